Source: an optimization exercise on an open RTL-to-GDS flow (aim: small area, a short achievable clock period and few clock cycles per item). Production flows keep margins and buffers that such runs may drop.
RTL that was checked went through simulation tests only; none was proved equivalent to the original.
The runs stand in the order in which they began. Some may have run side by side, so a run need not build on the results above it, and the first need not be the original design.
Some runs may be left out. An edit can pass the tests and still lose a function that they never use.
No functional check of the RTL was part of run 1.

**design/flow/run.sh**
```bash
#!/bin/bash
# synth_recipe.tcl (not shown) runs the flow's synth.tcl, then flattens the netlist and writes it again
# the make line also repeats each setting of config.mk as NAME=value (left out here)
make -C /OpenROAD-flow-scripts/flow DESIGN_CONFIG=/design/flow/config.mk WORK_HOME=/design/flow/orfs CLKGATE_MAP_FILE= SYNTH_SCRIPT=/design/flow/synth_recipe.tcl finish
```
**design/flow/config.mk**
```make
export PLATFORM = sky130hd
export DESIGN_NAME = modexp64
export DESIGN_NICKNAME = modexp64
export VERILOG_FILES = /design/flow/design.v
export SDC_FILE = /design/flow/constraint.sdc
export NUM_CORES = 4
export LEC_CHECK = 0
export CAP_MARGIN = 20
export CORE_MARGIN = 2
export CORE_UTILIZATION = 40
export SLEW_MARGIN = 20
```
**design/flow/constraint.sdc**
```tcl
create_clock -name core_clock -period 15.0 [get_ports {clk}]
set_input_delay 3.0000 -clock core_clock [delete_from_list [all_inputs] [get_ports {clk}]]
set_output_delay 3.0000 -clock core_clock [all_outputs]
set_load 0.01 [all_outputs]
```
**design/flow/design.v**
```verilog
module modexp64 (
    input  wire        clk,
    input  wire        rst,
    input  wire        start,
    input  wire        op,
    input  wire [63:0] a,
    input  wire [63:0] e,
    input  wire [63:0] m,
    output wire        ready,
    output reg         done,
    output reg  [63:0] result,
    output reg  [3:0]  errcode
);
    localparam [3:0] ERR_NONE    = 4'd0;
    localparam [3:0] ERR_DOMAIN  = 4'd5;
    localparam [3:0] ERR_NOT_INV = 4'd7;
    localparam [3:0] S_IDLE  = 4'd0;
    localparam [3:0] S_RED   = 4'd1;    
    localparam [3:0] S_PCHK  = 4'd2;    
    localparam [3:0] S_MULR  = 4'd3;    
    localparam [3:0] S_MULB  = 4'd4;    
    localparam [3:0] S_ICHK  = 4'd5;    
    localparam [3:0] S_IDIV  = 4'd6;    
    reg [3:0]  state;
    reg        op_r;
    reg [63:0] mod_r;      
    reg [63:0] exp_r;      
    reg [63:0] base_r;     
    reg [63:0] res_r;      
    reg [63:0] r0, r1;     
    reg [63:0] t0, t1;     
    reg        neg0, neg1; 
    reg [5:0]  cnt;        
    assign ready = (state == S_IDLE);
    reg  [63:0] dvd;       
    reg  [63:0] dsr;       
    reg  [63:0] rem;       
    reg  [63:0] hacc;      
    wire [64:0] rem_sh   = {rem, dvd[63]};
    wire        q_bit    = (rem_sh >= {1'b0, dsr});
    wire [64:0] rem_sub  = rem_sh - {1'b0, dsr};
    wire [63:0] rem_next = q_bit ? rem_sub[63:0] : rem_sh[63:0];
    wire [63:0] hacc_next = {hacc[62:0], 1'b0} + (q_bit ? t1 : 64'd0);
    reg  [63:0] mx;        
    reg  [63:0] my;        
    reg  [63:0] macc;      
    wire [65:0] m_ext     = {2'b00, mod_r};
    wire [65:0] mac_sum   = {1'b0, macc, 1'b0} + (my[63] ? {2'b00, mx} : 66'd0);
    wire [65:0] mac_red1  = (mac_sum  >= m_ext) ? mac_sum  - m_ext : mac_sum;
    wire [65:0] mac_red2  = (mac_red1 >= m_ext) ? mac_red1 - m_ext : mac_red1;
    always @(posedge clk) begin
        if (rst) begin
            state   <= S_IDLE;
            done    <= 1'b0;
        end else begin
            done <= 1'b0;
            case (state)
            S_IDLE: begin
                if (start) begin
                    op_r  <= op;
                    mod_r <= m;
                    exp_r <= e;
                    if (m == 64'd0) begin
                        done    <= 1'b1;
                        errcode <= ERR_DOMAIN;
                    end else begin
                        dvd   <= a;
                        dsr   <= m;
                        rem   <= 64'd0;
                        hacc  <= 64'd0;
                        cnt   <= 6'd0;
                        state <= S_RED;
                    end
                end
            end
            S_RED: begin
                dvd <= {dvd[62:0], 1'b0};
                rem <= rem_next;
                cnt <= cnt + 6'd1;
                if (cnt == 6'd63) begin
                    if (op_r == 1'b0) begin
                        base_r <= rem_next;
                        res_r  <= (mod_r == 64'd1) ? 64'd0 : 64'd1;
                        state  <= S_PCHK;
                    end else begin
                        r0    <= mod_r;
                        r1    <= rem_next;
                        t0    <= 64'd0;
                        t1    <= 64'd1;
                        neg0  <= 1'b0;
                        neg1  <= 1'b0;
                        state <= S_ICHK;
                    end
                end
            end
            S_PCHK: begin
                cnt  <= 6'd0;
                macc <= 64'd0;
                if (exp_r == 64'd0) begin
                    done    <= 1'b1;
                    errcode <= ERR_NONE;
                    result  <= res_r;
                    state   <= S_IDLE;
                end else if (exp_r[0]) begin
                    mx    <= base_r;
                    my    <= res_r;
                    state <= S_MULR;
                end else begin
                    mx    <= base_r;
                    my    <= base_r;
                    state <= S_MULB;
                end
            end
            S_MULR: begin
                macc <= mac_red2[63:0];
                my   <= {my[62:0], 1'b0};
                cnt  <= cnt + 6'd1;
                if (cnt == 6'd63) begin
                    res_r <= mac_red2[63:0];
                    cnt   <= 6'd0;
                    macc  <= 64'd0;
                    mx    <= base_r;
                    my    <= base_r;
                    state <= S_MULB;
                end
            end
            S_MULB: begin
                macc <= mac_red2[63:0];
                my   <= {my[62:0], 1'b0};
                cnt  <= cnt + 6'd1;
                if (cnt == 6'd63) begin
                    base_r <= mac_red2[63:0];
                    exp_r  <= exp_r >> 1;
                    state  <= S_PCHK;
                end
            end
            S_ICHK: begin
                if (r1 == 64'd0) begin
                    done <= 1'b1;
                    if (r0 != 64'd1) begin
                        errcode <= ERR_NOT_INV;
                    end else begin
                        errcode <= ERR_NONE;
                        result  <= (neg0 && t0 != 64'd0) ? mod_r - t0 : t0;
                    end
                    state <= S_IDLE;
                end else begin
                    dvd   <= r0;
                    dsr   <= r1;
                    rem   <= 64'd0;
                    hacc  <= 64'd0;
                    cnt   <= 6'd0;
                    state <= S_IDIV;
                end
            end
            S_IDIV: begin
                dvd  <= {dvd[62:0], 1'b0};
                rem  <= rem_next;
                hacc <= hacc_next;
                cnt  <= cnt + 6'd1;
                if (cnt == 6'd63) begin
                    r0    <= r1;
                    r1    <= rem_next;
                    t0    <= t1;
                    t1    <= t0 + hacc_next;
                    neg0  <= neg1;
                    neg1  <= ~neg1;
                    state <= S_ICHK;
                end
            end
            default: state <= S_IDLE;
            endcase
        end
    end
endmodule
```
==> metrics.md, run 1 <==
| Metric | Value |
|---|---|
| Synth warn | `1` |
| Hpwl dp | `205000 um` |
| Syn_nets | `7837` |
| Die Span Y | `419 um` |
| Status | `complete, no violations` |
| Synth cell types | `98` |
| Final WL | `267000 um` |
| Worst slew margin | `about an eighth` |
| IO Pins | `266` |
| Area added between synthesis and finish | `13.2%` |
| Nature of the critical path startpoint | `flip-flop` |
| Non-Filler Instances | `9728` |
| Fillcell total | `16500` |
| EDFF count, synth | `1034` |
| Final worst slack | `2.47 ns` |
| R2R cell count | `42` |
| Setup TNS | `0 ns` |
| Initial antenna violation count | `9` |
| Critical path data required time | `roughly 16 ns` |
| Placed cell count | `9507` |
| Synth area leaders | `edfxtp_1 (45%), ha_1 (8.1%), nand2_1 (5.2%)` |
| Largest area contributor in the netlist | `edfxtp_1` |
| Worst Path Max Fanout | `66` |
| Routed via count | `57600` |
| Placer Congestion | `1.02` |
| Fin. max-slew vios | `0` |
| Total GRT Usage | `29.7%` |
| Resize count post-CTS | `0` |
| Worst setup path start | `my[63]` |
| # nets final | `7965` |
| Cell count after synthesis | `~7200` |
| Critical Path AT | `roughly 13 ns` |
| H-tree Lvls | `3` |
| Via/cell ratio | `approximately 6` |
| Critical path's largest stage delay | `0.87 ns` |
| Hold Crit Depth | `0` |
| FF+latch count, synth | `1038` |
| Hold crit path type | `flip-flop to flip-flop` |
| Cell Rows | `152` |
| Number of CTS-inserted buffers | `119` |
| Synth async-reset ratio | `0%` |
| Reg2reg end | `base_r[49]` |
| Tmin final | `12.53 ns` |
| Final setup viols | `0` |
| WHS Endpoint | `mx[38]` |
| List of most frequent post-synthesis cells | `edfxtp_1 (1034), nand2_1 (947), nor2_1 (577)` |
| Setup crit end kind | `flip-flop` |
| DR pass1 iterations | `9` |
| Syn Area/Cell | `9.59 um2` |
| Remaining DRCs | `0` |
| Root Buffer | `clkbuf_16` |
| Fmax | `79.8 MHz` |
| Sinks on Clock Net | `1038` |
| Period utilization | `roughly 84%` |
| RSZ-0062 raised after global routing | `no` |
| Place WS | `2.45 ns` |
| Final Skew | `0.0542 ns` |
| Die Wd | `419 um` |
| CTS tree | `done` |
| Post-Syn Area | `between 0.06 and 0.07 mm2` |
| WL per Instance | `27.4 um` |
| Placeable Area | `between 0.15 and 0.2 mm2` |
| WP buf/inv | `4` |
| Post-synth top area share | `45.0%` |
| Detailed Route Iter0 Violations | `6751` |
| Cts hold-fix bufs | `0` |
| Die area | `0.176 mm2` |
| Hold_sp | `base_r[38]` |
| Largest net degree at the start of global routing | `189` |
| Register area share after synthesis | `a little under half` |
| CP delay by family, top | `compound AO/OA/AOI/OAI gates` |
| Clock Tree Buf Depth | `3` |
| Share of cells above drive strength 1 | `5.45%` |
| Crit Reg-Reg Startpoint | `my[63]` |
| Reg2reg setup slack | `2.47 ns` |
| Postcts setup bufs | `0` |
| Worst-skew pair later-pin latency | `0.82 ns` |
| Vias in the first global route | `around 55000` |
| CP max-delay cell | `edfxtp_1` |
| Antenna Nets Post-Route | `0` |
| Setup CP Type | `flip-flop to flip-flop` |
| Main flop type after synthesis | `edfxtp_1` |
| Max Cap Violations | `0` |
| Most numerous cell in the Yosys netlist | `edfxtp_1` |
| Initial Utilization | `40.2%` |
| First-pass GRT wire length | `381000 um` |
| Port bufs | `264` |
| Hold Violations, Final | `0` |
| Slew of the pin with the lowest slew margin | `approximately 1.3 ns` |
| Reg clk slew, reported paths | `0.07 ns` |
| Grt ovf | `0` |
[worst max path at each step]
stage                 end  slack, ns  cells after the start
2_1_floorplan    exp_r[0]       0.94                      3
3_3_place_gp   base_r[49]       2.43                     39
3_5_place_dp   base_r[49]       2.45                     42
4_1_cts        base_r[49]       2.37                     42
5_1_grt        base_r[49]       1.91                     39
6_report       base_r[49]       2.47                     42
[cell usage in the layout (no fill, tap or decap), drive strengths merged, types with 155 or more instances in the layout]
| master | netlist | layout |
|---|---|---|
| nand2 | 947 | 947 |
| mux2i | 155 | 155 |
| edfxtp | 1034 | 1034 |
| inv | 429 | 434 |
| xnor2 | 236 | 236 |
| nor2 | 580 | 580 |
| and2 | 222 | 222 |
| a21o | 271 | 271 |
| clkdlybuf4s50 | 0 | 264 |
| a21oi | 550 | 550 |
| ha | 444 | 444 |
| o21ai | 408 | 408 |
| xor2 | 165 | 165 |
[metal layers]
layer / share of wire [%] / global-route usage [%] / wire (um)
met1: 42 / 39.1 / 111000
met2: 44 / 46.3 / 119000
met3: 7.3 / 4.98 / 19400
met4: 6.5 / 16.8 / 17300
met5: 0.015 / 0 / 41
[final cells by class]
cell class	count	area, um2	area share, %
timing repair buffer	334	3230	4.14
clock inverter	77	912	1.17
clock buffer	141	3060	3.92
inverter	430	1610	2.07
sequential	1038	31100	39.9
antenna	3	7.51	0.00962
tap	2310	2890	3.70
multi-input combinational	5395	35200	45.1
[sequential cells by signal, summed over array words and instances, names as in the netlist, 2 cells and up]
signal and flops:
dvd 64, my 64, base_r 64, t1 64
t0 64, r1 64, errcode 2, macc 64
mod_r 64, res_r 64, result 64, exp_r 64
r0 64, hacc 63, dsr 64, cnt 6
mx 64, rem 64, state 3
[cells by family (layout without fill, tap and decap cells)]
kind of cell	Yosys count	after routing	share of synthesized area (%)
AO/OA/AOI/OAI	1822	1822	17.0
XOR/XNOR	401	401	5.09
adder cells (fa/ha/maj)	451	451	8.26
buffers and inverters	757	982	4.24
flip-flops	1038	1038	45.1
multiplexers	221	221	3.33
other	1	4	0.00544
AND/OR/NAND/NOR	2499	2499	16.9
[metrics by stage]
step                      hold WS, ns  util (%)  instance area (um2)
final                           0.447      45.5                78100
after global routing            0.460      45.5                78100
after CTS                       0.451      45.5                78100
after detailed placement        0.440      43.2                74100
after global placement          0.430      43.2                74000
after floorplan                 0.427         -                69000
Power of run 1 is not shown: the default activity estimate is doubtful for this run.
==> inputs of run 2 (changes only) <==
==> design/flow/design.v (replaced) <==
module modexp64 (
    input  wire        clk,
    input  wire        rst,
    input  wire        start,
    input  wire        op,
    input  wire [63:0] a,
    input  wire [63:0] e,
    input  wire [63:0] m,
    output wire        ready,
    output reg         done,
    output wire [63:0] result,
    output reg  [3:0]  errcode
);
    localparam integer K  = 6;                    
    localparam integer ND = (66 + K - 1) / K;     
    localparam integer N  = ND * K;               
    localparam [4:0] S_IDLE   = 5'd0;
    localparam [4:0] S_CHK    = 5'd1;
    localparam [4:0] S_ALIGN  = 5'd2;
    localparam [4:0] S_REDUCE = 5'd3;
    localparam [4:0] S_SWAP   = 5'd4;
    localparam [4:0] S_FIN    = 5'd5;    
    localparam [4:0] S_PSET   = 5'd6;    
    localparam [4:0] S_L2     = 5'd7;
    localparam [4:0] S_DBL    = 5'd8;    
    localparam [4:0] S_CONVB  = 5'd9;
    localparam [4:0] S_HEAD   = 5'd10;
    localparam [4:0] S_MRUN   = 5'd11;   
    localparam [4:0] S_SRUN   = 5'd12;   
    localparam [4:0] S_FRUN   = 5'd13;   
    localparam [4:0] S_MCONV  = 5'd14;
    localparam [4:0] S_SCONV  = 5'd15;
    localparam [4:0] S_FCONV  = 5'd16;
    reg [4:0]  st;
    reg        rdy;
    reg [63:0] M;          
    reg [63:0] E;          
    reg [64:0] B;          
    reg [64:0] Rs;         
    reg [65:0] XM;         
    reg [64:0] S;          
    reg [65:0] C;          
    reg        op_r;
    reg        neg0;       
    reg        res_one;    
    reg        sadd;       
    reg [6:0]  cnt;
    reg [3:0]  j;
    reg [2:0]  b;
    assign ready  = rdy;
    assign result = Rs[63:0];
    wire fast = M[0];
    wire [66:0] cpa1 = {2'b00, S} + {1'b0, C};
    wire inv_mode = (st == S_ALIGN) || (st == S_REDUCE);
    wire z_plus   = (st == S_CONVB) || (st == S_MCONV) || (st == S_SCONV) || (st == S_FIN);
    wire z_neg    = !inv_mode && !z_plus;
    wire sinv     = (st == S_FIN);
    wire cin2     = inv_mode || z_neg || sinv;
    wire [67:0] p2 = inv_mode ? {3'b000, B}  : ({3'b000, S} ^ {68{sinv}});
    wire [67:0] q2 = inv_mode ? ~{3'b000, Rs} : {2'b00, C};
    wire [67:0] z2 = z_plus ? {4'b0000, M} : (z_neg ? ~{4'b0000, M} : 68'd0);
    wire [67:0] s2 = p2 ^ q2 ^ z2;
    wire [67:0] c2 = {((p2 & q2) | (p2 & z2) | (q2 & z2)), cin2};
    wire [67:0] cpa2 = s2 + c2;
    wire        ge = !cpa2[67];
    wire s_nz = |S;
    wire alu_sel = (st == S_FIN) ? (neg0 && s_nz) : ge;
    wire [64:0] alu = alu_sel ? cpa2[64:0] : cpa1[64:0];
    wire [N-1:0] ysrc = {{(N-65){1'b0}}, ((st == S_SRUN) ? B : Rs)};
    wire [K-1:0] ydig_raw = ysrc[K*j +: K];
    wire [K-1:0] ydig = (st == S_FRUN) ? ((j == 4'd0) ? {{(K-1){1'b0}}, 1'b1} : {K{1'b0}}) : ydig_raw;
    wire         ybit = ydig_raw[b];
    reg [64:0] ms;
    reg [65:0] mc;
    reg [65:0] addend, sum, mj;
    reg        q, yb;
    integer    t;
    always @* begin
        ms = S;
        mc = C;
        for (t = 0; t < K; t = t + 1) begin
            yb = ydig[t];
            q  = ms[0] ^ mc[0] ^ (yb & B[0]);
            addend = yb ? (q ? XM : {1'b0, B}) : (q ? {2'b00, M} : 66'd0);
            sum = {1'b0, ms} ^ mc ^ addend;
            mj  = ({1'b0, ms} & mc) | ({1'b0, ms} & addend) | (mc & addend);
            ms  = sum[65:1];
            mc  = mj;
        end
    end
    wire e_z2 = (E[63:2] == 62'd0);
    wire e_z1 = e_z2 && !E[1];
    wire e_z0 = e_z1 && !E[0];
    wire last_bit = (j == 4'd0) && (b == 3'd0);
    always @(posedge clk) begin
        if (rst) begin
            st   <= S_IDLE;
            rdy  <= 1'b1;
            done <= 1'b0;
        end else begin
            done <= 1'b0;
            case (st)
            S_IDLE: begin
                M    <= m;
                E    <= e;
                B    <= {1'b0, a};
                Rs   <= {1'b0, m};
                S    <= 65'd1;
                C    <= 66'd0;
                op_r <= op;
                neg0 <= 1'b0;
                cnt  <= 7'd0;
                if (start) begin
                    st  <= S_CHK;
                    rdy <= 1'b0;
                end
            end
            S_CHK: begin
                if (M == 64'd0) begin
                    done    <= 1'b1;
                    errcode <= 4'd5;
                    st      <= S_IDLE;
                    rdy     <= 1'b1;
                end else if (!op_r && e_z0) begin
                    Rs      <= alu;           
                    done    <= 1'b1;
                    errcode <= 4'd0;
                    st      <= S_IDLE;
                    rdy     <= 1'b1;
                end else begin
                    st <= S_ALIGN;
                end
            end
            S_ALIGN: begin
                if (cnt == 7'd0 && Rs == 65'd0) begin
                    if (B != 65'd1) begin
                        done    <= 1'b1;
                        errcode <= 4'd7;
                        st      <= S_IDLE;
                        rdy     <= 1'b1;
                    end else begin
                        C  <= 66'd0;
                        st <= S_FIN;
                    end
                end else if (ge) begin
                    Rs  <= {Rs[63:0], 1'b0};
                    C   <= {C[64:0], 1'b0};
                    cnt <= cnt + 7'd1;
                end else if (cnt == 7'd0) begin
                    st <= op_r ? S_SWAP : S_PSET;
                end else begin
                    Rs  <= {1'b0, Rs[64:1]};
                    C   <= {1'b0, C[65:1]};
                    cnt <= cnt - 7'd1;
                    st  <= S_REDUCE;
                end
            end
            S_REDUCE: begin
                if (ge) begin
                    B <= cpa2[64:0];
                    S <= cpa1[64:0];
                end
                if (cnt == 7'd0) begin
                    st <= op_r ? S_SWAP : S_PSET;
                end else begin
                    Rs  <= {1'b0, Rs[64:1]};
                    C   <= {1'b0, C[65:1]};
                    cnt <= cnt - 7'd1;
                end
            end
            S_SWAP: begin
                B    <= Rs;
                Rs   <= B;
                S    <= C[64:0];
                C    <= {1'b0, S};
                neg0 <= !neg0;
                st   <= S_ALIGN;
            end
            S_FIN: begin
                Rs      <= alu;
                done    <= 1'b1;
                errcode <= 4'd0;
                st      <= S_IDLE;
                rdy     <= 1'b1;
            end
            S_PSET: begin
                res_one <= 1'b1;
                cnt     <= 7'd0;
                if (fast) begin
                    C  <= {1'b0, B};
                    st <= S_L2;
                end else begin
                    S  <= 65'd0;
                    C  <= 66'd0;
                    st <= S_HEAD;
                end
            end
            S_L2: begin
                S  <= C[64:0];
                st <= S_DBL;
            end
            S_DBL: begin
                S   <= alu;
                C   <= (cnt == N - 1) ? 66'd0 : {1'b0, alu};
                cnt <= cnt + 7'd1;
                if (cnt == N - 1) st <= S_CONVB;
            end
            S_CONVB: begin
                B  <= cpa1[64:0];
                XM <= cpa2[65:0];
                S  <= 65'd0;
                C  <= 66'd0;
                st <= S_HEAD;
            end
            S_HEAD: begin
                j    <= fast ? 4'd0 : (ND - 1);
                b    <= K - 1;
                sadd <= 1'b0;
                if (E[0]) begin
                    Rs      <= B;
                    res_one <= 1'b0;
                    if (e_z2 && !E[1]) begin
                        if (fast) begin
                            st <= S_FRUN;
                        end else begin
                            done    <= 1'b1;
                            errcode <= 4'd0;
                            st      <= S_IDLE;
                            rdy     <= 1'b1;
                        end
                    end else begin
                        st <= S_SRUN;
                    end
                end else begin
                    st <= S_SRUN;
                end
            end
            S_MRUN, S_SRUN, S_FRUN: begin
                if (fast) begin
                    S <= ms;
                    C <= mc;
                    j <= j + 4'd1;
                    if (j == ND - 1)
                        st <= (st == S_MRUN) ? S_MCONV : (st == S_SRUN) ? S_SCONV : S_FCONV;
                end else begin
                    S <= alu;
                    if (!sadd && ybit) begin
                        C    <= {1'b0, B};
                        sadd <= 1'b1;
                    end else begin
                        C    <= last_bit ? 66'd0 : {1'b0, alu};
                        sadd <= 1'b0;
                        if (b == 3'd0) begin
                            b <= K - 1;
                            j <= j - 4'd1;
                        end else begin
                            b <= b - 3'd1;
                        end
                        if (last_bit) st <= (st == S_MRUN) ? S_MCONV : S_SCONV;
                    end
                end
            end
            S_MCONV: begin
                S    <= 65'd0;
                C    <= 66'd0;
                j    <= fast ? 4'd0 : (ND - 1);
                b    <= K - 1;
                sadd <= 1'b0;
                if (e_z2 && !E[1]) begin
                    if (fast) begin
                        B  <= cpa1[64:0];
                        XM <= cpa2[65:0];
                        st <= S_FRUN;
                    end else begin
                        Rs      <= cpa1[64:0];
                        done    <= 1'b1;
                        errcode <= 4'd0;
                        st      <= S_IDLE;
                        rdy     <= 1'b1;
                    end
                end else begin
                    Rs <= cpa1[64:0];
                    st <= S_SRUN;
                end
            end
            S_SCONV: begin
                B    <= cpa1[64:0];
                XM   <= cpa2[65:0];
                S    <= 65'd0;
                C    <= 66'd0;
                E    <= {1'b0, E[63:1]};
                j    <= fast ? 4'd0 : (ND - 1);
                b    <= K - 1;
                sadd <= 1'b0;
                if (E[1]) begin
                    if (res_one) begin
                        Rs      <= cpa1[64:0];
                        res_one <= 1'b0;
                        if (e_z2) begin
                            if (fast) begin
                                st <= S_FRUN;
                            end else begin
                                done    <= 1'b1;
                                errcode <= 4'd0;
                                st      <= S_IDLE;
                                rdy     <= 1'b1;
                            end
                        end else begin
                            st <= S_SRUN;
                        end
                    end else begin
                        st <= S_MRUN;
                    end
                end else begin
                    st <= S_SRUN;
                end
            end
            S_FCONV: begin
                Rs      <= alu;
                done    <= 1'b1;
                errcode <= 4'd0;
                st      <= S_IDLE;
                rdy     <= 1'b1;
            end
            default: begin
                st  <= S_IDLE;
                rdy <= 1'b1;
            end
            endcase
        end
    end
endmodule
==> metrics.md, run 2 <==
| Metric | Value |
|---|---|
| Setup TNS | `0 ns (unchanged)` |
| WL per Instance | `37.6 um (+37%)` |
| Routed via count | `67000 (+16%)` |
| WHS Endpoint | `E[12]` |
| Crit Reg-Reg Startpoint | `st[0]` |
| Reg clk slew, reported paths | `0.06 ns (about the same)` |
| Status | `complete, no violations` |
| Slew of the pin with the lowest slew margin | `1.35 ns (+0.0390 ns)` |
| Die Span Y | `392 um (-6.5%)` |
| Critical path data required time | `15.43 ns (-0.08 ns)` |
| First-pass GRT wire length | `489000 um (+28%)` |
| Nature of the critical path startpoint | `flip-flop` |
| Critical path's largest stage delay | `0.68 ns (-0.19 ns)` |
| Main flop type after synthesis | `edfxtp_1` |
| Most numerous cell in the Yosys netlist | `nand2_1` |
| Most used cell, CP | `a21oi_1` |
| Final Skew | `0.0316 ns (-0.0226 ns)` |
| IO Pins | `266 (unchanged)` |
| Reg2reg end | `C[47]` |
| Critical Path AT | `14.05 ns (+1.01 ns)` |
| Clock Tree Buf Depth | `3 (unchanged)` |
| CTS tree | `done` |
| Die Wd | `392 um (-6.5%)` |
| RSZ-0062 raised after global routing | `no` |
| Area added between synthesis and finish | `11.3%` |
| Hpwl dp | `246000 um (+20%)` |
| Hold_sp | `E[13]` |
| Fin. max-slew vios | `0 (unchanged)` |
| Worst-skew pair later-pin latency | `0.70 ns (-0.12 ns)` |
| Fillcell total | `14700 (-11%)` |
| DR pass1 iterations | `9 (unchanged)` |
| Most common cell after layout, fill and taps aside | `nand2_1` |
| Postcts setup bufs | `0 (unchanged)` |
| Register area share after synthesis | `23.9% (-21 points)` |
| Sinks on Clock Net | `482 (-54%)` |
| Commonest non-fill, non-tap cells in the layout | `nand2_1 (1503), a21oi_1 (873), o21ai_0 (559)` |
| Cell count after synthesis | `7478 (+4.0%)` |
| EDFF count, synth | `475 (-54%)` |
| # nets final | `8127 (+2.0%)` |
| WP buf/inv | `8 (+4)` |
| Routed wl met3 | `61500 um (+220%)` |
| CP max-delay cell | `or3b_1` |
| Setup crit end kind | `flip-flop` |
| Max Cap Violations | `0 (unchanged)` |
| Port bufs | `264 (unchanged)` |
| Root Buffer | `clkbuf_16` |
| Initial Utilization | `40.2% (about the same)` |
| Hold Violations, Final | `0 (unchanged)` |
| Final WL | `354000 um (+33%)` |
| Period utilization | `90.8% (+7.3 points)` |
| Die area | `0.153 mm2 (-13%)` |
| Reg2reg setup slack | `1.38 ns (-1.09 ns)` |
| Cell Rows | `142 (-6.6%)` |
| Cts hold-fix bufs | `0 (unchanged)` |
| Detailed Route Iter0 Violations | `12300 (+81%)` |
| Post-Syn Area | `0.0602 mm2 (-13%)` |
| Fmax | `73.4 MHz (-8.0%)` |
| Placer Congestion | `1.04 (+1.6%)` |
| Worst path depth | `49 (+17%)` |
| Synth warn | `1 (unchanged)` |
| Met1 Wirelength | `125000 um (+12%)` |
| Total GRT Usage | `44.9% (+15 points)` |
| Share of cells above drive strength 1 | `7.42% (+2.0 points)` |
| Largest area contributor in the netlist | `edfxtp_1` |
| Synth async-reset ratio | `0% (unchanged)` |
| CP delay by family, top | `adder cells` |
| Final setup viols | `0 (unchanged)` |
| Tmin final | `13.62 ns (+1.09 ns)` |
| Setup CP Type | `flip-flop to flip-flop` |
| Vias in the first global route | `63400 (+16%)` |
| Syn_nets | `8277 (+5.6%)` |
| Hold crit path type | `flip-flop to flip-flop` |
| Synth cell types | `95 (-3.1%)` |
| Largest net degree at the start of global routing | `106 (-44%)` |
| Biggest regs | `C: 66 flops, XM: 66 flops` |
| Resize count post-CTS | `0 (unchanged)` |
| Remaining DRCs | `0 (unchanged)` |
| Grt ovf | `0 (unchanged)` |
| Worst slew margin | `8.82% (-3.0 points)` |
| Placeable Area | `0.150 mm2 (-13%)` |
| Antenna Nets Post-Route | `0 (unchanged)` |
| Number of CTS-inserted buffers | `67 (-44%)` |
| Hold Crit Depth | `2 (+2)` |
| Via/cell ratio | `7.11 (+20%)` |
| R2R cell count | `49 (+17%)` |
| Worst Path Max Fanout | `27 (-59%)` |
| DR WL met2 | `137000 um (+16%)` |
| Initial antenna violation count | `44 (+35)` |
| H-tree Lvls | `3 (unchanged)` |
| FF+latch count, synth | `482 (-54%)` |
| Top sig layer | `met5` |
| Synth area leaders | `edfxtp_1 (24%), fa_1 (15%), nand2_1 (9.5%)` |
| Post-synth top area share | `23.7% (-21 points)` |
| List of most frequent post-synthesis cells | `nand2_1 (1515), a21oi_1 (878), clkbuf_1 (595)` |
| Syn Area/Cell | `8.04 um2 (-16%)` |
run 2: cell types whose count changed after synthesis, moves of 203 or more:
| cell | change |
|---|---|
| nand2_1 | +568 |
| edfxtp_1 | -559 |
| fa_1 | +446 |
| a21oi_1 | +329 |
| clkbuf_1 | +300 |
| ha_1 | -294 |
| a21o_1 | -203 |
run 2: metal layers:
layer  track usage, %  vias up
li1                 -    26400
met1             55.9    32100
met2             60.9     6686
met3             21.3     1728
met4             30.4       38
met5                0        -
run 2: stage by stage:
step | hold slack (ns) | instances | utilization [%] | area, um2 | worst slack [ns]
after floorplan | 0.510 | 7478 | - | 60200 | 0.657
final | 0.540 | 9416 | 44.8 | 67000 | 1.38
after global routing | 0.569 | 9396 | 44.7 | 66900 | 0.898
after global placement | 0.526 | 9274 | 43.3 | 64700 | 1.62
after detailed placement | 0.527 | 9274 | 43.3 | 64700 | 1.61
after CTS | 0.541 | 9391 | 44.7 | 66900 | 1.58
run 2: cells by family after synthesis:
| group | Yosys count | synth area share (%) |
|---|---|---|
| buffers and inverters | 1138 | 7.60 |
| flip-flops | 482 | 23.9 |
| other | 1 | 0.00623 |
| multiplexers | 372 | 6.46 |
| adder cells (fa/ha/maj) | 606 | 18.2 |
| XOR/XNOR | 143 | 2.08 |
| AND/OR/NAND/NOR | 2314 | 16.1 |
| AO/OA/AOI/OAI | 2422 | 25.6 |
run 2: final cells by class:
cell class,count,area [um2],area share (%)
Sequential cell,482,14400,21.5
Tap cell,2016,2520,3.77
Timing Repair Buffer,515,4620,6.90
Multi-Input combinational cell,5858,41700,62.3
Inverter,404,1520,2.27
Antenna cell,24,60.1,0.0897
Clock inverter,33,307,0.458
Clock buffer,84,1830,2.73
run 2: how the worst max path moves through the flow:
stage                from  endpoint  slack (ns)
floorplan           st[3]     C[46]        0.66
global route        st[0]     C[62]        0.90
finish              st[0]     C[47]        1.38
CTS                 st[0]     C[47]        1.58
detailed placement  st[0]     C[47]        1.61
global placement    st[0]     C[62]        1.62
run 2: worst min-delay path, cell delays in order (launching register included):
cell	delay [ns]
edfxtp_1	0.34
nand2_1	0.05
nand2_1	0.04
Testbench counts for the RTL of run 2, summed over its fixed seeds: cycles 171,927, items 192.
Power of run 2 is not shown: default switching activity piles up to over one toggle a cycle in this logic, so the estimate is an artifact.
==> inputs of run 3 (changes only) <==
==> design/flow/design.v (replaced) <==
module modexp64 (
    input  wire        clk,
    input  wire        rst,
    input  wire        start,
    input  wire        op,
    input  wire [63:0] a,
    input  wire [63:0] e,
    input  wire [63:0] m,
    output wire        ready,
    output reg         done,
    output wire [63:0] result,
    output reg  [3:0]  errcode
);
    localparam integer K  = 6;      
    localparam integer ND = 12;     
    localparam integer NB = 72;     
    localparam integer NS = 27;
    localparam [4:0] S_IDLE   = 5'd0;
    localparam [4:0] S_CHK    = 5'd1;
    localparam [4:0] S_E0     = 5'd2;    
    localparam [4:0] S_ALIGN  = 5'd3;
    localparam [4:0] S_REDUCE = 5'd4;
    localparam [4:0] S_SWAP   = 5'd5;
    localparam [4:0] S_FIN1   = 5'd6;    
    localparam [4:0] S_FIN2   = 5'd7;
    localparam [4:0] S_FIN3   = 5'd8;
    localparam [4:0] S_PSET   = 5'd9;    
    localparam [4:0] S_PM1    = 5'd10;
    localparam [4:0] S_PM2    = 5'd11;
    localparam [4:0] S_PM3    = 5'd12;
    localparam [4:0] S_PM4    = 5'd13;
    localparam [4:0] S_PM5    = 5'd14;
    localparam [4:0] S_DBL    = 5'd15;   
    localparam [4:0] S_CVB1   = 5'd16;
    localparam [4:0] S_LDX    = 5'd17;
    localparam [4:0] S_CONVB  = 5'd18;
    localparam [4:0] S_HEAD   = 5'd19;
    localparam [4:0] S_MRUN   = 5'd20;   
    localparam [4:0] S_SRUN   = 5'd21;   
    localparam [4:0] S_FRUN   = 5'd22;   
    localparam [4:0] S_MCONV  = 5'd23;
    localparam [4:0] S_SCONV  = 5'd24;
    localparam [4:0] S_FCONV  = 5'd25;
    localparam [4:0] S_FRED   = 5'd26;   
    localparam [1:0] Z_0 = 2'd0, Z_M = 2'd1, Z_NM = 2'd2, Z_MH = 2'd3;
    reg [4:0]    st;
    reg [NS-1:0] sh;       
    reg          rdy;
    reg [63:0]   M;        
    reg [63:0]   E;        
    reg [63:0]   Mh;       
    reg [70:0]   B;        
    reg [70:0]   Rs;       
    reg [71:0]   XM;       
    reg [71:0]   S;        
    reg [71:0]   C;        
    reg [73:0]   ZR;       
    reg          slot1, slotc, cilo, ci1;
    reg          cin;      
    reg [K-1:0]  Vlow;     
    reg [K-1:0]  ydig_r;   
    reg          op_r;
    reg          fin;      
    reg          neg0;     
    reg          res_one;  
    reg [1:0]    sph;      
    reg [6:0]    cnt;
    reg [3:0]    j;
    reg [2:0]    b;
    assign ready  = rdy;
    assign result = B[63:0];
    wire fast = M[0];
    reg [K-1:0] mp;
    always @* begin
        case (M[5:1])
            5'd0: mp = 6'd63;
            5'd1: mp = 6'd21;
            5'd2: mp = 6'd51;
            5'd3: mp = 6'd9;
            5'd4: mp = 6'd7;
            5'd5: mp = 6'd29;
            5'd6: mp = 6'd59;
            5'd7: mp = 6'd17;
            5'd8: mp = 6'd15;
            5'd9: mp = 6'd37;
            5'd10: mp = 6'd3;
            5'd11: mp = 6'd25;
            5'd12: mp = 6'd23;
            5'd13: mp = 6'd45;
            5'd14: mp = 6'd11;
            5'd15: mp = 6'd33;
            5'd16: mp = 6'd31;
            5'd17: mp = 6'd53;
            5'd18: mp = 6'd19;
            5'd19: mp = 6'd41;
            5'd20: mp = 6'd39;
            5'd21: mp = 6'd61;
            5'd22: mp = 6'd27;
            5'd23: mp = 6'd49;
            5'd24: mp = 6'd47;
            5'd25: mp = 6'd5;
            5'd26: mp = 6'd35;
            5'd27: mp = 6'd57;
            5'd28: mp = 6'd55;
            5'd29: mp = 6'd13;
            5'd30: mp = 6'd43;
            5'd31: mp = 6'd1;
        default: mp = 6'd0;
        endcase
    end
    wire [73:0] cpa1 = {2'b00, S} + {2'b00, C} + {73'd0, cin};
    wire [6:0]  lo7  = {1'b0, Vlow} + {1'b0, Mh[K-1:0]};
    wire        slot = slot1 || (slotc && cin);
    wire        ci2  = ci1 || (cilo && lo7[K]);
    wire [73:0] p2 = {2'b00, S};
    wire [73:0] q2 = {2'b00, C};
    wire [73:0] s2 = p2 ^ q2 ^ ZR;
    wire [73:0] c2 = {((p2 & q2) | (p2 & ZR) | (q2 & ZR)), slot};
    wire [73:0] cpa2 = s2 + c2 + {73'd0, ci2};
    wire [71:0] dsub = {1'b0, B} - {1'b0, Rs};
    wire        ge_inv = !dsub[71];                     
    wire        ge_dbl = ({S, 1'b0} >= {9'd0, M});      
    wire        ge_s   = (S >= {8'd0, M});              
    wire slowrun = !fast && (sh[S_MRUN] || sh[S_SRUN]);
    wire g_inv = sh[S_ALIGN] || sh[S_REDUCE];
    wire g_dbl = sh[S_DBL] || (slowrun && sph == 2'd0);
    wire ge    = g_inv ? ge_inv : g_dbl ? ge_dbl : ge_s;
    wire a_c2 = sh[S_CHK] || sh[S_FRED] || sh[S_PM1] || sh[S_FIN2];
    wire a_ge = sh[S_DBL] || sh[S_E0] || (slowrun && sph != 2'd1);
    wire alu_sel = a_c2 || (a_ge && ge);
    wire fmt = fast && (sh[S_MCONV] || sh[S_SCONV] || sh[S_FCONV] || sh[S_CONVB]);
    wire [71:0] alu_w = alu_sel ? cpa2[71:0] : cpa1[71:0];
    wire [71:0] alu   = fmt ? {cpa1[65:0], Vlow} : alu_w;
    wire [71:0] xm_new = {cpa2[65:0], lo7[K-1:0]};
    wire [3:0]   jn = j + 4'd1;
    wire [71:0]  bpad = {1'b0, B};
    wire [71:0]  rpad = {1'b0, Rs};
    reg  [K-1:0] dig_b, dig_r, ndig_b, ndig_r;
    integer      di;
    always @* begin
        dig_b  = {K{1'b0}};
        dig_r  = {K{1'b0}};
        ndig_b = {K{1'b0}};
        ndig_r = {K{1'b0}};
        for (di = 0; di < ND; di = di + 1) begin
            dig_b  = dig_b  | (bpad[K*di +: K] & {K{j  == di}});
            dig_r  = dig_r  | (rpad[K*di +: K] & {K{j  == di}});
            ndig_b = ndig_b | (bpad[K*di +: K] & {K{jn == di}});
            ndig_r = ndig_r | (rpad[K*di +: K] & {K{jn == di}});
        end
    end
    wire [K-1:0] ydig_raw = sh[S_SRUN] ? dig_b : dig_r;
    wire [K-1:0] ydig_nxt = sh[S_SRUN] ? ndig_b : sh[S_MRUN] ? ndig_r : {K{1'b0}};
    wire         ybit = ydig_raw[b];
    wire [K-1:0] selx  = ydig_r & ~Vlow;
    wire [K-1:0] selm  = ~ydig_r & Vlow;
    wire [K-1:0] selxm = ydig_r & Vlow;
    reg  [71:0]  at [0:K-1];
    integer      t;
    always @* begin
        for (t = 0; t < K; t = t + 1)
            at[t] = ({72{selx[t]}} & {1'b0, B}) | ({72{selxm[t]}} & XM) | ({72{selm[t]}} & {8'd0, Mh});
    end
    wire [77:0] T0 = {6'd0, S};
    wire [77:0] T1 = {6'd0, C};
    wire [77:0] A0 = {6'd0, at[0]};
    wire [77:0] A1 = {5'd0, at[1], 1'b0};
    wire [77:0] A2 = {4'd0, at[2], 2'b0};
    wire [77:0] A3 = {3'd0, at[3], 3'b0};
    wire [77:0] A4 = {2'd0, at[4], 4'b0};
    wire [77:0] A5 = {1'd0, at[5], 5'b0};
    wire [77:0] l1s = T0 ^ T1 ^ A0;
    wire [77:0] l1c = {((T0 & T1) | (T0 & A0) | (T1 & A0)), cin};
    wire [77:0] l2s = A1 ^ A2 ^ A3;
    wire [77:0] l2c = {((A1 & A2) | (A1 & A3) | (A2 & A3)), 1'b0};
    wire [77:0] l3s = l1s ^ l1c ^ l2s;
    wire [77:0] l3c = {((l1s & l1c) | (l1s & l2s) | (l1c & l2s)), 1'b0};
    wire [77:0] l4s = l2c ^ A4 ^ A5;
    wire [77:0] l4c = {((l2c & A4) | (l2c & A5) | (A4 & A5)), 1'b0};
    wire [77:0] l5s = l3s ^ l3c ^ l4s;
    wire [77:0] l5c = {((l3s & l3c) | (l3s & l4s) | (l3c & l4s)), 1'b0};
    wire [77:0] l6s = l5s ^ l5c ^ l4c;
    wire [77:0] l6c = {((l5s & l5c) | (l5s & l4c) | (l5c & l4c)), 1'b0};
    wire [K:0]  vlo = {1'b0, l6s[K-1:0]} + {1'b0, l6c[K-1:0]};
    wire e_z2 = (E[63:2] == 62'd0);
    wire e_z1 = e_z2 && !E[1];
    wire e_z0 = e_z1 && !E[0];
    wire last_bit = (j == 4'd0) && (b == 3'd0);
    task automatic go(input [4:0] ns);
        begin
            st <= ns;
            sh <= {{(NS-1){1'b0}}, 1'b1} << ns;
            slot1 <= 1'b0;
            slotc <= 1'b0;
            cilo  <= 1'b0;
            ci1   <= 1'b0;
            case (ns)
            S_CHK, S_FRED, S_PM1, S_FIN2: ZR <= {10'd0, M};
            S_MCONV, S_SCONV, S_CONVB: begin
                ZR    <= {16'd0, Mh[63:K]};
                slotc <= 1'b1;
                cilo  <= 1'b1;
            end
            S_PM3: begin
                ZR    <= 74'd0;
                slotc <= 1'b1;
                ci1   <= 1'b1;
            end
            default: begin
                ZR    <= ~{10'd0, M};
                slot1 <= 1'b1;
            end
            endcase
        end
    endtask
    task automatic finish(input [3:0] code);
        begin
            done    <= 1'b1;
            errcode <= code;
            rdy     <= 1'b1;
            go(S_IDLE);
        end
    endtask
    task automatic clr_acc;
        begin
            S    <= 72'd0;
            C    <= 72'd0;
            cin  <= 1'b0;
            Vlow <= {K{1'b0}};
        end
    endtask
    always @(posedge clk) begin
        if (rst) begin
            st   <= S_IDLE;
            sh   <= {{(NS-1){1'b0}}, 1'b1};
            rdy  <= 1'b1;
            done <= 1'b0;
        end else begin
            done <= 1'b0;
            case (st)
            S_IDLE: begin
                M    <= m;
                E    <= e;
                B    <= {7'd0, a};
                op_r <= op;
                neg0 <= 1'b0;
                fin  <= 1'b0;
                cnt  <= 7'd0;
                clr_acc;
                if (start) begin
                    rdy <= 1'b0;
                    go(S_CHK);
                end
                ZR <= {10'd0, m};
            end
            S_CHK: begin
                if (M == 64'd0) begin
                    finish(4'd5);
                end else begin
                    Rs <= alu[70:0];          
                    S  <= 72'd1;
                    go((!op_r && e_z0) ? S_E0 : S_ALIGN);
                end
            end
            S_E0: begin
                B <= alu[70:0];               
                finish(4'd0);
            end
            S_ALIGN: begin
                if (cnt == 7'd0 && Rs == 71'd0) begin
                    if (B != 71'd1) begin
                        finish(4'd7);
                    end else begin
                        C <= 72'd0;
                        go(S_FIN1);
                    end
                end else if (ge) begin
                    Rs  <= {Rs[69:0], 1'b0};
                    C   <= {C[70:0], 1'b0};
                    cnt <= cnt + 7'd1;
                end else if (cnt == 7'd0) begin
                    if (fin)       finish(4'd0);
                    else if (op_r) go(S_SWAP);
                    else           go(S_PSET);
                end else begin
                    Rs  <= {1'b0, Rs[70:1]};
                    C   <= {1'b0, C[71:1]};
                    cnt <= cnt - 7'd1;
                    go(S_REDUCE);
                end
            end
            S_REDUCE: begin
                if (ge) begin
                    B <= dsub[70:0];
                    S <= alu;                 
                end
                if (cnt == 7'd0) begin
                    if (fin)       finish(4'd0);
                    else if (op_r) go(S_SWAP);
                    else           go(S_PSET);
                end else begin
                    Rs  <= {1'b0, Rs[70:1]};
                    C   <= {1'b0, C[71:1]};
                    cnt <= cnt - 7'd1;
                end
            end
            S_SWAP: begin
                B    <= Rs;
                Rs   <= B;
                S    <= C;
                C    <= S;
                neg0 <= !neg0;
                go(S_ALIGN);
            end
            S_FIN1: begin
                Rs <= alu[70:0];              
                S  <= 72'd0;
                go(S_FIN2);
            end
            S_FIN2: begin
                B <= alu[70:0];               
                go(S_FIN3);
            end
            S_FIN3: begin
                B <= (neg0 && Rs != 71'd0) ? dsub[70:0] : Rs;
                finish(4'd0);
            end
            S_PSET: begin
                res_one <= 1'b1;
                cnt     <= 7'd0;
                clr_acc;
                if (fast) begin
                    Rs <= B;                  
                    go(S_PM1);
                end else begin
                    go(S_HEAD);
                end
            end
            S_PM1: begin
                B      <= alu[70:0];          
                ydig_r <= mp;
                go(S_PM2);
            end
            S_PM2: begin                      
                S    <= l6s[77:6];
                C    <= l6c[77:6];
                Vlow <= vlo[K-1:0];
                cin  <= vlo[K];
                go(S_PM3);
            end
            S_PM3: begin
                Mh <= cpa2[63:0];             
                B  <= Rs;
                go(S_PM4);
            end
            S_PM4: begin
                C    <= {1'b0, B};
                cin  <= 1'b0;
                Vlow <= {K{1'b0}};
                go(S_PM5);
            end
            S_PM5: begin
                S <= C;
                go(S_DBL);
            end
            S_DBL: begin
                S   <= alu;
                C   <= (cnt == NB - 1) ? 72'd0 : alu;
                cnt <= cnt + 7'd1;
                if (cnt == NB - 1) go(S_CVB1);
            end
            S_CVB1: begin
                B      <= alu[70:0];          
                clr_acc;
                ydig_r <= {{(K-1){1'b0}}, 1'b1};
                go(S_LDX);
            end
            S_LDX: begin                      
                S    <= l6s[77:6];
                C    <= l6c[77:6];
                Vlow <= vlo[K-1:0];
                cin  <= vlo[K];
                go(S_CONVB);
            end
            S_CONVB: begin
                B  <= alu[70:0];
                XM <= xm_new;
                clr_acc;
                go(S_HEAD);
            end
            S_HEAD: begin
                j      <= fast ? 4'd0 : (ND - 1);
                b      <= K - 1;
                sph    <= 2'd0;
                ydig_r <= B[K-1:0];
                if (E[0]) begin
                    Rs      <= B;
                    res_one <= 1'b0;
                    if (e_z2 && !E[1]) begin
                        if (fast) begin
                            ydig_r <= {{(K-1){1'b0}}, 1'b1};
                            go(S_FRUN);
                        end else begin
                            finish(4'd0);
                        end
                    end else begin
                        go(S_SRUN);
                    end
                end else begin
                    go(S_SRUN);
                end
            end
            S_MRUN, S_SRUN, S_FRUN: begin
                if (fast) begin
                    S      <= l6s[77:6];
                    C      <= l6c[77:6];
                    Vlow   <= vlo[K-1:0];
                    cin    <= vlo[K];
                    j      <= j + 4'd1;
                    ydig_r <= ydig_nxt;
                    if (j == ND)
                        go((st == S_MRUN) ? S_MCONV : (st == S_SRUN) ? S_SCONV : S_FCONV);
                end else begin
                    case (sph)
                    2'd0: begin
                        S <= alu;
                        if (ybit) begin
                            C   <= {1'b0, B};
                            sph <= 2'd1;
                        end else begin
                            C <= last_bit ? 72'd0 : alu;
                        end
                    end
                    2'd1: begin
                        S   <= alu;           
                        C   <= 72'd0;
                        sph <= 2'd2;
                    end
                    default: begin
                        S   <= alu;
                        C   <= last_bit ? 72'd0 : alu;
                        sph <= 2'd0;
                    end
                    endcase
                    if (sph == 2'd2 || (sph == 2'd0 && !ybit)) begin
                        if (b == 3'd0) begin
                            b <= K - 1;
                            j <= j - 4'd1;
                        end else begin
                            b <= b - 3'd1;
                        end
                        if (last_bit) go((st == S_MRUN) ? S_MCONV : S_SCONV);
                    end
                end
            end
            S_MCONV: begin
                clr_acc;
                j      <= fast ? 4'd0 : (ND - 1);
                b      <= K - 1;
                sph    <= 2'd0;
                ydig_r <= B[K-1:0];
                if (e_z2 && !E[1]) begin
                    B <= alu[70:0];
                    if (fast) begin
                        XM     <= xm_new;
                        ydig_r <= {{(K-1){1'b0}}, 1'b1};
                        go(S_FRUN);
                    end else begin
                        finish(4'd0);
                    end
                end else begin
                    Rs <= alu[70:0];
                    go(S_SRUN);
                end
            end
            S_SCONV: begin
                B      <= alu[70:0];
                XM     <= xm_new;
                clr_acc;
                E      <= {1'b0, E[63:1]};
                j      <= fast ? 4'd0 : (ND - 1);
                b      <= K - 1;
                sph    <= 2'd0;
                ydig_r <= alu[K-1:0];
                if (E[1]) begin
                    if (res_one) begin
                        Rs      <= alu[70:0];
                        res_one <= 1'b0;
                        if (e_z2) begin
                            if (fast) begin
                                ydig_r <= {{(K-1){1'b0}}, 1'b1};
                                go(S_FRUN);
                            end else begin
                                finish(4'd0);
                            end
                        end else begin
                            go(S_SRUN);
                        end
                    end else begin
                        ydig_r <= Rs[K-1:0];
                        go(S_MRUN);
                    end
                end else begin
                    go(S_SRUN);
                end
            end
            S_FCONV: begin
                B   <= alu[70:0];             
                clr_acc;
                fin <= 1'b1;
                go(S_FRED);
            end
            S_FRED: begin
                Rs  <= alu[70:0];             
                cnt <= 7'd0;
                go(S_ALIGN);
            end
            default: begin
                rdy <= 1'b1;
                go(S_IDLE);
            end
            endcase
        end
    end
endmodule
==> metrics.md, run 3 <==
| Metric | Value |
|---|---|
| Status | `complete, no violations` |
| R2R cell count | `17 (-65%)` |
| Post-synth top area share | `25.5% (+1.7 points)` |
| CP max-delay cell | `nor3_1` |
| WL per Instance | `39.6 um (+5.3%)` |
| Sinks on Clock Net | `682 (+41%)` |
| Share of cells above drive strength 1 | `11.6% (+4.2 points)` |
| Max Cap Violations | `0 (unchanged)` |
| Critical path's largest stage delay | `0.99 ns (+0.31 ns)` |
| Commonest non-fill, non-tap cells in the layout | `nand2_1 (874), inv_1 (784), edfxtp_1 (656)` |
| Most numerous cell in the Yosys netlist | `nand2_1` |
| Largest net degree at the start of global routing | `132 (+25%)` |
| Grt met1 use | `52.8% (-3.0 points)` |
| IO Pins | `266 (unchanged)` |
| Initial Utilization | `40.2% (about the same)` |
| DR pass1 iterations | `13 (+4)` |
| Worst-skew pair later-pin latency | `0.80 ns (+0.10 ns)` |
| Fin. max-slew vios | `0 (unchanged)` |
| Synth async-reset ratio | `0% (unchanged)` |
| Reg2reg end | `S[21]` |
| Most used cell, CP | `buf_4` |
| Final Skew | `0.0571 ns (+0.0255 ns)` |
| # nets final | `9513 (+17%)` |
| Vias in the first global route | `74700 (+18%)` |
| Die Span Y | `444 um (+13%)` |
| Synth warn | `2 (+1)` |
| Antenna Nets Post-Route | `0 (unchanged)` |
| Most common cell after layout, fill and taps aside | `nand2_1` |
| Synth cell types | `92 (-3.2%)` |
| Final WL | `438000 um (+24%)` |
| Detailed Route Iter0 Violations | `13000 (+6.2%)` |
| Routed via count | `77600 (+16%)` |
| RSZ-0062 raised after global routing | `no` |
| Synth area leaders | `edfxtp_1 (25%), fa_1 (13%), mux2_2 (6.7%)` |
| Placer Congestion | `1.05 (+0.82%)` |
| Cell Rows | `161 (+13%)` |
| Remaining DRCs | `0 (unchanged)` |
| FF+latch count, synth | `682 (+41%)` |
| Syn Area/Cell | `9.08 um2 (+13%)` |
| Grt ovf | `0 (unchanged)` |
| Number of CTS-inserted buffers | `92 (+37%)` |
| Critical Path AT | `7.90 ns (-6.15 ns)` |
| Register area share after synthesis | `26.1% (+2.2 points)` |
| Port bufs | `265 (+0.38%)` |
| Setup crit end kind | `flip-flop` |
| CTS tree | `done` |
| Via/cell ratio | `7.02 (-1.3%)` |
| Worst Path Max Fanout | `86 (+220%)` |
| Setup TNS | `0 ns (unchanged)` |
| Crit Reg-Reg Startpoint | `M[12]` |
| Clock Tree Buf Depth | `3 (unchanged)` |
| Critical path data required time | `15.45 ns (+0.02 ns)` |
| H-tree Lvls | `3 (unchanged)` |
| Reg2reg setup slack | `7.55 ns (+6.17 ns)` |
| Total GRT Usage | `43.3% (-1.6 points)` |
| Root Buffer | `clkbuf_16` |
| Initial antenna violation count | `36 (-18%)` |
| Area added between synthesis and finish | `11.0%` |
| Hold Violations, Final | `0 (unchanged)` |
| Placeable Area | `0.192 mm2 (+29%)` |
| Cts hold-fix bufs | `0 (unchanged)` |
| Nature of the critical path startpoint | `flip-flop` |
| Die Wd | `444 um (+13%)` |
| Hpwl dp | `317000 um (+29%)` |
| List of most frequent post-synthesis cells | `nand2_1 (878), inv_1 (784), edfxtp_1 (656)` |
| Met3 usage | `12.7% (-8.6 points)` |
| Largest area contributor in the netlist | `edfxtp_1` |
| Resize count post-CTS | `0 (unchanged)` |
| EDFF count, synth | `656 (+38%)` |
| Postcts setup bufs | `0 (unchanged)` |
| Final setup viols | `0 (unchanged)` |
| Gr busiest metal | `met2` |
| Met2 Use GR | `62.8% (+1.8 points)` |
| Crit path cell chain | `inv_1 > ha_1 > nand3_1 > nor3_1 > o211ai_1 > a21oi_1 > o41ai_1 > buf_4 > a311oi_1 > nor4_4 > o22ai_4 > buf_4 > a21oi_4 > buf_12 > mux2_2 > mux2i_1 > o21ai_0` |
| Reg clk slew, reported paths | `0.06 ns (about the same)` |
| Syn_nets | `9602 (+16%)` |
| Setup CP Type | `flip-flop to flip-flop` |
| Worst slew margin | `9.63% (+0.81 points)` |
| First-pass GRT wire length | `604000 um (+24%)` |
| Biggest regs | `C: 72 flops, S: 72 flops, XM: 72 flops` |
| Slew of the pin with the lowest slew margin | `1.35 ns (+0.000659 ns)` |
| Die area | `0.197 mm2 (+28%)` |
| Critical Path End | `S[21]` |
| Worst setup path start | `M[12]` |
| Fmax | `134 MHz (+83%)` |
| Post-Syn Area | `0.0774 mm2 (+29%)` |
| Main flop type after synthesis | `edfxtp_1` |
| Hold crit path type | `flip-flop to flip-flop` |
| Tmin final | `7.45 ns (-6.17 ns)` |
| Period utilization | `49.7% (-41 points)` |
| Cell count after synthesis | `8522 (+14%)` |
run 3: cell count changes after synthesis, moves of 72 or more:
cell,change
a21oi_1,-394
edfxtp_1,+181
a21o_1,+72
mux2i_1,-132
a222oi_1,+110
a22oi_1,+181
nand2_1,-637
inv_1,+384
a221o_1,+100
nor2_1,+73
o211ai_1,-98
a22o_1,+207
ha_1,+231
mux2_2,+441
run 3: worst min path at each step:
stage,startpoint,endpoint,cells after the start
finish,sh[4],sh[4],2
CTS,sh[4],sh[4],2
global placement,sh[4],sh[4],2
global route,sh[7],sh[7],2
floorplan,sh[4],sh[4],2
detailed placement,sh[4],sh[4],2
run 3: cells by family after synthesis:
group / synth area share, %
DFF: 26.1
muxes: 9.62
AOI/OAI and AO/OA: 23.5
and+or+nand+nor: 11.4
adders and majority gates: 19.2
xor gates and xnor gates: 2.41
buffers and inverters: 7.75
run 3: area by class of cell:
type / instances / area [um2]
Timing Repair Buffer: 543 / 4850
Fill cell: 18700 / 107000
Sequential cell: 682 / 20200
Clock inverter: 54 / 564
Multi-Input combinational cell: 6326 / 51700
Antenna cell: 18 / 45.0
Clock buffer: 113 / 2400
Tap cell: 2526 / 3160
Inverter: 788 / 2960
run 3: metrics by stage:
step	std cells	hold slack (ns)	instance area, um2	worst slack (ns)	utilization, %
after global routing	11000	0.472	85800	7.36	44.6
final	11100	0.451	85900	7.55	44.6
after detailed placement	10900	0.441	82800	7.89	43.0
after CTS	11000	0.450	85700	7.84	44.6
after floorplan	8522	0.427	77400	3.42	-
after global placement	10900	0.434	82800	7.88	43.0
run 3: metal layers:
metal	wire length, um	up-vias
met5	78	-
met4	44000	10
met3	53700	1663
met2	182000	6392
met1	158000	38200
li1	-	31300
run 3: worst max-delay path, delay by kind of cell (launching register included):
kind                       cells  cell delay [ns]
buffers and inverters          4             1.06
muxes                          2             1.43
DFF                            1             0.70
adders and majority gates      1             0.34
AOI/OAI and AO/OA              7             1.96
and+or+nand+nor                3             1.31
Testbench counts for the RTL of run 3, summed over its fixed seeds: cycles 200,055, items 192.
Power of run 3 is left out for the same reason.
==> inputs of run 4 (changes only) <==
--- a/design/flow/design.v
+++ b/design/flow/design.v
@@ -109,13 +109,16 @@
         endcase
     end
-    wire [73:0] cpa1 = {2'b00, S} + {2'b00, C} + {73'd0, cin};
+    wire [74:0] cpa1x = {2'b00, S, 1'b1} + {2'b00, C, cin};
+    wire [73:0] cpa1  = cpa1x[74:1];
     wire [6:0]  lo7  = {1'b0, Vlow} + {1'b0, Mh[K-1:0]};
     wire        slot = slot1 || (slotc && cin);
-    wire        ci2  = ci1 || (cilo && lo7[K]);
+    wire        c6   = (Vlow > ~Mh[K-1:0]);             
+    wire        ci2  = ci1 || (cilo && c6);
     wire [73:0] p2 = {2'b00, S};
     wire [73:0] q2 = {2'b00, C};
     wire [73:0] s2 = p2 ^ q2 ^ ZR;
     wire [73:0] c2 = {((p2 & q2) | (p2 & ZR) | (q2 & ZR)), slot};
-    wire [73:0] cpa2 = s2 + c2 + {73'd0, ci2};
+    wire [74:0] cpa2x = {s2, 1'b1} + {c2, ci2};
+    wire [73:0] cpa2  = cpa2x[74:1];
     wire [71:0] dsub = {1'b0, B} - {1'b0, Rs};
     wire        ge_inv = !dsub[71];                     
@@ -231,10 +234,5 @@
     endtask
     always @(posedge clk) begin
-        if (rst) begin
-            st   <= S_IDLE;
-            sh   <= {{(NS-1){1'b0}}, 1'b1};
-            rdy  <= 1'b1;
-            done <= 1'b0;
-        end else begin
+        begin
             done <= 1'b0;
             case (st)
@@ -482,5 +480,5 @@
                 b      <= K - 1;
                 sph    <= 2'd0;
-                ydig_r <= alu[K-1:0];
+                ydig_r <= Vlow;               
                 if (E[1]) begin
                     if (res_one) begin
@@ -522,4 +520,10 @@
             endcase
         end
+        if (rst) begin
+            st   <= S_IDLE;
+            sh   <= {{(NS-1){1'b0}}, 1'b1};
+            rdy  <= 1'b1;
+            done <= 1'b0;
+        end
     end
 endmodule
==> design/flow/flow/run.sh (new file) <==
#!/bin/bash
# Layout flow: the standard flow (standard.sh, unchanged synthesis and
# steps), with OpenROAD's setup repair asked to leave a larger slack margin,
# so that the gates on the design's own critical paths get sized for a short
# clock period. The SDC (clock period, I/O delays, loads) is not touched.
set -e
export SETUP_SLACK_MARGIN=10.2
bash standard.sh > standard_flow.log 2>&1
==> design/flow/standard.sh (new file) <==
#!/bin/bash
# synth_recipe.tcl (not shown) runs the flow's synth.tcl, then flattens the netlist and writes it again
# the make line also repeats each setting of config.mk as NAME=value (left out here)
make -C /OpenROAD-flow-scripts/flow DESIGN_CONFIG=/design/flow/config.mk WORK_HOME=/design/flow/orfs CLKGATE_MAP_FILE= SYNTH_SCRIPT=/design/flow/synth_recipe.tcl "${@:-finish}"
removed: design/flow/run.sh
==> metrics.md, run 4 <==
| Metric | Value |
|---|---|
| Status | `complete, no violations` |
| Final worst slack | `9.58 ns (+2.03 ns)` |
| Synth async-reset ratio | `0% (unchanged)` |
| Setup CP Type | `flip-flop to flip-flop` |
| IO Pins | `266 (unchanged)` |
| Synth area leaders | `edfxtp_1 (26%), fa_1 (13%), ha_1 (6.2%)` |
| Most numerous cell in the Yosys netlist | `nand2_1` |
| Area added between synthesis and finish | `23.8%` |
| Most common cell after layout, fill and taps aside | `nand2_1` |
| Grt ovf | `0 (unchanged)` |
| Antenna Nets Post-Route | `0 (unchanged)` |
| Setup crit end kind | `flip-flop` |
| Routed via count | `82300 (+6.1%)` |
| EDFF count, synth | `656 (unchanged)` |
| Commonest non-fill, non-tap cells in the layout | `nand2_1 (908), inv_1 (777), edfxtp_1 (656)` |
| Cell Rows | `161 (unchanged)` |
| R2R cell count | `14 (-3)` |
| Worst Path Max Fanout | `27 (-69%)` |
| Die Wd | `443 um (-0.15%)` |
| Initial antenna violation count | `44 (+22%)` |
| Synth cell types | `95 (+3.3%)` |
| Hpwl dp | `300000 um (-5.5%)` |
| WP buf/inv | `4 (unchanged)` |
| Placed inst area | `0.0823 mm2 (-0.57%)` |
| RSZ-0062 raised after global routing | `yes` |
| H-tree Lvls | `3 (unchanged)` |
| Share of cells above drive strength 1 | `20.4% (+8.8 points)` |
| Slew of the pin with the lowest slew margin | `1.39 ns (+0.0388 ns)` |
| Initial Utilization | `40.2% (about the same)` |
| Number of CTS-inserted buffers | `92 (unchanged)` |
| Tmin final | `5.42 ns (-2.03 ns)` |
| Crit path cell chain | `buf_6 > nor4_4 > buf_4 > o221a_2 > o21ai_1 > o41ai_4 > a2bb2oi_4 > buf_6 > a21oi_4 > or2_4 > buf_12 > mux2i_4 > o211ai_1 > a21oi_2` |
| Critical Path AT | `5.89 ns (-2.01 ns)` |
| Fmax | `185 MHz (+37%)` |
| Vias in the first global route | `77000 (+3.1%)` |
| Nature of the critical path startpoint | `flip-flop` |
| Total GRT Usage | `43.1% (-0.13 points)` |
| Synth warn | `2 (unchanged)` |
| Root Buffer | `clkbuf_16` |
| First-pass GRT wire length | `605000 um (+0.21%)` |
| Final Skew | `0.0409 ns (-0.0162 ns)` |
| Final core utilization | `49.8% (+5.1 points)` |
| Die area | `0.196 mm2 (-0.30%)` |
| Final WL | `445000 um (+1.7%)` |
| Via/cell ratio | `7.01 (about the same)` |
| Hold crit path type | `flip-flop to flip-flop` |
| Biggest regs | `C: 72 flops, S: 72 flops, XM: 72 flops` |
| Critical path data required time | `15.47 ns (+0.02 ns)` |
| Worst-skew pair later-pin latency | `0.79 ns (about the same)` |
| Syn Area/Cell | `8.92 um2 (-1.8%)` |
| Cts hold-fix bufs | `0 (unchanged)` |
| Largest area contributor in the netlist | `edfxtp_1` |
| Place WS | `7.71 ns (-0.178 ns)` |
| Sinks on Clock Net | `682 (unchanged)` |
| Register area share after synthesis | `26.2% (+0.081 points)` |
| Placeable Area | `0.192 mm2 (-0.21%)` |
| Hold_sp | `sh[4]` |
| Cell count after synthesis | `8652 (+1.5%)` |
| Fillcell total | `17900 (-4.1%)` |
| Reg2reg setup slack | `9.58 ns (+2.03 ns)` |
| DR pass1 iterations | `14 (+1)` |
| Remaining DRCs | `0 (unchanged)` |
| Placer Congestion | `1.05 (+0.14%)` |
| WHS Endpoint | `sh[4]` |
| Reg2reg end | `B[58]` |
| Hold Crit Depth | `2 (unchanged)` |
| Port bufs | `265 (unchanged)` |
| Fin area | `0.0955 mm2 (+11%)` |
| Syn_nets | `9732 (+1.4%)` |
| Worst slew margin | `7.16% (-2.5 points)` |
| # nets final | `10200 (+7.1%)` |
| Largest net degree at the start of global routing | `139 (+5.3%)` |
| Critical path's largest stage delay | `0.89 ns (-0.10 ns)` |
| CP max-delay cell | `nor4_4` |
| WL per Instance | `37.9 um (-4.3%)` |
| FF+latch count, synth | `682 (unchanged)` |
| Die Span Y | `443 um (-0.15%)` |
| Max Cap Violations | `0 (unchanged)` |
| Period utilization | `36.1% (-14 points)` |
| Final setup viols | `0 (unchanged)` |
| Post-synth top area share | `25.5% (+0.078 points)` |
| CTS tree | `done` |
| Fin. max-slew vios | `0 (unchanged)` |
| Detailed Route Iter0 Violations | `15200 (+17%)` |
| Post-Syn Area | `0.0771 mm2 (-0.31%)` |
| List of most frequent post-synthesis cells | `nand2_1 (922), inv_1 (788), edfxtp_1 (656)` |
| CP delay by family, top | `compound AO/OA/AOI/OAI gates` |
| Most used cell, CP | `buf_6` |
| Setup TNS | `0 ns (unchanged)` |
| Main flop type after synthesis | `edfxtp_1` |
| Hold Violations, Final | `0 (unchanged)` |
| Crit Reg-Reg Startpoint | `M[0]` |
| Reg clk slew, reported paths | `0.07 ns (about the same)` |
| Clock Tree Buf Depth | `3 (unchanged)` |
-- run 4: cell count changes after synthesis, sizes merged, moves of 64 or more --
cell	delta
a21oi	+86
o21ai	+92
mux2i	+152
a22o	-121
mux2	-161
nor2	+64
-- run 4: cell type report --
type                            instances  area [um2]  share of cell area [%]
Multi-Input combinational cell       6436       54900                    57.4
Tap cell                             2526        3160                    3.31
Clock buffer                          118        2480                    2.60
Antenna cell                           29        72.6                  0.0760
Clock inverter                         53         653                   0.684
Timing Repair Buffer                 1100       11000                    11.6
Inverter                              793        3020                    3.17
Sequential cell                       682       20200                    21.2
-- run 4: per-stage QoR --
step / cells / hold WS (ns)
after floorplan: 8652 / 0.427
after global routing: 11700 / 0.490
final: 11700 / 0.451
after CTS: 11400 / 0.450
after global placement: 10900 / 0.438
after detailed placement: 11000 / 0.441
-- run 4: worst max path at each step --
stage	start	end	slack [ns]	cells after the start
floorplan	Rs[19]	S[0]	9.53	18
global placement	B[2]	Rs[22]	7.91	15
detailed placement	B[2]	S[22]	7.71	15
CTS	B[18]	C[12]	10.06	17
global route	M[0]	B[58]	9.70	14
finish	M[0]	B[58]	9.58	14
-- run 4: logic make-up after synthesis --
group / after synthesis / share of synthesized area, %
simple gates: 2020 / 11.6
compound gates: 2635 / 23.3
xor+xnor: 217 / 2.46
buf+inv: 1541 / 7.94
fa+ha+maj: 884 / 19.2
mux: 673 / 9.25
flops: 682 / 26.2
-- run 4: worst min-delay path, stage by stage (launching register included) --
cell	delay, ns
dfxtp_1	0.31
nand2_1	0.05
a21oi_1	0.05
-- run 4: routing by layer --
layer  vias to the layer above  track usage [%]  wire length [um]
li1                      32700                -                 -
met1                     39700             50.8            152000
met2                      7543             61.0            178000
met3                      2353             17.9             66600
met4                        40             35.5             48800
met5                         -            0.440               409
-- run 4: timing repair --
action | CTS | global route
setup endpoints to repair | 722 | 588
setup buffers | 294 | 260
gates cloned | 16 | 11
pin swaps | 49 | 185
gates resized for setup | 644 | 528
Testbench counts for the RTL of run 4, summed over its fixed seeds: cycles 200,055, items 192.
Power of run 4 is left out for the same reason.
==> inputs of run 5 (changes only) <==
==> design/flow/run.sh (new file) <==
#!/bin/bash
# synth_recipe.tcl (not shown) runs the flow's synth.tcl, then flattens the netlist and writes it again
# the make line also repeats each setting of config.mk as NAME=value (left out here)
make -C /OpenROAD-flow-scripts/flow DESIGN_CONFIG=/design/flow/config.mk WORK_HOME=/design/flow/orfs CLKGATE_MAP_FILE= SYNTH_SCRIPT=/design/flow/synth_recipe.tcl finish
removed: design/flow/flow/run.sh
removed: design/flow/standard.sh
==> metrics.md, run 5 <==
| Metric | Value |
|---|---|
| Post-Syn Area | `0.0771 mm2 (unchanged)` |
| Setup crit end kind | `flip-flop` |
| Placer Congestion | `1.05 (+0.49%)` |
| Reg2reg setup slack | `7.23 ns (-2.35 ns)` |
| Initial Utilization | `40.2% (unchanged)` |
| Slew of the pin with the lowest slew margin | `1.33 ns (-0.0627 ns)` |
| Worst Path Max Fanout | `39 (+44%)` |
| Setup TNS | `0 ns (unchanged)` |
| Worst slew margin | `9.03% (+1.9 points)` |
| Placeable Area | `0.192 mm2 (unchanged)` |
| Largest net degree at the start of global routing | `117 (-16%)` |
| Worst-skew pair later-pin latency | `0.78 ns (about the same)` |
| Initial antenna violation count | `23 (-48%)` |
| Port bufs | `265 (unchanged)` |
| Remaining DRCs | `0 (unchanged)` |
| Nature of the critical path startpoint | `flip-flop` |
| Number of CTS-inserted buffers | `90 (-2.2%)` |
| Synth cell types | `95 (unchanged)` |
| Cts hold-fix bufs | `0 (unchanged)` |
| EDFF count, synth | `656 (unchanged)` |
| RSZ-0062 raised after global routing | `no` |
| Via/cell ratio | `6.91 (-1.5%)` |
| DR pass1 iterations | `13 (-1)` |
| WL per Instance | `36.1 um (-4.7%)` |
| Critical Path AT | `8.24 ns (+2.35 ns)` |
| Period utilization | `51.8% (+16 points)` |
| Die Wd | `443 um (unchanged)` |
| Most numerous cell in the Yosys netlist | `nand2_1` |
| Status | `complete, no violations` |
| Hpwl dp | `291000 um (-2.8%)` |
| Share of cells above drive strength 1 | `9.42% (-11 points)` |
| H-tree Lvls | `3 (unchanged)` |
| Main flop type after synthesis | `edfxtp_1` |
| Die area | `0.196 mm2 (unchanged)` |
| CTS tree | `done` |
| Register area share after synthesis | `26.2% (unchanged)` |
| Cell Rows | `161 (unchanged)` |
| Synth async-reset ratio | `0% (unchanged)` |
| IO Pins | `266 (unchanged)` |
| Largest area contributor in the netlist | `edfxtp_1` |
| Grt ovf | `0 (unchanged)` |
| Post-synth top area share | `25.5% (unchanged)` |
| Antenna Nets Post-Route | `0 (unchanged)` |
| Final setup viols | `0 (unchanged)` |
| Root Buffer | `clkbuf_16` |
| FF+latch count, synth | `682 (unchanged)` |
| Tmin final | `7.77 ns (+2.35 ns)` |
| Fmax | `129 MHz (-30%)` |
| Hold crit path type | `flip-flop to flip-flop` |
| Most used cell, CP | `buf_4` |
| Crit path cell chain | `inv_1 > ha_1 > nand4_1 > nor4_1 > nand3_1 > a211o_1 > a31oi_1 > o41ai_1 > a2bb2oi_2 > a21oi_4 > buf_4 > or2_4 > buf_4 > mux2_1 > mux2i_1 > o221ai_1` |
| Most common cell after layout, fill and taps aside | `nand2_1` |
| Sinks on Clock Net | `682 (unchanged)` |
| Setup CP Type | `flip-flop to flip-flop` |
| Vias in the first global route | `74600 (-3.1%)` |
| Syn_nets | `9732 (unchanged)` |
| # nets final | `9605 (-5.7%)` |
| Synth warn | `2 (unchanged)` |
| Max Cap Violations | `0 (unchanged)` |
| CP max-delay cell | `nor4_1` |
| Fin. max-slew vios | `0 (unchanged)` |
| Biggest regs | `C: 72 flops, S: 72 flops, XM: 72 flops` |
| Synth area leaders | `edfxtp_1 (26%), fa_1 (13%), ha_1 (6.2%)` |
| Cell count after synthesis | `8652 (unchanged)` |
| Postcts setup bufs | `0 (-100%)` |
| Detailed Route Iter0 Violations | `12400 (-18%)` |
| Resize count post-CTS | `0 (-100%)` |
| Reg clk slew, reported paths | `0.06 ns (about the same)` |
| Final Skew | `0.0417 ns (+0.000755 ns)` |
| Critical path data required time | `15.47 ns (about the same)` |
| Critical path's largest stage delay | `0.78 ns (-0.11 ns)` |
| Hold Violations, Final | `0 (unchanged)` |
| Routed via count | `77000 (-6.4%)` |
| Die Span Y | `443 um (unchanged)` |
| Total GRT Usage | `39.8% (-3.4 points)` |
| First-pass GRT wire length | `564000 um (-6.8%)` |
| Area added between synthesis and finish | `10.5%` |
| List of most frequent post-synthesis cells | `nand2_1 (922), inv_1 (788), edfxtp_1 (656)` |
| Syn Area/Cell | `8.92 um2 (unchanged)` |
| Final WL | `403000 um (-9.5%)` |
| Clock Tree Buf Depth | `3 (unchanged)` |
| Commonest non-fill, non-tap cells in the layout | `nand2_1 (917), inv_1 (786), edfxtp_1 (656)` |
[run 5: cell types whose count changed in the layout (fill, tap and decap cells not counted), moves of 41 or more]
cell             previous run  this run
ha_1                      317       383
buf_6                      64         0
mux2i_1                   302       360
mux2i_4                    55         0
o21ai_0                   484       594
dlygate4sd2_1              63         0
o21ai_1                    80        36
clkdlybuf4s50_1           200       265
o221ai_1                   68       109
buf_12                    105         4
buf_4                     615       254
o21ai_2                    58         1
[run 5: final cells by class]
class | instances | area, um2
fillers | 18700 | 107000
diodes | 25 | 62.6
flip-flops and latches | 682 | 20200
repair buffers | 529 | 4670
clock buffers | 116 | 2380
well taps | 2526 | 3160
clock inverters | 50 | 547
inverters | 793 | 2990
multi-input cells | 6429 | 51200
[run 5: kinds of logic after synthesis]
| kind of cell | synth area share [%] |
|---|---|
| compound gates | 23.3 |
| simple gates | 11.6 |
| buf+inv | 7.94 |
| fa+ha+maj | 19.2 |
| flops | 26.2 |
| mux | 9.25 |
| xor+xnor | 2.46 |
[run 5: worst paths after layout]
kind               from     to  cells past startpoint
setup reg to reg  M[36]  C[23]                     16
hold reg to reg   sh[3]  sh[3]                      2
setup / recovery  M[36]  C[23]                     16
hold / removal    sh[3]  sh[3]                      2
[run 5: worst max-delay path: cells and delay by family, from the launching register on]
kind / cells / cell delay [ns]
AOI/OAI and AO/OA: 6 / 2.23
and+or+nand+nor: 4 / 2.01
muxes: 2 / 1.14
buffers and inverters: 3 / 1.07
DFF: 1 / 0.62
adders and majority gates: 1 / 0.32
[run 5: per-stage QoR]
step	utilization (%)	setup slack, ns	hold WS (ns)	area [um2]	cells
CTS	44.3	7.72	0.455	85100	11100
finish	44.4	7.23	0.456	85200	11200
floorplan	-	5.55	0.427	77100	8652
global placement	42.8	7.91	0.434	82100	11000
global route	44.4	7.25	0.471	85200	11100
detailed placement	42.8	7.74	0.447	82200	11000
[run 5: routing by layer]
metal | GRT usage [%] | routed length (um) | up-vias
met5 | 0 | 110 | -
met4 | 33.5 | 42200 | 16
met3 | 13.8 | 53800 | 1843
met2 | 57.2 | 165000 | 6413
met1 | 47.6 | 142000 | 37300
li1 | - | - | 31400
Power of run 5 is left out for the same reason.

==> re-timing with driven ports <==
No port has a modelled driver above. Below, the same layouts with a new extraction and two added sets of constraints.
Step 1 assumes that a clkbuf_16 drives the clock port and a buf_2 every other input.
Step 2 also shifts input and output timing later by t, the mid clock arrival at the registers, as if the neighbouring blocks saw the same clock.
Slacks: no drivers / after step 1 / after step 2; pairs: no drivers / after step 1.
run | shift t [ns] | setup WS [ns] | worst hold slack (ns) | slew at the worst register clock pin (ns)
run 1 | 0.871 | 2.469 / 2.469 / 2.469 | 0.447 / 0.447 / 0.447 | 0.08 / 0.08
run 2 | 0.774 | 1.379 / 1.379 / 1.379 | 0.540 / 0.540 / 0.540 | 0.07 / 0.07
run 3 | 0.867 | 7.551 / 7.551 / 7.551 | 0.451 / 0.451 / 0.451 | 0.07 / 0.07
run 4 | 0.867 | 9.581 / 9.581 / 9.581 | 0.451 / 0.451 / 0.451 | 0.07 / 0.07
run 5 | 0.847 | 7.231 / 7.231 / 7.231 | 0.456 / 0.456 / 0.456 | 0.07 / 0.07
After both steps every run listed still meets setup and hold.
